Background: an optimization exercise with open tools, aiming at small area. Do not read the settings as production practice.
Where RTL was checked, it was by simulation tests only, not by an equivalence proof against the original.
The runs stand in the order in which they began. Some may have run side by side, so a run need not build on the results above it, and the first need not be the original design.
Some runs may be left out. An edit can pass the tests and still lose a function that they never use.
Function not checked in runs 1 and 2: the RTL went through the layout flow alone.
In runs 3 to 9 the design's own scripts or RTL, not TritonCTS, make the clock network.
No driver is modelled on the clock port, so clock power and skew are understated where the tree is cut down; a real chip needs a root buffer or a tree.
Power figures rest on the tool's default switching activity, not on a simulated workload.

==> flow/design.v <==
module pia_term (
    input  wire        clk,
    input  wire        rst_n,         
    input  wire        fast_video,    
    input  wire        pb_enable,     
    input  wire        bus_req,       
    input  wire        bus_we,        
    input  wire [15:0] bus_addr,
    input  wire [7:0]  bus_wdata,
    output reg  [7:0]  bus_rdata,     
    input  wire        bus_reset,     
    input  wire        rr_poll,       
    input  wire        key_valid,
    input  wire [7:0]  key_data,
    input  wire        tick_us,       
    input  wire [7:0]  pb_data,       
    input  wire        pb_last,       
    output wire        pb_pop,        
    output reg         term_char_valid,
    output reg  [6:0]  term_char,
    output reg         term_newline,
    output reg         reset_req,
    output reg         terminated
);
    localparam [7:0]  TERM_CODE    = 8'h04;    
    localparam [7:0]  RESET_CODE   = 8'h12;    
    localparam [7:0]  KBD_KEY_INIT = 8'h00;
    localparam [7:0]  CR_CODE      = 8'h0D;
    localparam [7:0]  LF_CODE      = 8'h0A;
    localparam [7:0]  PRINT_MIN    = 8'h20;
    localparam [5:0]  LINE_WIDTH   = 6'd40;
    localparam [14:0] BUSY_US      = 15'd16666;
    function [7:0] upper;
        input [7:0] c;
        begin
            if (c >= 8'h61 && c <= 8'h7A)
                upper = c - 8'h20;
            else
                upper = c;
        end
    endfunction
    function [7:0] norm_in;
        input [7:0] c;
        reg   [7:0] c1;
        begin
            c1      = (c == LF_CODE) ? CR_CODE : c;
            norm_in = upper(c1) | 8'h80;
        end
    endfunction
    reg [7:0]  ora, ddra, cra;
    reg [7:0]  orb, ddrb, crb;
    reg [7:0]  kbd_key;
    reg        kbd_pending;
    reg        pb_active;
    reg [14:0] busy_cnt;       
    reg [5:0]  col;
    wire       sel     = bus_addr[4];
    wire [1:0] slot    = bus_addr[1:0];
    wire       rd      = bus_req & ~bus_we & sel;
    wire       wr      = bus_req &  bus_we & sel;
    wire       mode_a  = cra[2];
    wire       mode_b  = crb[2];
    wire       rd_cra  = rd & (slot == 2'd1);
    wire       wr_orb  = wr & (slot == 2'd2) & mode_b;
    wire       busy    = ~fast_video & ~pb_active & (busy_cnt != 15'd0);
    wire       ready   = pb_active | kbd_pending;
    assign pb_pop = rd_cra & pb_active;
    reg [7:0] rdata_next;
    always @(*) begin
        if (!sel) begin
            rdata_next = 8'hFF;
        end else begin
            case (slot)
                2'd0: rdata_next = mode_a ? kbd_key : ddra;
                2'd1: rdata_next = {ready, cra[6:0]};
                2'd2: rdata_next = mode_b ? {busy, orb[6:0]} : ddrb;
                default: rdata_next = crb;
            endcase
        end
    end
    wire [7:0] out_c     = upper({1'b0, bus_wdata[6:0]});
    wire       out_cr    = (out_c == CR_CODE);
    wire       out_print = (out_c >= PRINT_MIN);
    wire       out_wrap  = out_print && (col + 6'd1 == LINE_WIDTH);
    wire       key_live  = key_valid & ~terminated;
    wire       key_term  = key_live & (key_data == TERM_CODE);
    wire       key_rst   = key_live & (key_data == RESET_CODE);
    wire       pb_active_after_bus = pb_active & ~(pb_pop & pb_last);
    wire       key_norm  = key_live & ~key_term & ~key_rst & ~pb_active_after_bus;
    wire       tick      = tick_us & ~terminated;
    always @(posedge clk) begin
        if (!rst_n) begin
            ora             <= 8'h00;
            ddra            <= 8'h00;
            cra             <= 8'h00;
            orb             <= 8'h00;
            ddrb            <= 8'h00;
            crb             <= 8'h00;
            kbd_key         <= KBD_KEY_INIT;
            kbd_pending     <= 1'b0;
            pb_active       <= pb_enable;
            busy_cnt        <= 15'd0;
            col             <= 6'd0;
            bus_rdata       <= 8'h00;
            term_char_valid <= 1'b0;
            term_char       <= 7'h00;
            term_newline    <= 1'b0;
            reset_req       <= 1'b0;
            terminated      <= 1'b0;
        end else begin
            term_char_valid <= 1'b0;
            term_newline    <= 1'b0;
            if (bus_reset) begin
                ora  <= 8'h00;
                ddra <= 8'h00;
                cra  <= 8'h00;
                orb  <= 8'h00;
                ddrb <= 8'h00;
                crb  <= 8'h00;
            end
            if (bus_req && !bus_we) begin
                bus_rdata <= rdata_next;
                if (rd_cra) begin
                    if (pb_active) begin
                        kbd_key <= norm_in(pb_data);
                        if (pb_last)
                            pb_active <= 1'b0;
                    end else begin
                        kbd_pending <= 1'b0;
                    end
                end
            end
            if (wr) begin
                case (slot)
                    2'd0: if (mode_a) ora <= bus_wdata; else ddra <= bus_wdata;
                    2'd1: cra <= bus_wdata;
                    2'd2: if (mode_b) orb <= bus_wdata; else ddrb <= bus_wdata;
                    default: crb <= bus_wdata;
                endcase
            end
            if (rr_poll)
                reset_req <= 1'b0;
            if (wr_orb) begin
                if (out_cr) begin
                    term_newline <= 1'b1;
                    col          <= 6'd0;
                end else if (out_print) begin
                    term_char_valid <= 1'b1;
                    term_char       <= out_c[6:0];
                    if (out_wrap) begin
                        term_newline <= 1'b1;
                        col          <= 6'd0;
                    end else begin
                        col <= col + 6'd1;
                    end
                end
            end
            if (wr_orb)
                busy_cnt <= tick ? BUSY_US - 15'd1 : BUSY_US;
            else if (tick && busy_cnt != 15'd0)
                busy_cnt <= busy_cnt - 15'd1;
            if (key_term)
                terminated <= 1'b1;
            if (key_rst)
                reset_req <= 1'b1;
            if (key_norm) begin
                kbd_key     <= norm_in(key_data);
                kbd_pending <= 1'b1;
            end
        end
    end
endmodule
==> flow/run.sh <==
#!/bin/bash
# synth_recipe.tcl (not shown) runs the flow's synth.tcl, then flattens the netlist and writes it again
# the make line also repeats each setting of config.mk as NAME=value (left out here)
make -C /OpenROAD-flow-scripts/flow DESIGN_CONFIG=/design/flow/config.mk WORK_HOME=/design/flow/orfs CLKGATE_MAP_FILE= SYNTH_SCRIPT=/design/flow/synth_recipe.tcl finish
==> flow/config.mk <==
export PLATFORM = sky130hd
export DESIGN_NAME = pia_term
export DESIGN_NICKNAME = pia_term
export VERILOG_FILES = /design/flow/design.v
export SDC_FILE = /design/flow/constraint.sdc
export NUM_CORES = 4
export LEC_CHECK = 0
export CAP_MARGIN = 20
export CORE_MARGIN = 2
export CORE_UTILIZATION = 40
export SLEW_MARGIN = 20
==> flow/constraint.sdc <==
create_clock -name core_clock -period 10.0 [get_ports {clk}]
set_input_delay 2.0000 -clock core_clock [delete_from_list [all_inputs] [get_ports {clk}]]
set_output_delay 2.0000 -clock core_clock [all_outputs]
set_load 0.01 [all_outputs]
==> results.json, run 1 <==
{
  "outcome": "finished clean",
  "pre_cts_ws_ps": 3570,
  "crit_top_cell": "clkdlybuf4s50_1",
  "timing.fmax_mhz": 155,
  "drt_iter0_drc": 237,
  "synth_edf_count": 1,
  "slowest_stage": "clkdlybuf4s50_1",
  "cts_resized": 0,
  "cts_inserted_buffers": 9,
  "port_buffers": 57,
  "clk_pin_slew_ps": 90,
  "worst_ep_required_time_ps": 8000,
  "grt_pass1_wl_um": 17300,
  "track_usage": 0.185,
  "p_per_area_nw_per_um2": 175,
  "synth_sequential_area_ratio": 0.403,
  "drv_slew": 0,
  "startpoint_type": "input port",
  "worstPathMaxFanout": 22,
  "rr_worst_depth": 6,
  "vias": 3937,
  "r2r_start": "busy_cnt[4]",
  "dp.cells": 698,
  "post_cts_buffers": 0,
  "critPathCaptureType": "primary output",
  "clock_latency_ps": 360,
  "layout-drive-gt1-share": 0.0679,
  "gp_congestion": 0.817,
  "diodes": 0,
  "regToRegSetupSlack_ps": 7430,
  "syn-cell-area_um2": 4390,
  "fin_ws_ps": 3530,
  "cts_hold_buf": 0,
  "die_width_um": 109,
  "avgRoutedWirePerCell_um": 15.0,
  "cts_buffer_depth": 2,
  "hp-start": "reset_req",
  "synth.distinct_cells": 58,
  "final-instance-count-excl-fill": 714,
  "grt_max_degree": 66,
  "grtUsageMet1": 0.251,
  "die_area_um2": 11800,
  "hold_end": "reset_req",
  "rows": 38,
  "drtAntennaViolNets": 0,
  "coreArea_um2": 10800,
  "final_common_cell": "dfxtp_1",
  "syn_area_per_cell_um2": 8.17,
  "fin_crit_sh": 0.647,
  "maxSlewHeadroom": 0.446,
  "via_per_inst": 5.51,
  "cp_slowest_stage_delay_ps": 840,
  "synth_ff_type": "dfxtp_1",
  "dp_hpwl_um": 7330,
  "grt_busiest_layer": "met2",
  "ir_worst_vdd_mv": 0.112,
  "detail_route.first_pass.iterations": 4,
  "max-cap-violations": 0,
  "grt-ovfl-total": 0,
  "syn_to_final_growth_pct": 18.7,
  "synth_cells": 538,
  "start_util": 0.407,
  "fin_nets": 626,
  "grt_pass1_vias": 3532,
  "grt_use_met2": 0.295,
  "wl_um": 10700,
  "hold_viol": 0,
  "cts_sinks": 88,
  "async_reset_ff_frac": 0,
  "drcViolationCount": 0,
  "skew_ps": 8.33,
  "yosysWarnings": 1,
  "period_needed_ps": 6470,
  "worstHoldPathType": "flop to flop",
  "crit_type": "input port to primary output",
  "hold_ws_ps": 479,
  "antenna_found_initial": 0,
  "num_io_pins": 71,
  "critPathArrivalTime_ps": 4470,
  "holdPathStages": 2,
  "tritoncts": "built",
  "tightest_slew_ps": 828,
  "reg2reg_to": "busy_cnt[14]",
  "ys_ff_latch": 88,
  "die_y_um": 109,
  "grtUsageMet3": 0.0383,
  "h-tree-depth": 3,
  "path_cells": "clkdlybuf4s50_1 -> nand3b_1 -> nor2_1 -> clkdlybuf4s50_1",
  "cts_root_buffer": "clkbuf_8",
  "fin_setup_tns_ps": 0,
  "rsz0062_at_grt": "false",
  "mostFrequentLayoutCells": "dfxtp_1, nor2_1, a21oi_1",
  "setup_violations": 0,
  "total_power_w": 0.000914,
  "leakagePower_nw": 1.83
}
-- worst max-delay path, delay by kind of cell --
family,cells,cell delay (ps)
simple gates,2,960
buf+inv,2,1510
-- layer usage --
layer	part of all wire	vias up	wire [µm]
li1	-	1976	-
met1	0.47	1855	5080
met2	0.46	92	4940
met3	0.053	14	565
met4	0.015	0	157
met5	0	-	0
-- synthesized netlist by cell type (3+ instances only) --
cell / count / share of area
xnor2_1: 10 / 0.020
nor2b_1: 5 / 0.0071
or4_1: 3 / 0.0051
inv_1: 10 / 0.0085
nor2_1: 86 / 0.073
and3_1: 4 / 0.0057
ha_1: 6 / 0.017
buf_1: 5 / 0.0043
dfxtp_1: 87 / 0.40
mux2_2: 3 / 0.0077
a22o_1: 3 / 0.0060
o21a_1: 3 / 0.0051
and2_1: 4 / 0.0057
a211oi_1: 13 / 0.022
or3b_2: 3 / 0.0060
o21ai_0: 13 / 0.015
mux2i_1: 18 / 0.041
nand2_1: 25 / 0.021
nor3_1: 13 / 0.015
nor3b_1: 35 / 0.060
nand2b_1: 4 / 0.0057
nor4_1: 7 / 0.010
o211ai_1: 3 / 0.0051
nand3b_1: 13 / 0.022
xor2_1: 4 / 0.0080
o22ai_1: 9 / 0.013
a21oi_1: 64 / 0.073
nand3_1: 11 / 0.013
clkbuf_1: 36 / 0.031
-- power by group --
group          internal, W  leakage, nW  switching, W
combinational     0.000116         1.02      0.000132
clock             0.000115       0.0952      0.000133
sequential        0.000385        0.717     0.0000333
-- sequential cells by signal (all words and copies together) (netlist names) --
signal / flops
bus_rdata: 8
busy_cnt: 15
col: 6
cra: 7
crb: 8
ddra: 8
ddrb: 8
kbd_key: 8
kbd_pending: 1
orb: 7
pb_active: 1
reset_req: 1
term_char: 7
term_char_valid: 1
term_newline: 1
terminated: 1
-- stage by stage --
stage	utilization	instance area, µm²
5_1_grt	0.483	5210
3_3_place_gp	0.465	5020
3_5_place_dp	0.465	5020
4_1_cts	0.483	5210
2_1_floorplan	-	4390
6_report	0.483	5210
-- logic make-up (layout without fill, tap and decap cells) --
kind of cell               count (synthesis)  after routing  synth area share
muxes                                     22             22            0.0538
AOI/OAI and AO/OA                        128            128             0.175
xor gates and xnor gates                  14             14            0.0279
and+or+nand+nor                          228            228             0.278
DFF                                       88             88             0.403
buffers and inverters                     52             88            0.0447
adders and majority gates                  6              6            0.0171
-- worst max path at each step --
stage	start	to	slack, ps	cells after the start
finish	bus_addr[1]	pb_pop	3530	4
detailed placement	bus_addr[1]	pb_pop	3570	4
global placement	bus_addr[1]	pb_pop	3570	4
floorplan	bus_addr[0]	pb_pop	5110	3
CTS	bus_addr[1]	pb_pop	3570	4
global route	bus_addr[1]	pb_pop	3440	4
-- final cells by class --
| class | count | area (µm²) |
|---|---|---|
| Clock buffer | 9 | 124 |
| Clock inverter | 7 | 72.6 |
| Fill cell | 1068 | 5580 |
| Inverter | 10 | 37.5 |
| Multi-Input combinational cell | 398 | 2420 |
| Sequential cell | 88 | 1770 |
| Tap cell | 140 | 175 |
| Timing Repair Buffer | 62 | 608 |
==> run 2: changes to the inputs <==
==> flow/design.v (replaced) <==
module pia_term (
    input  wire        clk,
    input  wire        rst_n,         
    input  wire        fast_video,    
    input  wire        pb_enable,     
    input  wire        bus_req,       
    input  wire        bus_we,        
    input  wire [15:0] bus_addr,
    input  wire [7:0]  bus_wdata,
    output reg  [7:0]  bus_rdata,     
    input  wire        bus_reset,     
    input  wire        rr_poll,       
    input  wire        key_valid,
    input  wire [7:0]  key_data,
    input  wire        tick_us,       
    input  wire [7:0]  pb_data,       
    input  wire        pb_last,       
    output wire        pb_pop,        
    output reg         term_char_valid,
    output wire [6:0]  term_char,
    output reg         term_newline,
    output reg         reset_req,
    output reg         terminated
);
    localparam [7:0]  TERM_CODE  = 8'h04;    
    localparam [7:0]  RESET_CODE = 8'h12;    
    localparam [14:0] BUSY_LD    = 15'h17bb;   
    localparam [14:0] BUSY_LD_T  = 15'h2f77;   
    localparam [14:0] BUSY_LAST  = 15'h4000;   
    localparam [5:0]  COL_LAST   = 6'h2d;      
    reg [7:0]  ddra, ddrb, crb;
    reg [6:0]  cra, orb;
    reg [6:0]  key;            
    reg        key_v;          
    reg        kbd_pending;
    reg        pb_active;
    reg [14:0] busy_lfsr;
    reg        busy_run;
    reg [5:0]  col;
    wire       sel     = bus_addr[4];
    wire [1:0] slot    = bus_addr[1:0];
    wire       rd      = bus_req & ~bus_we & sel;
    wire       wr      = bus_req &  bus_we & sel & rst_n;
    wire       mode_a  = cra[2];
    wire       mode_b  = crb[2];
    wire       rd_cra  = rd & (slot == 2'd1);
    wire       clrn    = rst_n & ~bus_reset;
    wire       wr_ddra = wr & (slot == 2'd0) & ~mode_a;
    wire       wr_cra  = wr & (slot == 2'd1);
    wire       wr_ddrb = wr & (slot == 2'd2) & ~mode_b;
    wire       wr_orb  = wr & (slot == 2'd2) &  mode_b;
    wire       wr_crb  = wr & (slot == 2'd3);
    wire       busy    = ~fast_video & ~pb_active & busy_run;
    wire       ready   = pb_active | kbd_pending;
    assign pb_pop = rd_cra & pb_active;
    wire       s_ff   = ~sel;
    wire       s_ddra = sel & (slot == 2'd0) & ~mode_a;
    wire       s_key  = sel & (slot == 2'd0) &  mode_a & key_v;
    wire       s_st   = sel & (slot == 2'd1);
    wire       s_ddrb = sel & (slot == 2'd2) & ~mode_b;
    wire       s_orb  = sel & (slot == 2'd2) &  mode_b;
    wire       s_crb  = sel & (slot == 2'd3);
    wire [7:0] rdata_next =
          {8{s_ff}}
        | ({8{s_ddra}} & ddra)
        | ({8{s_key}}  & {1'b1, key})
        | ({8{s_st}}   & {ready, cra})
        | ({8{s_ddrb}} & ddrb)
        | ({8{s_orb}}  & {busy, orb})
        | ({8{s_crb}}  & crb);
    wire [6:0] wc        = bus_wdata[6:0];
    wire       out_cr    = (wc == 7'h0D);
    wire       out_print = wc[6] | wc[5];
    wire       out_wrap  = out_print & (col == COL_LAST);
    wire       o_lower   = orb[6] & orb[5] & (orb[4:0] != 5'd0) & (orb[4:0] <= 5'd26);
    assign term_char = {orb[6], orb[5] & ~o_lower, orb[4:0]};
    wire       key_live  = key_valid & ~terminated;
    wire       key_term  = key_live & (key_data == TERM_CODE);
    wire       key_rst   = key_live & (key_data == RESET_CODE);
    wire       pb_active_after_bus = pb_active & ~(pb_pop & pb_last);
    wire       key_norm  = key_live & ~key_term & ~key_rst & ~pb_active_after_bus;
    wire       tick      = tick_us & ~terminated;
    function [6:0] norm7;
        input [7:0] c;
        reg lf, lower;
        begin
            lf    = (c == 8'h0A);
            lower = ~c[7] & c[6] & c[5] & (c[4:0] != 5'd0) & (c[4:0] <= 5'd26);
            norm7 = {c[6], c[5] & ~lower, c[4:3], c[2] | lf, c[1] & ~lf, c[0] | lf};
        end
    endfunction
    wire [6:0] nk       = norm7(key_data);
    wire [6:0] np       = norm7(pb_data);
    wire       pb_ld    = pb_pop & ~key_norm;
    wire       key_hold = ~key_norm & ~pb_pop;
    wire       h_ddra  = clrn & ~wr_ddra;
    wire       h_cra   = clrn & ~wr_cra;
    wire       h_ddrb  = clrn & ~wr_ddrb;
    wire       h_orb   = clrn & ~wr_orb;
    wire       h_crb   = clrn & ~wr_crb;
    wire [14:0] b_ld   = tick ? BUSY_LD_T : BUSY_LD;
    wire        b_st   = tick & ~wr_orb;
    wire        b_hd   = ~tick & ~wr_orb;
    wire [14:0] b_sh   = {busy_lfsr[13:0], ~(busy_lfsr[14] ^ busy_lfsr[13])};
    wire        c_inc  = wr_orb & out_print & ~out_wrap;
    wire        c_hd   = rst_n & ~(wr_orb & (out_print | out_cr));
    wire [5:0]  c_sh   = {col[4:0], ~(col[5] ^ col[4])};
    always @(posedge clk) begin
        bus_rdata <= rdata_next;
        ddra <= ({8{wr_ddra}} & bus_wdata)      | ({8{h_ddra}} & ddra);
        cra  <= ({7{wr_cra}}  & bus_wdata[6:0]) | ({7{h_cra}}  & cra);
        ddrb <= ({8{wr_ddrb}} & bus_wdata)      | ({8{h_ddrb}} & ddrb);
        orb  <= ({7{wr_orb}}  & bus_wdata[6:0]) | ({7{h_orb}}  & orb);
        crb  <= ({8{wr_crb}}  & bus_wdata)      | ({8{h_crb}}  & crb);
        key  <= ({7{key_norm}} & nk) | ({7{pb_ld}} & np) | ({7{key_hold}} & key);
        key_v <= rst_n & (key_v | key_norm | pb_pop);
        kbd_pending <= rst_n & (key_norm | (kbd_pending & ~(rd_cra & ~pb_active)));
        pb_active   <= rst_n ? pb_active_after_bus : pb_enable;
        busy_lfsr <= ({15{wr_orb}} & b_ld) | ({15{b_st}} & b_sh) | ({15{b_hd}} & busy_lfsr);
        busy_run  <= rst_n & (wr_orb | (busy_run & ~(tick & (busy_lfsr == BUSY_LAST))));
        col <= ({6{c_inc}} & c_sh) | ({6{c_hd}} & col);
        term_char_valid <= wr_orb & out_print;
        term_newline    <= wr_orb & (out_cr | out_wrap);
        reset_req       <= rst_n & (key_rst | (reset_req & ~rr_poll));
        terminated      <= rst_n & (terminated | key_term);
    end
endmodule
==> flow/flow/run.sh (new file) <==
#!/bin/bash
# Own layout flow: the standard ORFS flow (standard.sh) with
#  - synthesis through flow/synth.tcl (standard script, area-oriented ABC script),
#  - port buffers of the smallest buffer cell,
#  - a small clock tree without dummy loads.
# Each step's full output goes to its own log file in this folder.
set -uo pipefail
HERE=$(pwd)
export FLOW_ABC_SCRIPT=$HERE/flow/abc_area.script
CTS="-sink_clustering_enable -repair_clock_nets -dont_use_dummy_load -buf_list sky130_fd_sc_hd__clkbuf_8 -sink_clustering_size 50 -sink_clustering_max_diameter 200"
bash standard.sh SYNTH_SCRIPT=$HERE/flow/synth.tcl synth > log_synth.txt 2>&1 || exit 1
bash standard.sh "BUFFER_PORTS_ARGS=-buffer_cell sky130_fd_sc_hd__buf_1" "CTS_ARGS=$CTS" finish > log_layout.txt 2>&1 || exit 1
==> flow/flow/abc_area.script (new file) <==
&get -n
&st
&dch
&nf -a
&put
topo
==> flow/flow/synth.tcl (new file) <==
# The standard synthesis script (synth_recipe.tcl), with Yosys's abc call
# redirected to this flow's area-oriented ABC script. Registers are mapped
# before abc runs, so they are exactly those of the standard synthesis.
proc synth {args} { yosys synth -nofsm -noshare {*}$args }
proc abc {args} {
  set i [lsearch -exact $args -script]
  if {$i >= 0} { lset args [expr {$i+1}] $::env(FLOW_ABC_SCRIPT) }
  yosys abc {*}$args
}
source $::env(SCRIPTS_DIR)/synth.tcl
# left out here: clear keep_hierarchy, flatten, clean up, hide names made inside functions, write 1_2_yosys.v
==> flow/standard.sh (new file) <==
#!/bin/bash
# synth_recipe.tcl (not shown) runs the flow's synth.tcl, then flattens the netlist and writes it again
# the make line also repeats each setting of config.mk as NAME=value (left out here)
make -C /OpenROAD-flow-scripts/flow DESIGN_CONFIG=/design/flow/config.mk WORK_HOME=/design/flow/orfs CLKGATE_MAP_FILE= SYNTH_SCRIPT=/design/flow/synth_recipe.tcl "${@:-finish}"
removed: flow/run.sh
==> run 2 against run 1 <==
  * Critical path depth up 1
  * Cell area down 30%
  * Fmax up 25%
  * Via count down 28%
  * Power down 35%
  * Wire length down 23%
  * First-iteration DRC count down 4.6%
  * Critical endpoint unchanged
  * Largest cell class is now sequential cells
==> results.json, run 2 <==
{
  "outcome": "finished clean",
  "pre_cts_ws_ps": 4830,
  "h-tree-depth": 3,
  "regToRegSetupSlack_ps": 8110,
  "vias": 2840,
  "synth_sequential_area_ratio": 0.513,
  "slowest_stage": "buf_1",
  "cp_slowest_stage_delay_ps": 510,
  "cts_buffer_depth": 2,
  "async_reset_ff_frac": 0,
  "syn_area_per_cell_um2": 9.94,
  "final_util": 0.470,
  "yosys.cell_count.top_type": "dfxtp_1",
  "dp.cells": 476,
  "maxSlewHeadroom": 0.390,
  "rows": 32,
  "cts_resized": 0,
  "grt_pass1_vias": 2640,
  "tritoncts": "built",
  "critPathArrivalTime_ps": 3170,
  "via_per_inst": 5.86,
  "path_cells": "buf_1 -> and3b_1 -> nand3_1 -> clkinv_1 -> buf_1",
  "period_needed_ps": 5170,
  "cts_inserted_buffers": 9,
  "clk_pin_slew_ps": 80,
  "leakagePower_nw": 1.33,
  "die_area_um2": 8740,
  "grt_pass1_wl_um": 13400,
  "yosys.area.top_type": "dfxtp_1",
  "ys_top_cells_by_area": "dfxtp_1, a22o_1, nand2_1",
  "start_util": 0.414,
  "rr_worst_depth": 5,
  "largest_reg_flops": 15,
  "setup_violations": 0,
  "ys_ff_latch": 82,
  "antenna_found_initial": 0,
  "grt-ovfl-total": 0,
  "cts_root_buffer": "clkbuf_8",
  "track_usage": 0.198,
  "fin_crit_sh": 0.517,
  "coreArea_um2": 7730,
  "worstHoldPathType": "flop to flop",
  "cts_hold_buf": 0,
  "crit_type": "input port to primary output",
  "ir_worst_vdd_mv": 0.0748,
  "p_per_area_nw_per_um2": 165,
  "rsz0062_at_grt": "false",
  "final_cell_area_um2": 3630,
  "fin_setup_tns_ps": 0,
  "fin_nets": 437,
  "drtAntennaViolNets": 0,
  "drcViolationCount": 0,
  "synth_edf_count": 0,
  "clock_latency_ps": 350,
  "final_common_cell": "dfxtp_1",
  "syn_to_final_growth_pct": 13.4,
  "timing.fmax_mhz": 193,
  "synth_ff_type": "dfxtp_1",
  "synth_top_area_frac": 0.513,
  "diodes": 0,
  "critPathCaptureType": "primary output",
  "die_width_um": 93.5,
  "num_io_pins": 71,
  "detail_route.first_pass.iterations": 7,
  "grt_max_degree": 17,
  "syn-cell-area_um2": 3200,
  "mostFrequentLayoutCells": "dfxtp_1, buf_1, a22o_1",
  "gp_congestion": 0.872,
  "tightest_slew_ps": 908,
  "die_y_um": 93.5,
  "max-cap-violations": 0,
  "worst_ep_required_time_ps": 8000,
  "holdPathStages": 1,
  "port_buffers": 57,
  "synth.distinct_cells": 42,
  "fin_ws_ps": 4830,
  "worstPathMaxFanout": 16,
  "synth_common_cells": "dfxtp_1, a22o_1, nand2_1",
  "final-instance-count-excl-fill": 485,
  "synth_cells": 322,
  "drt_iter0_drc": 226,
  "cts_sinks": 82,
  "largest_register": "busy_lfsr",
  "skew_ps": 25.9,
  "place_area_um2": 3510,
  "dp_hpwl_um": 5890,
  "crit_top_cell": "buf_1",
  "hold_viol": 0,
  "wl_um": 8240,
  "yosysWarnings": 1,
  "avgRoutedWirePerCell_um": 17.0,
  "layout-drive-gt1-share": 0.0261,
  "startpoint_type": "input port",
  "drv_slew": 0,
  "post_cts_buffers": 0
}
## run 2: cell count changes after synthesis, sizes merged, moves of 11 or more
cell	previous run	this run
a211oi	13	0
a21oi	65	5
a22o	3	45
clkbuf	37	0
mux2i	18	0
nand2	25	43
nand3b	13	2
nor2	86	20
nor3b	35	2
## run 2: path summary, 6_finish.rpt
check,from,end
max reg2reg,terminated,key[5]
min reg2reg,crb[3],crb[3]
min,crb[3],crb[3]
max,bus_addr[4],pb_pop
## run 2: critical path, delay by kind of cell
family / cells / cell delay (ps)
simple gates: 2 / 410
buf+inv: 3 / 760
## run 2: final cells by class
type	instances	area (µm²)
Timing Repair Buffer	58	221
Inverter	5	18.8
Sequential cell	82	1640
Multi-Input combinational cell	229	1500
Fill cell	751	4100
Clock buffer	9	124
Tap cell	102	128
## run 2: logic make-up (layout without fill, tap and decap cells)
kind of cell	count (synthesis)	count (layout)	synth area share
DFF	82	82	0.513
xor gates and xnor gates	1	1	0.00274
adders and majority gates	1	1	0.00391
buffers and inverters	11	72	0.0199
and+or+nand+nor	119	119	0.185
AOI/OAI and AO/OA	108	108	0.276
## run 2: where the power goes
group	switching, W	total [W]	internal [W]
clock network	0.0000979	0.000178	0.0000804
registers	0.0000149	0.000362	0.000347
logic	0.0000331	0.0000572	0.0000241
total	0.000146	0.000598	0.000452
## run 2: through the flow
stage	total power, W	hold slack [ps]
floorplan	0.000399	434
global placement	0.000425	456
detailed placement	0.000426	457
CTS	0.000604	478
global route	0.000628	493
finish	0.000598	477
## run 2: layer usage
metal  track usage  vias up  part of all wire
li1              -     1366                 -
met1         0.281     1358              0.46
met2         0.292      101              0.45
met3        0.0492       15             0.065
met4        0.0723        0             0.022
met5             0        -                 0
==> run 3: changes to the inputs <==
--- a/flow/design.v
+++ b/flow/design.v
@@ -89,10 +89,9 @@
             norm7 = {c[6], c[5] & ~lower, c[4:3], c[2] | lf, c[1] & ~lf, c[0] | lf};
         end
     endfunction
-    wire [6:0] nk       = norm7(key_data);
-    wire [6:0] np       = norm7(pb_data);
-    wire       pb_ld    = pb_pop & ~key_norm;
-    wire       key_hold = ~key_norm & ~pb_pop;
+    wire       key_ld   = key_norm | pb_pop;
+    wire [7:0] kc       = key_norm ? key_data : pb_data;
+    wire [6:0] kn       = norm7(kc);
     wire       h_ddra  = clrn & ~wr_ddra;
     wire       h_cra   = clrn & ~wr_cra;
     wire       h_ddrb  = clrn & ~wr_ddrb;
@@ -112,8 +111,9 @@
         ddrb <= ({8{wr_ddrb}} & bus_wdata)      | ({8{h_ddrb}} & ddrb);
         orb  <= ({7{wr_orb}}  & bus_wdata[6:0]) | ({7{h_orb}}  & orb);
         crb  <= ({8{wr_crb}}  & bus_wdata)      | ({8{h_crb}}  & crb);
-        key  <= ({7{key_norm}} & nk) | ({7{pb_ld}} & np) | ({7{key_hold}} & key);
-        key_v <= rst_n & (key_v | key_norm | pb_pop);
+        if (key_ld)
+            key <= kn;
+        key_v <= rst_n & (key_v | key_ld);
         kbd_pending <= rst_n & (key_norm | (kbd_pending & ~(rd_cra & ~pb_active)));
         pb_active   <= rst_n ? pb_active_after_bus : pb_enable;
         busy_lfsr <= ({15{wr_orb}} & b_ld) | ({15{b_st}} & b_sh) | ({15{b_hd}} & busy_lfsr);
==> flow/flow/run.sh (replaced) <==
#!/bin/bash
# Own layout flow: the standard ORFS flow (standard.sh) with
#  - synthesis through flow/synth.tcl: the standard script, except that
#    Yosys's abc step tries each flow/abc_*.script (area-oriented) and keeps
#    the smallest mapping (registers are mapped before abc, so they are the
#    standard synthesis's registers);
#  - port buffers of the smallest buffer cell (sky130_fd_sc_hd__buf_1);
#  - a flat clock tree (flow/clock_tree.tcl): the clock port drives three
#    clock buffers, each at the centre of a balanced cluster of registers;
#  - a denser floorplan.
# Each step's full output goes to its own log file in this folder.
set -uo pipefail
HERE=$(pwd)
export FLOW_ABC_SCRIPTS="$(ls $HERE/flow/abc_*.script | tr '\n' ' ')"
export FLOW_CLK_BUF=sky130_fd_sc_hd__clkbuf_16
export FLOW_CLK_N=3
export PRE_CTS_TCL=$HERE/flow/clock_tree.tcl
OPTS=(CORE_UTILIZATION=65 "BUFFER_PORTS_ARGS=-buffer_cell sky130_fd_sc_hd__buf_1" PRE_CTS_TCL=$PRE_CTS_TCL)
bash standard.sh SYNTH_SCRIPT=$HERE/flow/synth.tcl "${OPTS[@]}" synth > log_synth.txt 2>&1 || exit 1
bash standard.sh "${OPTS[@]}" finish > log_layout.txt 2>&1 || exit 1
==> flow/flow/abc_a3.script (new file) <==
&get -n
&st
&dch
&nf -a
&put
topo
==> flow/flow/abc_b3.script (new file) <==
&get -n
&st
&dc2
&dch -f
&nf -a
&put
topo
==> flow/flow/abc_c5.script (new file) <==
&get -n
&st
&dch
&nf -a -R 1000
&put
topo
==> flow/flow/abc_d3.script (new file) <==
&get -n
&st
&dch -f
&nf -a
&put
topo
==> flow/flow/abc_d4.script (new file) <==
&get -n
&st
&dc2
&dch
&nf -a -R 1000
&put
topo
==> flow/flow/abc_d7.script (new file) <==
strash
dch
map -a
strash
&get -n
&st
&dch
&nf -a -R 1000
&put
topo
==> flow/flow/clock_tree.tcl (new file) <==
# Clock tree: the clock port drives FLOW_CLK_N clock buffers (FLOW_CLK_BUF),
# each placed at the centre of a cluster of register clock pins. Clusters are
# balanced: at most ceil(registers / FLOW_CLK_N) registers each.
proc clock_tree_synthesis {args} {
  set block [ord::get_db_block]
  set dbu [$block getDbUnitsPerMicron]
  set pts {}
  foreach inst [$block getInsts] {
    if {[[$inst getMaster] isSequential]} {
      set b [$inst getBBox]
      lappend pts [list [$inst getName] [expr {([$b xMin] + [$b xMax]) / 2.0 / $dbu}] [expr {([$b yMin] + [$b yMax]) / 2.0 / $dbu}]]
    }
  }
  set k $::env(FLOW_CLK_N)
  set n [llength $pts]
  set cap [expr {($n + $k - 1) / $k}]
  set pts [lsort -real -index 1 $pts]
  set cents {}
  for {set i 0} {$i < $k} {incr i} {
    set p [lindex $pts [expr {int(($i + 0.5) * $n / $k)}]]
    lappend cents [list [lindex $p 1] [lindex $p 2]]
  }
  for {set it 0} {$it < 30} {incr it} {
    # capacitated assignment: closest (register, cluster) pairs first
    set pairs {}
    set j 0
    foreach p $pts {
      for {set i 0} {$i < $k} {incr i} {
        set c [lindex $cents $i]
        lappend pairs [list [expr {abs([lindex $p 1] - [lindex $c 0]) + abs([lindex $p 2] - [lindex $c 1])}] $j $i]
      }
      incr j
    }
    set pairs [lsort -real -index 0 $pairs]
    array unset asg
    for {set i 0} {$i < $k} {incr i} { set cnt($i) 0; set sx($i) 0.0; set sy($i) 0.0 }
    foreach pr $pairs {
      lassign $pr d j i
      if {[info exists asg($j)] || $cnt($i) >= $cap} continue
      set asg($j) $i
      incr cnt($i)
      set p [lindex $pts $j]
      set sx($i) [expr {$sx($i) + [lindex $p 1]}]
      set sy($i) [expr {$sy($i) + [lindex $p 2]}]
    }
    set cents {}
    for {set i 0} {$i < $k} {incr i} {
      lappend cents [list [expr {$sx($i) / max(1, $cnt($i))}] [expr {$sy($i) / max(1, $cnt($i))}]]
    }
  }
  for {set i 0} {$i < $k} {incr i} {
    set pins {}
    for {set j 0} {$j < $n} {incr j} {
      if {$asg($j) == $i} { lappend pins [get_pins [lindex [lindex $pts $j] 0]/CLK] }
    }
    if {[llength $pins] == 0} continue
    set c [lindex $cents $i]
    puts "clock buffer $i at $c for [llength $pins] registers"
    insert_buffer -buffer_cell $::env(FLOW_CLK_BUF) -net clk -load_pins $pins -location $c -buffer_name clkbuf_$i
  }
  set_propagated_clock [all_clocks]
}
==> flow/flow/synth.tcl (replaced) <==
# The standard synthesis script (synth_recipe.tcl), with Yosys's abc call
# replaced: the same abc command is tried with each of this flow's ABC
# scripts (FLOW_ABC_SCRIPTS) and the smallest mapping is kept. Registers are
# mapped before abc runs, so they are exactly those of the standard synthesis.
proc synth {args} { yosys synth -nofsm -noshare {*}$args }
proc abc {args} {
  set i [lsearch -exact $args -script]
  set lib [lindex $args [expr {[lsearch -exact $args -liberty] + 1}]]
  yosys design -save flow_pre_abc
  set best ""
  set best_area 1e30
  foreach s $::env(FLOW_ABC_SCRIPTS) {
    yosys design -load flow_pre_abc
    set a $args
    lset a [expr {$i + 1}] $s
    yosys abc {*}$a
    yosys opt_clean
    yosys tee -q -o $::env(RESULTS_DIR)/abc_try.txt stat -liberty $lib
    set f [open $::env(RESULTS_DIR)/abc_try.txt]
    set txt [read $f]
    close $f
    regexp {Chip area for module[^:]*:\s*([0-9.]+)} $txt -> area
    puts "FLOW abc script $s: area $area"
    if {$area < $best_area} { set best_area $area; set best $s }
  }
  puts "FLOW abc script chosen: $best ($best_area)"
  yosys design -load flow_pre_abc
  lset args [expr {$i + 1}] $best
  yosys abc {*}$args
}
source $::env(SCRIPTS_DIR)/synth.tcl
# left out here: clear keep_hierarchy, flatten, clean up, hide names made inside functions, write 1_2_yosys.v
removed: flow/flow/abc_area.script
==> run 3 against run 2 <==
  * Synthesized cell count is 9.6% lower
  * Combinational power down 8.7%
  * Global-route usage is 6.5 points higher
  * Synthesized area decreased by 2.5%
  * Critical endpoint unchanged
  * Die area decreased by 38%
  * Fmax down 7.1%
  * Cell area shrank 5.4%
  * Largest power group unchanged
  * Critical path depth grew 1
  * Via count fell by 8.2%
  * Sequential power hardly changed
  * Register-to-register slack lost 900 ps
  * Worst hold slack gained 0.70 ps
==> results.json, run 3 <==
{
  "outcome": "finished clean",
  "clock_latency_ps": 160,
  "path_cells": "buf_1 -> nor2b_1 -> nand3_1 -> nor2_1 -> and2_0 -> buf_1",
  "fin_setup_tns_ps": 0,
  "track_usage": 0.263,
  "die_width_um": 73.3,
  "num_io_pins": 71,
  "vias": 2608,
  "layout-drive-gt1-share": 0.00870,
  "die_y_um": 73.3,
  "synth_cells": 291,
  "pre_cts_ws_ps": 4430,
  "yosys.cell_count.top_type": "dfxtp_1",
  "final-instance-count-excl-fill": 399,
  "fin_crit_sh": 0.557,
  "dp_hpwl_um": 5010,
  "largest_reg_flops": 15,
  "period_needed_ps": 5570,
  "cts_hold_buf": 0,
  "grt_pass1_vias": 2380,
  "worst_ep_required_time_ps": 8000,
  "crit_top_cell": "buf_1",
  "cp.buffers_inverters": 2,
  "clk_pin_slew_ps": 100,
  "syn-cell-area_um2": 3120,
  "start_util": 0.666,
  "drv_slew": 0,
  "leakagePower_nw": 1.26,
  "rsz0062_at_grt": "false",
  "synth_sequential_area_ratio": 0.548,
  "yosysWarnings": 1,
  "maxSlewHeadroom": 0.270,
  "diodes": 0,
  "hp-start": "key_v",
  "drt_iter0_drc": 217,
  "yosys.area.top_type": "dfxtp_1",
  "async_reset_ff_frac": 0,
  "skew_ps": 7.44,
  "fin_nets": 399,
  "dp.cells": 396,
  "worstHoldPathType": "flop to flop",
  "hold_viol": 0,
  "fillCellCount": 360,
  "critPathArrivalTime_ps": 3570,
  "crit_family": "simple AND/OR/NAND/NOR gates",
  "synth_common_cells": "dfxtp_1, a22o_1, nand2_1, nor2_1, a21oi_1",
  "fin_ws_ps": 4430,
  "drcViolationCount": 0,
  "antenna_found_initial": 0,
  "cts_resized": 0,
  "grt-ovfl-total": 0,
  "grt_pass1_wl_um": 11400,
  "timing.fmax_mhz": 180,
  "startpoint_type": "input port",
  "max-cap-violations": 0,
  "rr_worst_depth": 7,
  "p_per_area_nw_per_um2": 159,
  "gp_congestion": 0.864,
  "via_per_inst": 6.54,
  "die_area_um2": 5380,
  "drtAntennaViolNets": 0,
  "port_buffers": 57,
  "rows": 25,
  "avgRoutedWirePerCell_um": 17.7,
  "critical_path.startpoint": "bus_addr[0]",
  "wl_um": 7060,
  "syn_to_final_growth_pct": 9.98,
  "worstPathMaxFanout": 9,
  "coreArea_um2": 4690,
  "final_common_cell": "dfxtp_1",
  "critPathCaptureType": "primary output",
  "post_cts_buffers": 0,
  "mostFrequentLayoutCells": "dfxtp_1, buf_1, a22o_1",
  "grt_max_degree": 29,
  "largest_register": "busy_lfsr",
  "holdPathStages": 1,
  "syn_area_per_cell_um2": 10.7,
  "synth_edf_count": 7,
  "cp_slowest_stage_delay_ps": 640,
  "detail_route.first_pass.iterations": 5,
  "synth_top_area_frac": 0.481,
  "tightest_slew_ps": 1090,
  "ir_worst_vdd_mv": 0.129,
  "ys_top_cells_by_area": "dfxtp_1, a22o_1, edfxtp_1",
  "r2r_start": "terminated",
  "ys_ff_latch": 82,
  "synth_ff_type": "dfxtp_1",
  "crit_cells": 6,
  "crit_type": "input port to primary output",
  "setup_violations": 0,
  "slowest_stage": "nor2b_1",
  "synth.distinct_cells": 40
}
[run 3: changes by cell type after synthesis, moves of 4 or more]
cell,before,now
edfxtp_1,0,7
mux2_1,0,5
o21ai_0,10,2
a21oi_1,5,11
a221o_1,5,0
nor2_1,20,24
nand2_1,43,24
nor3_1,7,3
dfxtp_1,82,75
a221oi_1,7,3
nor2b_1,5,9
[run 3: logic make-up (layout without fill, tap and decap cells)]
family,count (synthesis),in the layout,synth area share
muxes,8,8,0.0276
adders and majority gates,1,1,0.00401
and+or+nand+nor,98,98,0.159
DFF,82,82,0.548
buffers and inverters,10,64,0.0192
AOI/OAI and AO/OA,91,91,0.240
xor gates and xnor gates,1,1,0.00280
[run 3: area by class of cell, clock buffers not listed]
type / instances / area [µm²] / share of cell area
Sequential cell: 82 / 1710 / 0.498
Multi-Input combinational cell: 199 / 1350 / 0.393
Timing Repair Buffer: 57 / 214 / 0.0623
Tap cell: 54 / 67.6 / 0.0197
Inverter: 4 / 15.0 / 0.00437
[run 3: final timing paths]
kind,end,slack (ps)
min reg2reg,key_v,480
max reg2reg,key[1],7210
max,pb_pop,4430
min,key_v,480
[run 3: per-stage QoR]
step	utilization	cell area [µm²]	power, W	hold WS [ps]
finish	0.732	3430	0.000547	478
global route	0.732	3430	0.000567	495
CTS	0.732	3430	0.000546	479
detailed placement	0.716	3360	0.000419	456
global placement	0.716	3360	0.000416	450
floorplan	-	3120	0.000397	434
[run 3: routing by layer]
layer | GRT usage | part of all wire
met1 | 0.380 | 0.44
met2 | 0.428 | 0.46
met3 | 0.0206 | 0.065
met4 | 0.0687 | 0.028
met5 | 0 | 0
[run 3: worst register-to-register path, stage by stage (launching register included)]
cell     delay [ps]
dfxtp_1         410
nor2b_1          80
nand4_1         100
nand4_1         430
mux2_1          510
or4b_1          540
nor4_1          410
nor2_1           70
[run 3: power by group]
group           total, W  internal [W]  switching (W)
Sequential      0.000360      0.000349      0.0000109
Combinational  0.0000522     0.0000206      0.0000316
Clock           0.000135     0.0000554      0.0000791
==> run 4: changes to the inputs <==
--- a/flow/design.v
+++ b/flow/design.v
@@ -28,6 +28,8 @@
     localparam [14:0] BUSY_LD_T  = 15'h2f77;   
     localparam [14:0] BUSY_LAST  = 15'h4000;   
     localparam [5:0]  COL_LAST   = 6'h2d;      
+    localparam [14:0] BUSY_LAST_M = 15'b111_1110_1011_1101;
+    localparam [5:0]  COL_LAST_M  = 6'b11_0111;
     reg [7:0]  ddra, ddrb, crb;
     reg [6:0]  cra, orb;
     reg [6:0]  key;            
@@ -71,7 +73,7 @@
     wire [6:0] wc        = bus_wdata[6:0];
     wire       out_cr    = (wc == 7'h0D);
     wire       out_print = wc[6] | wc[5];
-    wire       out_wrap  = out_print & (col == COL_LAST);
+    wire       out_wrap  = out_print & ((col & COL_LAST_M) == (COL_LAST & COL_LAST_M));
     wire       o_lower   = orb[6] & orb[5] & (orb[4:0] != 5'd0) & (orb[4:0] <= 5'd26);
     assign term_char = {orb[6], orb[5] & ~o_lower, orb[4:0]};
     wire       key_live  = key_valid & ~terminated;
@@ -117,7 +119,7 @@
         kbd_pending <= rst_n & (key_norm | (kbd_pending & ~(rd_cra & ~pb_active)));
         pb_active   <= rst_n ? pb_active_after_bus : pb_enable;
         busy_lfsr <= ({15{wr_orb}} & b_ld) | ({15{b_st}} & b_sh) | ({15{b_hd}} & busy_lfsr);
-        busy_run  <= rst_n & (wr_orb | (busy_run & ~(tick & (busy_lfsr == BUSY_LAST))));
+        busy_run  <= rst_n & (wr_orb | (busy_run & ~(tick & ((busy_lfsr & BUSY_LAST_M) == (BUSY_LAST & BUSY_LAST_M)))));
         col <= ({6{c_inc}} & c_sh) | ({6{c_hd}} & col);
         term_char_valid <= wr_orb & out_print;
         term_newline    <= wr_orb & (out_cr | out_wrap);
==> flow/flow/abc_e2.script (new file) <==
&get -n
&st
&dc2
&dch -f
&nf -a -R 1000
&put
topo
==> flow/flow/abc_e3.script (new file) <==
&get -n
&st
&dc2
&dc2
&dch
&nf -a -R 1000
&put
topo
==> flow/flow/abc_e7.script (new file) <==
strash
refactor
rewrite
&get -n
&dch
&nf -a -R 1000
&put
topo
==> flow/flow/abc_e8.script (new file) <==
strash
rewrite -z
refactor -z
balance
&get -n
&dch
&nf -a -R 1000
&put
topo
removed: flow/flow/abc_b3.script
removed: flow/flow/abc_d3.script
removed: flow/flow/abc_d7.script
==> run 4 against run 3 <==
  * Still clean on timing, DRC and antenna
  * Core utilization grew 0.089 points
  * Power down 0.70%
  * Global-route usage decreased by 1.4 points
  * Wire length down 3.7%
  * Cell area down 0.55%
  * Combinational power is 2% lower
  * First-iteration DRC count grew 19%
  * Clock power about the same
  * Via count shrank 1.6%
==> results.json, run 4 <==
{
  "grt_pass1_vias": 2319,
  "dp.cells": 393,
  "num_io_pins": 71,
  "die_y_um": 73.1,
  "layout-drive-gt1-share": 0.00877,
  "clock_latency_ps": 160,
  "setup_violations": 0,
  "syn_to_final_growth_pct": 10.0,
  "crit_top_cell": "buf_1",
  "tightest_slew_ps": 1000,
  "ir_worst_vdd_mv": 0.153,
  "grt_max_degree": 29,
  "crit_type": "input port to primary output",
  "fin_setup_tns_ps": 0,
  "comb_power_share": 0.094,
  "via_per_inst": 6.48,
  "diodes": 0,
  "synth_sequential_area_ratio": 0.551,
  "largest_reg_flops": 15,
  "syn_area_per_cell_um2": 10.8,
  "start_util": 0.666,
  "grt-ovfl-total": 0,
  "synth_top_area_frac": 0.484,
  "wl_um": 6800,
  "synth.distinct_cells": 37,
  "track_usage": 0.249,
  "fillCellCount": 353,
  "p_switching_w": 0.000118,
  "drcViolationCount": 0,
  "slowest_stage": "nor2b_1",
  "worstPathMaxFanout": 9,
  "hold_ws_ps": 476,
  "coreArea_um2": 4660,
  "clk_pin_slew_ps": 100,
  "startpoint_type": "input port",
  "gp_congestion": 0.870,
  "detail_route.first_pass.iterations": 5,
  "cp_slowest_stage_delay_ps": 580,
  "cts_hold_buf": 0,
  "port_buffers": 57,
  "yosysWarnings": 1,
  "fin_crit_sh": 0.550,
  "die_area_um2": 5340,
  "cts_resized": 0,
  "seqPwrFrac": 0.661,
  "clkPwrFrac": 0.245,
  "yosys.cell_count.top_type": "dfxtp_1",
  "grtUsageMet3": 0.0249,
  "final_common_cell": "dfxtp_1",
  "syn-cell-area_um2": 3100,
  "max-cap-violations": 0,
  "worst_ep_required_time_ps": 8000,
  "synth_edf_count": 7,
  "rows": 25,
  "grt_pass1_wl_um": 10800,
  "total_power_w": 0.000543,
  "drtAntennaViolNets": 0,
  "post_cts_buffers": 0,
  "drv_slew": 0,
  "period_needed_ps": 5500,
  "critPathArrivalTime_ps": 3500,
  "outcome": "finished clean",
  "grt_use_met2": 0.401,
  "intPower_w": 0.000425,
  "skew_ps": 4.15,
  "async_reset_ff_frac": 0,
  "ys_ff_latch": 82,
  "ys_top_cells_by_area": "dfxtp_1, a22o_1, edfxtp_1",
  "dp_hpwl_um": 4860,
  "synth_common_cells": "dfxtp_1, a22o_1, nor2_1",
  "maxSlewHeadroom": 0.328,
  "grt_busiest_layer": "met2",
  "synth_cells": 288,
  "vias": 2567,
  "hold_viol": 0,
  "largest_register": "busy_lfsr",
  "avgRoutedWirePerCell_um": 17.2,
  "swShare": 0.218,
  "mostFrequentLayoutCells": "dfxtp_1, buf_1, a22o_1",
  "final-instance-count-excl-fill": 396,
  "leakagePower_nw": 1.26,
  "grtUsageMet1": 0.355,
  "rsz0062_at_grt": "false",
  "timing.fmax_mhz": 182,
  "worstHoldPathType": "flop to flop",
  "path_cells": "buf_1 -> nor2b_1 -> nand3_1 -> nor2_1 -> and2_0 -> buf_1",
  "antenna_found_initial": 0,
  "p_per_area_nw_per_um2": 159,
  "critPathCaptureType": "primary output",
  "drt_iter0_drc": 258,
  "fin_nets": 396,
  "die_width_um": 73.1,
  "yosys.area.top_type": "dfxtp_1",
  "synth_ff_type": "dfxtp_1"
}
==> run 4: stage by stage <==
stage	util	area, µm²	worst slack [ps]
finish	0.733	3420	4500
global route	0.733	3420	4290
detailed placement	0.717	3340	4550
floorplan	-	3100	5180
CTS	0.733	3420	4530
global placement	0.717	3340	4590
==> run 4: cell type report, clock buffers not listed <==
cell class / count / area, µm² / area share
inverters: 2 / 7.51 / 0.00220
multi-input cells: 198 / 1340 / 0.392
flip-flops and latches: 82 / 1710 / 0.501
well taps: 54 / 67.6 / 0.0198
repair buffers: 57 / 214 / 0.0626
==> run 4: final timing paths <==
kind         slack, ps    startpoint           end  cells past startpoint
max               4500   bus_addr[0]        pb_pop                      6
min                480  busy_lfsr[6]  busy_lfsr[6]                      2
max reg2reg       7500    terminated        key[5]                      6
min reg2reg        480  busy_lfsr[6]  busy_lfsr[6]                      2
==> run 4: worst max-delay path: cells and delay by family <==
kind | cells | cell delay (ps)
buf+inv | 2 | 390
simple gates | 4 | 1110
==> run 4: routing by layer <==
| metal | vias to the layer above | share of wire |
|---|---|---|
| met5 | - | 0 |
| met4 | 0 | 0.031 |
| met3 | 18 | 0.072 |
| met2 | 125 | 0.45 |
| met1 | 1193 | 0.45 |
| li1 | 1231 | - |
==> run 4: cell families after synthesis <==
logic type,Yosys count,synth area share
adders and majority gates,1,0.00403
xor gates and xnor gates,1,0.00282
muxes,8,0.0270
DFF,82,0.551
AOI/OAI and AO/OA,91,0.238
buffers and inverters,8,0.0169
and+or+nand+nor,97,0.160
==> run 4: power by group through the flow <==
| stage | Sequential [W] | Clock, W | Combinational [W] |
|---|---|---|---|
| after floorplan | 0.000365 | 0 | 0.0000307 |
| after global placement | 0.000366 | 0 | 0.0000489 |
| after detailed placement | 0.000366 | 0 | 0.0000508 |
| after CTS | 0.000359 | 0.000135 | 0.0000509 |
| after global routing | 0.000361 | 0.000147 | 0.0000568 |
| final | 0.000359 | 0.000133 | 0.0000510 |
==> run 5: changes to the inputs <==
--- a/flow/design.v
+++ b/flow/design.v
@@ -16,9 +16,9 @@
     input  wire [7:0]  pb_data,       
     input  wire        pb_last,       
     output wire        pb_pop,        
-    output reg         term_char_valid,
+    output wire        term_char_valid,
     output wire [6:0]  term_char,
-    output reg         term_newline,
+    output wire        term_newline,
     output reg         reset_req,
     output reg         terminated
 );
@@ -39,6 +39,7 @@
     reg [14:0] busy_lfsr;
     reg        busy_run;
     reg [5:0]  col;
+    reg        wr_orb_q;       
     wire       sel     = bus_addr[4];
     wire [1:0] slot    = bus_addr[1:0];
     wire       rd      = bus_req & ~bus_we & sel;
@@ -76,6 +77,8 @@
     wire       out_wrap  = out_print & ((col & COL_LAST_M) == (COL_LAST & COL_LAST_M));
     wire       o_lower   = orb[6] & orb[5] & (orb[4:0] != 5'd0) & (orb[4:0] <= 5'd26);
     assign term_char = {orb[6], orb[5] & ~o_lower, orb[4:0]};
+    assign term_char_valid = wr_orb_q & (orb[6] | orb[5]);
+    assign term_newline    = wr_orb_q & bus_rdata[0];
     wire       key_live  = key_valid & ~terminated;
     wire       key_term  = key_live & (key_data == TERM_CODE);
     wire       key_rst   = key_live & (key_data == RESET_CODE);
@@ -92,7 +95,7 @@
         end
     endfunction
     wire       key_ld   = key_norm | pb_pop;
-    wire [7:0] kc       = key_norm ? key_data : pb_data;
+    wire [7:0] kc       = key_norm ? key_data : pb_pop ? pb_data : {1'b1, key};
     wire [6:0] kn       = norm7(kc);
     wire       h_ddra  = clrn & ~wr_ddra;
     wire       h_cra   = clrn & ~wr_cra;
@@ -107,22 +110,20 @@
     wire        c_hd   = rst_n & ~(wr_orb & (out_print | out_cr));
     wire [5:0]  c_sh   = {col[4:0], ~(col[5] ^ col[4])};
     always @(posedge clk) begin
-        bus_rdata <= rdata_next;
+        bus_rdata <= {rdata_next[7:1], (rdata_next[0] & ~bus_we) | (wr_orb & (out_cr | out_wrap))};
         ddra <= ({8{wr_ddra}} & bus_wdata)      | ({8{h_ddra}} & ddra);
         cra  <= ({7{wr_cra}}  & bus_wdata[6:0]) | ({7{h_cra}}  & cra);
         ddrb <= ({8{wr_ddrb}} & bus_wdata)      | ({8{h_ddrb}} & ddrb);
         orb  <= ({7{wr_orb}}  & bus_wdata[6:0]) | ({7{h_orb}}  & orb);
         crb  <= ({8{wr_crb}}  & bus_wdata)      | ({8{h_crb}}  & crb);
-        if (key_ld)
-            key <= kn;
+        key <= kn;
         key_v <= rst_n & (key_v | key_ld);
         kbd_pending <= rst_n & (key_norm | (kbd_pending & ~(rd_cra & ~pb_active)));
         pb_active   <= rst_n ? pb_active_after_bus : pb_enable;
         busy_lfsr <= ({15{wr_orb}} & b_ld) | ({15{b_st}} & b_sh) | ({15{b_hd}} & busy_lfsr);
         busy_run  <= rst_n & (wr_orb | (busy_run & ~(tick & ((busy_lfsr & BUSY_LAST_M) == (BUSY_LAST & BUSY_LAST_M)))));
         col <= ({6{c_inc}} & c_sh) | ({6{c_hd}} & col);
-        term_char_valid <= wr_orb & out_print;
-        term_newline    <= wr_orb & (out_cr | out_wrap);
+        wr_orb_q        <= wr_orb;
         reset_req       <= rst_n & (key_rst | (reset_req & ~rr_poll));
         terminated      <= rst_n & (terminated | key_term);
     end
==> flow/flow/abc_e6.script (new file) <==
&get -n
&st
&dc2
&dch
&nf -a -R 1000
&put
strash
&get -n
&dch
&nf -a -R 1000
&put
topo
==> run 5 against run 4 <==
  * Still clean on timing, DRC and antenna
  * Core utilization is 3.0 points higher
  * Fmax is 1.7% lower
  * Setup slack worse by 96 ps
  * Sequential share of layout area is 2.3 points lower
  * Sequential power hardly changed
  * Combinational power is 21% higher
  * Critical endpoint unchanged
  * Largest power group unchanged
==> results.json, run 5 <==
{
  "grt_max_degree": 28,
  "worstPathMaxFanout": 13,
  "synth_ff_type": "dfxtp_1",
  "leakagePower_nw": 1.26,
  "rows": 24,
  "mostFrequentLayoutCells": "dfxtp_1, buf_1, a22o_1",
  "p_per_area_nw_per_um2": 164,
  "rsz0062_at_grt": "false",
  "coreArea_um2": 4440,
  "hold_viol": 0,
  "vias": 2668,
  "outcome": "finished clean",
  "fin_ws_ps": 4400,
  "syn-cell-area_um2": 3070,
  "fin_nets": 418,
  "dp_hpwl_um": 5210,
  "fin_setup_tns_ps": 0,
  "hp-start": "busy_lfsr[11]",
  "clk_pin_slew_ps": 100,
  "track_usage": 0.277,
  "synth.distinct_cells": 34,
  "synth_edf_count": 0,
  "tightest_slew_ps": 1000,
  "critPathArrivalTime_ps": 3600,
  "synth_cells": 309,
  "dp.cells": 413,
  "grt-ovfl-total": 0,
  "yosys.cell_count.top_type": "dfxtp_1",
  "async_reset_ff_frac": 0,
  "yosysWarnings": 1,
  "worstHoldPathType": "flop to flop",
  "largest_reg_flops": 15,
  "cts_resized": 0,
  "die_y_um": 72.7,
  "syn_to_final_growth_pct": 10.5,
  "num_io_pins": 71,
  "total_power_w": 0.000556,
  "grt_pass1_wl_um": 11700,
  "setup_violations": 0,
  "grt_pass1_vias": 2461,
  "hold_ws_ps": 469,
  "skew_ps": 9.55,
  "drcViolationCount": 0,
  "critical_path.startpoint": "bus_addr[4]",
  "ir_worst_vdd_mv": 0.115,
  "fin_crit_sh": 0.560,
  "die_width_um": 72.7,
  "r2r_start": "terminated",
  "diodes": 0,
  "max-cap-violations": 0,
  "port_buffers": 57,
  "die_area_um2": 5290,
  "pre_cts_ws_ps": 4400,
  "layout-drive-gt1-share": 0.0137,
  "drt_iter0_drc": 317,
  "period_needed_ps": 5600,
  "synth_top_area_frac": 0.528,
  "cts_hold_buf": 0,
  "via_per_inst": 6.41,
  "post_cts_buffers": 0,
  "ys_top_cells_by_area": "dfxtp_1, a22o_1, nand2_1",
  "synth_sequential_area_ratio": 0.528,
  "start_util": 0.691,
  "antenna_found_initial": 0,
  "ys_ff_latch": 81,
  "gp_congestion": 0.848,
  "maxSlewHeadroom": 0.326,
  "crit_type": "input port to primary output",
  "drv_slew": 0,
  "drtAntennaViolNets": 0,
  "startpoint_type": "input port",
  "synth_common_cells": "dfxtp_1, a22o_1, nand2_1",
  "worst_ep_required_time_ps": 8000,
  "timing.fmax_mhz": 179,
  "final-instance-count-excl-fill": 416,
  "critPathCaptureType": "primary output",
  "largest_register": "busy_lfsr",
  "syn_area_per_cell_um2": 9.93,
  "wl_um": 7270,
  "final_common_cell": "dfxtp_1",
  "clock_latency_ps": 160,
  "yosys.area.top_type": "dfxtp_1",
  "avgRoutedWirePerCell_um": 17.5,
  "detail_route.first_pass.iterations": 7
}
run 5: cell types whose count changed after synthesis, moves of 3 or more:
| cell | change |
|---|---|
| o21ai_0 | +6 |
| edfxtp_1 | -7 |
| mux2_1 | -3 |
| dfxtp_1 | +6 |
| o22ai_1 | +3 |
| nand2_1 | +15 |
| a21oi_1 | +5 |
| clkinv_1 | +6 |
run 5: layout make-up, clock buffers not listed:
type / instances / area, µm²
sequential: 81 / 1620
multi-input combinational: 214 / 1380
fill: 342 / 1050
timing repair buffer: 58 / 221
tap: 52 / 65.1
inverter: 8 / 30.0
run 5: routing by layer:
layer	wire length, µm	vias up	global-route usage
li1	-	1295	-
met1	3140	1220	0.395
met2	3310	126	0.464
met3	548	27	0.0152
met4	270	0	0.0720
met5	0	-	0
run 5: path summary, 6_finish.rpt:
check	end	slack, ps	cells after the start
worst max-delay path	pb_pop	4400	6
worst min-delay path	busy_lfsr[12]	470	2
worst max register to register	key[5]	7350	8
worst min register to register	busy_lfsr[12]	470	2
run 5: stage by stage:
step / cell area [µm²] / utilization
finish: 3390 / 0.763
global route: 3390 / 0.763
CTS: 3390 / 0.762
detailed placement: 3310 / 0.745
global placement: 3310 / 0.745
floorplan: 3070 / -
run 5: kinds of logic after synthesis:
kind of cell,Yosys count,synth area share
adders and majority gates,1,0.00408
and+or+nand+nor,107,0.174
muxes,3,0.00978
xor gates and xnor gates,1,0.00285
AOI/OAI and AO/OA,102,0.256
DFF,81,0.528
buffers and inverters,14,0.0245
run 5: where the power goes:
part	total (W)	switching, W	internal (W)
registers	0.000358	0.0000132	0.000345
logic	0.0000617	0.0000372	0.0000245
clock network	0.000136	0.0000806	0.0000555
run 5: worst max-delay path, stage by stage:
cell	delay (ps)
buf_1	430
nand2_1	100
nor3_1	380
nand2_1	310
clkinv_1	210
buf_1	170
==> run 6: changes to the inputs <==
--- a/flow/design.v
+++ b/flow/design.v
@@ -26,9 +26,8 @@
     localparam [7:0]  RESET_CODE = 8'h12;    
     localparam [14:0] BUSY_LD    = 15'h17bb;   
     localparam [14:0] BUSY_LD_T  = 15'h2f77;   
-    localparam [14:0] BUSY_LAST  = 15'h4000;   
     localparam [5:0]  COL_LAST   = 6'h2d;      
-    localparam [14:0] BUSY_LAST_M = 15'b111_1110_1011_1101;
+    localparam [14:0] BUSY_NZ_M   = 15'b111_1101_0111_1011;
     localparam [5:0]  COL_LAST_M  = 6'b11_0111;
     reg [7:0]  ddra, ddrb, crb;
     reg [6:0]  cra, orb;
@@ -37,7 +36,6 @@
     reg        kbd_pending;
     reg        pb_active;
     reg [14:0] busy_lfsr;
-    reg        busy_run;
     reg [5:0]  col;
     reg        wr_orb_q;       
     wire       sel     = bus_addr[4];
@@ -53,6 +51,7 @@
     wire       wr_ddrb = wr & (slot == 2'd2) & ~mode_b;
     wire       wr_orb  = wr & (slot == 2'd2) &  mode_b;
     wire       wr_crb  = wr & (slot == 2'd3);
+    wire       busy_run = |(busy_lfsr & BUSY_NZ_M);
     wire       busy    = ~fast_video & ~pb_active & busy_run;
     wire       ready   = pb_active | kbd_pending;
     assign pb_pop = rd_cra & pb_active;
@@ -103,8 +102,8 @@
     wire       h_orb   = clrn & ~wr_orb;
     wire       h_crb   = clrn & ~wr_crb;
     wire [14:0] b_ld   = tick ? BUSY_LD_T : BUSY_LD;
-    wire        b_st   = tick & ~wr_orb;
-    wire        b_hd   = ~tick & ~wr_orb;
+    wire        b_st   = rst_n & tick & ~wr_orb & busy_run;
+    wire        b_hd   = rst_n & ~wr_orb & ~b_st;
     wire [14:0] b_sh   = {busy_lfsr[13:0], ~(busy_lfsr[14] ^ busy_lfsr[13])};
     wire        c_inc  = wr_orb & out_print & ~out_wrap;
     wire        c_hd   = rst_n & ~(wr_orb & (out_print | out_cr));
@@ -121,7 +120,6 @@
         kbd_pending <= rst_n & (key_norm | (kbd_pending & ~(rd_cra & ~pb_active)));
         pb_active   <= rst_n ? pb_active_after_bus : pb_enable;
         busy_lfsr <= ({15{wr_orb}} & b_ld) | ({15{b_st}} & b_sh) | ({15{b_hd}} & busy_lfsr);
-        busy_run  <= rst_n & (wr_orb | (busy_run & ~(tick & ((busy_lfsr & BUSY_LAST_M) == (BUSY_LAST & BUSY_LAST_M)))));
         col <= ({6{c_inc}} & c_sh) | ({6{c_hd}} & col);
         wr_orb_q        <= wr_orb;
         reset_req       <= rst_n & (key_rst | (reset_req & ~rr_poll));
==> run 6 against run 5 <==
  * Still clean on timing, DRC and antenna
  * Power decreased by 7.2%
  * First-iteration DRC count is 2.5% higher
  * Register-to-register slack got worse by 150 ps
  * Cell count decreased by 0.48%
  * Sequential share of layout area down 0.61 points
  * Sequential cell count decreased by 1
  * Clock power is essentially flat
  * Largest power group unchanged
==> results.json, run 6 <==
{
  "timing.fmax_mhz": 180,
  "worstHoldPathType": "flop to flop",
  "yosys.area_share.simple": 0.181,
  "tightest_slew_ps": 1030,
  "avgRoutedWirePerCell_um": 17.4,
  "syn_area_per_cell_um2": 10.0,
  "synth_cells": 306,
  "synth_comb_area_leader": "compound AO/OA/AOI/OAI gates",
  "yosys.cell_count.top_type": "dfxtp_1",
  "hold_viol": 0,
  "skew_ps": 9.39,
  "clkPwrFrac": 0.259,
  "seqPwrFrac": 0.650,
  "intPower_w": 0.000400,
  "leakagePower_nw": 1.26,
  "yosys.area.top_type": "dfxtp_1",
  "start_util": 0.690,
  "synth_top_area_frac": 0.522,
  "p_switching_w": 0.000116,
  "track_usage": 0.284,
  "largest_reg_flops": 15,
  "layout-drive-gt1-share": 0.0138,
  "synth.distinct_cells": 37,
  "ys_ff_latch": 80,
  "synth-compound-area-share": 0.259,
  "fin_nets": 416,
  "syn-cell-area_um2": 3070,
  "cts_hold_buf": 0,
  "post_cts_buffers": 0,
  "die_area_um2": 5290,
  "ir_worst_vdd_mv": 0.142,
  "synthXorXnorAreaFrac": 0.00285,
  "wl_um": 7210,
  "drcViolationCount": 0,
  "synth_edf_count": 0,
  "grt_pass1_wl_um": 12200,
  "async_reset_ff_frac": 0,
  "yosysWarnings": 1,
  "regToRegSetupSlack_ps": 7200,
  "max-cap-violations": 0,
  "cts_resized": 0,
  "fin_setup_tns_ps": 0,
  "rsz0062_at_grt": "false",
  "synth_fa_ha_area_frac": 0.00408,
  "synth_common_cells": "dfxtp_1, nand2_1, a22o_1",
  "largest_register": "busy_lfsr",
  "die_width_um": 72.7,
  "setup_violations": 0,
  "grt_pass1_vias": 2561,
  "critPathArrivalTime_ps": 3550,
  "antenna_found_initial": 0,
  "period_needed_ps": 5550,
  "dp_hpwl_um": 5220,
  "drv_slew": 0,
  "syn_to_final_growth_pct": 10.6,
  "gp_congestion": 0.907,
  "worstPathMaxFanout": 13,
  "grt_max_degree": 28,
  "crit_type": "input port to primary output",
  "num_io_pins": 71,
  "via_per_inst": 6.56,
  "port_buffers": 57,
  "p_per_area_nw_per_um2": 152,
  "fin_crit_sh": 0.555,
  "final_util": 0.763,
  "final_common_cell": "dfxtp_1",
  "swShare": 0.225,
  "grt-ovfl-total": 0,
  "die_y_um": 72.7,
  "detail_route.first_pass.iterations": 6,
  "ys_top_cells_by_area": "dfxtp_1, a22o_1, nand2_1",
  "drt_iter0_drc": 325,
  "synthMuxAreaShare": 0.00979,
  "comb_power_share": 0.091,
  "coreArea_um2": 4440,
  "worst_ep_required_time_ps": 8000,
  "outcome": "finished clean",
  "vias": 2717,
  "maxSlewHeadroom": 0.310,
  "drtAntennaViolNets": 0,
  "synth_sequential_area_ratio": 0.522,
  "rows": 24,
  "clk_pin_slew_ps": 100,
  "clock_latency_ps": 160,
  "startpoint_type": "input port",
  "diodes": 0,
  "synth_ff_type": "dfxtp_1",
  "mostFrequentLayoutCells": "dfxtp_1, buf_1, nand2_1",
  "critPathCaptureType": "primary output"
}
[run 6: kinds of logic after synthesis]
logic type | Yosys count
DFF | 80
xor gates and xnor gates | 1
AOI/OAI and AO/OA | 98
muxes | 3
adders and majority gates | 1
and+or+nand+nor | 112
buffers and inverters | 11
[run 6: power groups by stage]
stage          clock (W)  sequential, W  combinational [W]
3_5_place_dp           0       0.000343          0.0000459
5_1_grt         0.000144       0.000336          0.0000528
3_3_place_gp           0       0.000342          0.0000450
6_report        0.000133       0.000335          0.0000470
4_1_cts         0.000134       0.000335          0.0000462
2_1_floorplan          0       0.000340          0.0000262
[run 6: cell type report, clock buffers not listed]
type	count	area, µm²
fillers	342	1050
inverters	5	18.8
multi-input cells	215	1400
flip-flops and latches	80	1600
well taps	52	65.1
repair buffers	59	229
[run 6: path summary, 6_finish.rpt]
path | start | to | cells after the start
min reg2reg | busy_lfsr[14] | busy_lfsr[14] | 2
min | busy_lfsr[14] | busy_lfsr[14] | 2
max reg2reg | terminated | key[1] | 9
max | bus_addr[4] | pb_pop | 6
[run 6: metal layers]
layer / up-vias / track usage / part of all wire
met2: 138 / 0.433 / 0.44
met5: - / 0 / 0
met4: 0 / 0.0720 / 0.017
met3: 14 / 0.0166 / 0.075
met1: 1273 / 0.441 / 0.47
li1: 1292 / - / -
[run 6: per-stage QoR]
stage               instance area, µm²  hold WS (ps)  worst slack [ps]  power, W  std cells
finish                            3390           476              4450  0.000516        414
global route                      3390           502              4200  0.000533        414
CTS                               3390           483              4460  0.000515        414
detailed placement                3320           459              4450  0.000388        411
global placement                  3320           447              4480  0.000387        411
floorplan                         3070           433              5220  0.000367        306
[run 6: worst max-delay path, cell delays in order]
cell and delay [ps]:
buf_1 440, nand2_1 110, nor3_1 320, nand2_1 280, clkinv_1 220, buf_1 170
==> run 7: changes to the inputs <==
==> flow/flow/run.sh (replaced) <==
#!/bin/bash
# Own layout flow: the standard ORFS flow (standard.sh) with
#  - synthesis through flow/synth.tcl: the standard script, except that
#    Yosys's abc step tries each flow/abc_*.script (area-oriented) and keeps
#    the smallest mapping (registers are mapped before abc, so they are the
#    standard synthesis's registers);
#  - port buffers of the smallest buffer cell (sky130_fd_sc_hd__buf_1);
#  - a small clock tree (flow/clock_tree.tcl): the clock port drives one
#    inverter, which drives four inverters, each at the centre of a balanced
#    cluster of registers (two inversions to every register);
#  - a denser floorplan.
# Each step's full output goes to its own log file in this folder.
set -uo pipefail
HERE=$(pwd)
export FLOW_ABC_SCRIPTS="$(ls $HERE/flow/abc_*.script | tr '\n' ' ')"
export FLOW_CLK_ROOT=sky130_fd_sc_hd__inv_4
export FLOW_CLK_LEAF=sky130_fd_sc_hd__inv_8
export FLOW_CLK_N=4
export PRE_CTS_TCL=$HERE/flow/clock_tree.tcl
OPTS=(CORE_UTILIZATION=65 "BUFFER_PORTS_ARGS=-buffer_cell sky130_fd_sc_hd__buf_1" PRE_CTS_TCL=$PRE_CTS_TCL)
bash standard.sh SYNTH_SCRIPT=$HERE/flow/synth.tcl "${OPTS[@]}" synth > log_synth.txt 2>&1 || exit 1
bash standard.sh "${OPTS[@]}" finish > log_layout.txt 2>&1 || exit 1
--- a/flow/flow/clock_tree.tcl
+++ b/flow/flow/clock_tree.tcl
@@ -1,6 +1,8 @@
-# Clock tree: the clock port drives FLOW_CLK_N clock buffers (FLOW_CLK_BUF),
-# each placed at the centre of a cluster of register clock pins. Clusters are
-# balanced: at most ceil(registers / FLOW_CLK_N) registers each.
+# Clock tree: the clock port drives one inverter (FLOW_CLK_ROOT) at the centre
+# of the registers, which drives FLOW_CLK_N inverters (FLOW_CLK_LEAF), each at
+# the centre of a cluster of register clock pins, so every register sees the
+# clock through two inversions. Clusters are balanced: at most
+# ceil(registers / FLOW_CLK_N) registers each.
 proc clock_tree_synthesis {args} {
   set block [ord::get_db_block]
   set dbu [$block getDbUnitsPerMicron]
@@ -48,15 +50,39 @@
       lappend cents [list [expr {$sx($i) / max(1, $cnt($i))}] [expr {$sy($i) / max(1, $cnt($i))}]]
     }
   }
+  set db [ord::get_db]
+  set clk_net [$block findNet clk]
+  set sx0 0.0; set sy0 0.0
+  foreach c $cents { set sx0 [expr {$sx0 + [lindex $c 0]}]; set sy0 [expr {$sy0 + [lindex $c 1]}] }
+  set root_net [flow_clk_inv $block [$db findMaster $::env(FLOW_CLK_ROOT)] clkroot $clk_net \
+    [expr {$sx0 / $k}] [expr {$sy0 / $k}] $dbu]
   for {set i 0} {$i < $k} {incr i} {
-    set pins {}
+    set c [lindex $cents $i]
+    set leaf_net [flow_clk_inv $block [$db findMaster $::env(FLOW_CLK_LEAF)] clkleaf_$i $root_net \
+      [lindex $c 0] [lindex $c 1] $dbu]
+    set m 0
     for {set j 0} {$j < $n} {incr j} {
-      if {$asg($j) == $i} { lappend pins [get_pins [lindex [lindex $pts $j] 0]/CLK] }
+      if {$asg($j) == $i} {
+        set it [[$block findInst [lindex [lindex $pts $j] 0]] findITerm CLK]
+        $it disconnect
+        $it connect $leaf_net
+        incr m
+      }
     }
-    if {[llength $pins] == 0} continue
-    set c [lindex $cents $i]
-    puts "clock buffer $i at $c for [llength $pins] registers"
-    insert_buffer -buffer_cell $::env(FLOW_CLK_BUF) -net clk -load_pins $pins -location $c -buffer_name clkbuf_$i
+    puts "clock inverter $i at $c for $m registers"
   }
+  global_connect
   set_propagated_clock [all_clocks]
 }
+
+# a placed inverter named NAME driven by net IN; returns its output net
+proc flow_clk_inv {block master name in x y dbu} {
+  set inst [odb::dbInst_create $block $master $name]
+  set out [odb::dbNet_create $block ${name}_net]
+  $out setSigType CLOCK
+  [$inst findITerm A] connect $in
+  [$inst findITerm Y] connect $out
+  $inst setOrigin [expr {int($x * $dbu)}] [expr {int($y * $dbu)}]
+  $inst setPlacementStatus PLACED
+  return $out
+}
--- a/flow/flow/synth.tcl
+++ b/flow/flow/synth.tcl
@@ -13,7 +13,10 @@
     yosys design -load flow_pre_abc
     set a $args
     lset a [expr {$i + 1}] $s
-    yosys abc {*}$a
+    if {[catch {yosys abc {*}$a} err]} {
+      puts "FLOW abc script $s failed: $err"
+      continue
+    }
     yosys opt_clean
     yosys tee -q -o $::env(RESULTS_DIR)/abc_try.txt stat -liberty $lib
     set f [open $::env(RESULTS_DIR)/abc_try.txt]
==> run 7 against run 6 <==
  * Sequential cell count is the same
  * Register-to-register slack is essentially flat
  * Fmax grew 0.18%
  * Setup slack gained 9.9 ps
  * Highest routed layer unchanged
  * Core utilization shrank 0.53 points
  * Clock power shrank 8%
  * Global-route usage shrank 0.12 points
  * Sequential power is essentially flat
  * Largest power group unchanged
  * Worst hold slack gained 2.8 ps
  * Largest cell class unchanged
  * Cell area shrank 0.70%
  * Critical endpoint unchanged
  * Synthesized area is the same
  * Power shrank 2.0%
==> results.json, run 7 <==
{
  "outcome": "finished clean",
  "drt_iter0_drc": 301,
  "synth_common_cells": "dfxtp_1, nand2_1, a22o_1",
  "drtAntennaViolNets": 0,
  "skew_ps": 13.0,
  "fin_crit_sh": 0.554,
  "intPower_w": 0.000361,
  "largest_register": "busy_lfsr",
  "yosys.cell_count.top_type": "dfxtp_1",
  "die_width_um": 72.7,
  "track_usage": 0.283,
  "rows": 24,
  "final-instance-count-excl-fill": 416,
  "dp.cells": 411,
  "holdPathStages": 2,
  "tightest_slew_ps": 1060,
  "hold_end": "busy_lfsr[14]",
  "yosys.area.top_type": "dfxtp_1",
  "antenna_found_initial": 0,
  "yosysWarnings": 1,
  "coreArea_um2": 4440,
  "syn_to_final_growth_pct": 9.79,
  "multiInputGateArea_um2": 1400,
  "clock_latency_ps": 220,
  "fillCellCount": 349,
  "leakagePower_nw": 1.25,
  "syn-cell-area_um2": 3070,
  "cts_hold_buf": 0,
  "ys_ff_latch": 80,
  "seq_area_um2": 1600,
  "num_io_pins": 71,
  "grt-ovfl-total": 0,
  "hold_viol": 0,
  "die_y_um": 72.7,
  "drcViolationCount": 0,
  "critPathCaptureType": "primary output",
  "gp_congestion": 0.907,
  "via_per_inst": 6.52,
  "fin_nets": 418,
  "start_util": 0.690,
  "p_switching_w": 0.000145,
  "post_cts_buffers": 0,
  "diodes": 0,
  "grt_pass1_wl_um": 12200,
  "swShare": 0.286,
  "grt_max_degree": 21,
  "max-cap-violations": 0,
  "worstPathMaxFanout": 13,
  "grt_pass1_vias": 2548,
  "timing.fmax_mhz": 181,
  "seqPwrFrac": 0.664,
  "hp-start": "busy_lfsr[14]",
  "synth_cells": 306,
  "reg2reg_to": "key[1]",
  "critPathArrivalTime_ps": 3540,
  "final_common_cell": "dfxtp_1",
  "async_reset_ff_frac": 0,
  "comb_power_share": 0.093,
  "cts_resized": 0,
  "rr_worst_depth": 9,
  "period_needed_ps": 5540,
  "worst_ep_required_time_ps": 8000,
  "synth_edf_count": 0,
  "drv_slew": 0,
  "crit_type": "input port to primary output",
  "regToRegSetupSlack_ps": 7210,
  "mostFrequentLayoutCells": "dfxtp_1, buf_1, nand2_1",
  "die_area_um2": 5290,
  "synth.distinct_cells": 37,
  "ys_top_cells_by_area": "dfxtp_1, a22o_1, nand2_1",
  "p_per_area_nw_per_um2": 150,
  "syn_area_per_cell_um2": 10.0,
  "synth_ff_type": "dfxtp_1",
  "setup_violations": 0,
  "ir_worst_vdd_mv": 0.0992,
  "clk_pin_slew_ps": 110,
  "port_buffers": 57,
  "hold_ws_ps": 479,
  "worstHoldPathType": "flop to flop",
  "synth_top_area_frac": 0.522,
  "maxSlewHeadroom": 0.291,
  "largest_reg_flops": 15,
  "wl_um": 7210,
  "detail_route.first_pass.iterations": 5,
  "vias": 2713,
  "startpoint_type": "input port",
  "synth_sequential_area_ratio": 0.522,
  "rsz0062_at_grt": "false",
  "fin_setup_tns_ps": 0,
  "r2r_start": "terminated",
  "clkPwrFrac": 0.243,
  "dp_hpwl_um": 5220,
  "avgRoutedWirePerCell_um": 17.3,
  "layout-drive-gt1-share": 0.0192
}
[run 7: cell counts after synthesis]
No cell type changed its count.
[run 7: cell type report]
type | instances | area share
Inverter | 10 | 0.0208
Multi-Input combinational cell | 215 | 0.416
Timing Repair Buffer | 59 | 0.0680
Tap cell | 52 | 0.0193
Sequential cell | 80 | 0.475
[run 7: how the worst max path moves through the flow]
stage                start  endpoint  cells after the start
2_1_floorplan  bus_addr[1]    pb_pop                      4
3_3_place_gp   bus_addr[4]    pb_pop                      6
3_5_place_dp   bus_addr[4]    pb_pop                      6
4_1_cts        bus_addr[4]    pb_pop                      6
5_1_grt        bus_addr[4]    pb_pop                      6
6_report       bus_addr[4]    pb_pop                      6
[run 7: cells by family (layout without fill, tap and decap cells)]
family,count (synthesis),after routing,share of synthesized area
AOI/OAI and AO/OA,98,98,0.259
xor gates and xnor gates,1,1,0.00286
adders and majority gates,1,1,0.00408
buffers and inverters,11,69,0.0208
DFF,80,80,0.522
muxes,3,3,0.00979
and+or+nand+nor,112,112,0.181
[run 7: per-layer routing]
layer  vias up  wire, µm  GRT usage
met1      1261      3390      0.437
met3        17       583     0.0235
met5         -         0          0
met2       136      3060      0.425
li1       1299         -          -
met4         0       179     0.0802
[run 7: worst max-delay path, cell delays in order]
cell and delay [ps]:
buf_1 430, nand2_1 110, nor3_1 320, nand2_1 280, clkinv_1 230, buf_1 170
[run 7: through the flow]
step,util,power (W),setup WS (ps),area [µm²]
2_1_floorplan,-,0.000367,5220,3070
3_3_place_gp,0.746,0.000387,4480,3320
3_5_place_dp,0.746,0.000388,4450,3320
4_1_cts,0.758,0.000506,4460,3370
5_1_grt,0.758,0.000523,4220,3370
6_report,0.758,0.000505,4460,3370
[run 7: power groups by stage]
stage	sequential (W)	combinational (W)	clock, W
final	0.000335	0.0000470	0.000123
after global routing	0.000336	0.0000527	0.000134
after CTS	0.000335	0.0000461	0.000125
after detailed placement	0.000343	0.0000459	0
after global placement	0.000342	0.0000450	0
after floorplan	0.000340	0.0000262	0
==> run 8: changes to the inputs <==
--- a/flow/flow/run.sh
+++ b/flow/flow/run.sh
@@ -8,7 +8,8 @@
 #  - a small clock tree (flow/clock_tree.tcl): the clock port drives one
 #    inverter, which drives four inverters, each at the centre of a balanced
 #    cluster of registers (two inversions to every register);
-#  - a denser floorplan.
+#  - a denser floorplan, and global placement that is not timing-driven
+#    (the design has several ns of slack).
 # Each step's full output goes to its own log file in this folder.
 set -uo pipefail
 HERE=$(pwd)
@@ -17,6 +18,6 @@
 export FLOW_CLK_LEAF=sky130_fd_sc_hd__inv_8
 export FLOW_CLK_N=4
 export PRE_CTS_TCL=$HERE/flow/clock_tree.tcl
-OPTS=(CORE_UTILIZATION=65 "BUFFER_PORTS_ARGS=-buffer_cell sky130_fd_sc_hd__buf_1" PRE_CTS_TCL=$PRE_CTS_TCL)
+OPTS=(CORE_UTILIZATION=65 GPL_TIMING_DRIVEN=0 "BUFFER_PORTS_ARGS=-buffer_cell sky130_fd_sc_hd__buf_1" PRE_CTS_TCL=$PRE_CTS_TCL)
 bash standard.sh SYNTH_SCRIPT=$HERE/flow/synth.tcl "${OPTS[@]}" synth > log_synth.txt 2>&1 || exit 1
 bash standard.sh "${OPTS[@]}" finish > log_layout.txt 2>&1 || exit 1
==> run 8 against run 7 <==
  * Synthesized cell count unchanged
  * Global-route usage about the same
  * Largest power group unchanged
  * Cell count up 0.96%
  * Core utilization up 0.93 points
  * Sequential share of layout area down 0.58 points
  * Sequential cell count unchanged
  * Combinational power about the same
  * Cell area up 1.2%
  * Setup slack worse by 150 ps
  * Clock power about the same
  * Highest routed layer unchanged
  * Fmax down 2.7%
  * Still clean
==> results.json, run 8 <==
{
  "syn-cell-area_um2": 3070,
  "synth-compound-area-share": 0.259,
  "async_reset_ff_frac": 0,
  "coreArea_um2": 4440,
  "crit_family": "simple AND/OR/NAND/NOR gates",
  "hold_end": "busy_lfsr[3]",
  "synthXorXnorAreaFrac": 0.00285,
  "gp_congestion": 0.822,
  "fin_setup_tns_ps": 0,
  "yosys.cell_count.top_type": "dfxtp_1",
  "antenna_found_initial": 0,
  "max-cap-violations": 0,
  "top_layer_used": "met4",
  "crit_cells": 6,
  "period_needed_ps": 5690,
  "path_cells": "buf_1 -> nand2_1 -> nor3_1 -> nand2_1 -> clkinv_1 -> buf_1",
  "syn_to_final_growth_pct": 11.1,
  "synth_common_cells": "dfxtp_1, nand2_1, a22o_1",
  "synth_top_area_frac": 0.522,
  "drcViolationCount": 0,
  "synthMuxAreaShare": 0.00979,
  "track_usage": 0.283,
  "cts_hold_buf": 0,
  "die_width_um": 72.7,
  "wl_um": 7270,
  "ys_ff_latch": 80,
  "clk_pin_slew_ps": 90,
  "grt_max_degree": 21,
  "yosysWarnings": 1,
  "diodes": 0,
  "layout-drive-gt1-share": 0.0353,
  "leakagePower_nw": 1.28,
  "wl_met3_um": 514,
  "largest_reg_flops": 15,
  "yosys.area_share.simple": 0.181,
  "avgRoutedWirePerCell_um": 17.3,
  "detail_route.first_pass.iterations": 6,
  "yosys.area.top_type": "dfxtp_1",
  "grt-ovfl-total": 0,
  "post_cts_buffers": 0,
  "critical_path.startpoint": "bus_addr[4]",
  "critPathCaptureType": "primary output",
  "worst_ep_required_time_ps": 8000,
  "synth_comb_area_leader": "compound AO/OA/AOI/OAI gates",
  "p_per_area_nw_per_um2": 148,
  "vias": 2729,
  "reg2reg_to": "key[1]",
  "via_per_inst": 6.50,
  "cp_slowest_stage_delay_ps": 430,
  "clock_latency_ps": 210,
  "drt_iter0_drc": 258,
  "rr_worst_depth": 9,
  "final_common_cell": "dfxtp_1",
  "crit_type": "input port to primary output",
  "hold_ws_ps": 481,
  "grt_pass1_wl_um": 12100,
  "maxSlewHeadroom": 0.286,
  "die_y_um": 72.7,
  "worstPathMaxFanout": 13,
  "hp-start": "busy_lfsr[2]",
  "regToRegSetupSlack_ps": 7290,
  "syn_area_per_cell_um2": 10.0,
  "fin_nets": 422,
  "startpoint_type": "input port",
  "total_power_w": 0.000505,
  "cp.buffers_inverters": 3,
  "setup_violations": 0,
  "drtAntennaViolNets": 0,
  "largest_register": "busy_lfsr",
  "rows": 24,
  "die_area_um2": 5290,
  "start_util": 0.690,
  "dp_hpwl_um": 5270,
  "synth_fa_ha_area_frac": 0.00408,
  "outcome": "finished clean",
  "skew_ps": 13.9,
  "cts_resized": 0,
  "met2_length_um": 3260,
  "port_buffers": 57,
  "synth.distinct_cells": 37,
  "worstHoldPathType": "flop to flop",
  "hold_viol": 0,
  "synth_cells": 306,
  "timing.fmax_mhz": 176,
  "synth_sequential_area_ratio": 0.522,
  "critPathArrivalTime_ps": 3690,
  "mostFrequentLayoutCells": "dfxtp_1, buf_1, nand2_1",
  "fin_crit_sh": 0.569,
  "r2r_start": "terminated",
  "ys_top_cells_by_area": "dfxtp_1, a22o_1, nand2_1",
  "grt_pass1_vias": 2570,
  "synth_edf_count": 0,
  "drv_slew": 0,
  "rsz0062_at_grt": "false",
  "synth_ff_type": "dfxtp_1",
  "tightest_slew_ps": 1060,
  "slowest_stage": "buf_1",
  "holdPathStages": 2,
  "ir_worst_vdd_mv": 0.0911,
  "met1_length_um": 3390,
  "num_io_pins": 71
}
[run 8: cell counts after synthesis]
No cell type changed its count.
[run 8: metal layers]
layer	global-route usage	up-vias
met5	0	-
met4	0.0638	0
met3	0.0304	12
met2	0.456	117
met1	0.413	1287
li1	-	1313
[run 8: area by class of cell]
type                    instances  area, µm²
flip-flops and latches         80       1600
multi-input cells             215       1410
fillers                       339       1030
repair buffers                 57        214
inverters                      10       70.1
well taps                      52       65.1
plain buffers                   6       45.0
[run 8: how the worst max path moves through the flow]
stage / endpoint / slack, ps
global placement: pb_pop / 4440
floorplan: pb_pop / 5220
global route: pb_pop / 4140
finish: pb_pop / 4310
CTS: pb_pop / 4360
detailed placement: pb_pop / 4370
[run 8: worst min-delay path: stages (launching register included)]
cell	delay [ps]
dfxtp_1	320
nand2_1	50
nand3_1	60
[run 8: per-stage QoR]
stage	setup slack [ps]	instances	cell area [µm²]	util
floorplan	5220	306	3070	-
global placement	4440	415	3350	0.753
detailed placement	4370	415	3360	0.756
CTS	4360	420	3410	0.767
global route	4140	420	3410	0.767
finish	4310	420	3410	0.767
[run 8: kinds of logic after synthesis]
| logic type | count (synthesis) |
|---|---|
| compound gates | 98 |
| xor+xnor | 1 |
| fa+ha+maj | 1 |
| buf+inv | 11 |
| flops | 80 |
| mux | 3 |
| simple gates | 112 |
[run 8: where the power goes]
part	switching [W]	leakage, nW	internal (W)
logic	0.0000308	0.598	0.0000160
clock network	0.000106	0.0287	0.0000162
registers	0.00000723	0.651	0.000329
total	0.000144	1.28	0.000361
==> run 9: changes to the inputs <==
--- a/flow/flow/run.sh
+++ b/flow/flow/run.sh
@@ -18,6 +18,6 @@
 export FLOW_CLK_LEAF=sky130_fd_sc_hd__inv_8
 export FLOW_CLK_N=4
 export PRE_CTS_TCL=$HERE/flow/clock_tree.tcl
-OPTS=(CORE_UTILIZATION=65 GPL_TIMING_DRIVEN=0 "BUFFER_PORTS_ARGS=-buffer_cell sky130_fd_sc_hd__buf_1" PRE_CTS_TCL=$PRE_CTS_TCL)
+OPTS=(CORE_UTILIZATION=65 GPL_TIMING_DRIVEN=0 REMOVE_ABC_BUFFERS=1 "BUFFER_PORTS_ARGS=-buffer_cell sky130_fd_sc_hd__buf_1" PRE_CTS_TCL=$PRE_CTS_TCL)
 bash standard.sh SYNTH_SCRIPT=$HERE/flow/synth.tcl "${OPTS[@]}" synth > log_synth.txt 2>&1 || exit 1
 bash standard.sh "${OPTS[@]}" finish > log_layout.txt 2>&1 || exit 1
==> run 9 against run 8 <==
  * Highest routed layer unchanged
  * Critical path depth did not move
  * Synthesized area is the same
  * Clock power is essentially flat
  * Critical endpoint unchanged
==> results.json, run 9 <==
{
  "period_needed_ps": 5590,
  "cts_resized": 0,
  "syn_to_final_growth_pct": 9.67,
  "comb_power_share": 0.092,
  "tightest_slew_ps": 1090,
  "grt_pass1_wl_um": 11600,
  "post_cts_buffers": 0,
  "antenna_found_initial": 0,
  "critPathCaptureType": "primary output",
  "detail_route.first_pass.iterations": 7,
  "drcViolationCount": 0,
  "fillCellCount": 349,
  "die_y_um": 72.7,
  "syn-cell-area_um2": 3070,
  "worstHoldPathType": "flop to flop",
  "vias": 2717,
  "avgRoutedWirePerCell_um": 17.4,
  "synth_cells": 306,
  "final_util": 0.757,
  "wl_um": 7190,
  "grt_pass1_vias": 2350,
  "swShare": 0.286,
  "setup.worst_path.end": "pb_pop",
  "rsz0062_at_grt": "false",
  "worst_ep_required_time_ps": 8000,
  "dp_hpwl_um": 5220,
  "gp_congestion": 0.885,
  "async_reset_ff_frac": 0,
  "skew_ps": 13.2,
  "fin_crit_sh": 0.559,
  "synth_sequential_area_ratio": 0.522,
  "critPathArrivalTime_ps": 3590,
  "final_common_cell": "dfxtp_1",
  "reg2reg_to": "key[1]",
  "setup_violations": 0,
  "cts_hold_buf": 0,
  "die_area_um2": 5290,
  "critical_path.startpoint": "bus_addr[4]",
  "timing.fmax_mhz": 179,
  "yosys.cell_count.top_type": "dfxtp_1",
  "grt_max_degree": 21,
  "ys_top_cells_by_area": "dfxtp_1, a22o_1, nand2_1",
  "startpoint_type": "input port",
  "drt_iter0_drc": 355,
  "grt-ovfl-total": 0,
  "synth_common_cells": "dfxtp_1, nand2_1, a22o_1",
  "p_per_area_nw_per_um2": 150,
  "rr_worst_depth": 9,
  "via_per_inst": 6.56,
  "synth_edf_count": 0,
  "clock_latency_ps": 220,
  "synth.distinct_cells": 37,
  "clkPwrFrac": 0.245,
  "largest_register": "busy_lfsr",
  "syn_area_per_cell_um2": 10.0,
  "outcome": "finished clean",
  "coreArea_um2": 4440,
  "cp_slowest_stage_delay_ps": 410,
  "start_util": 0.690,
  "port_buffers": 57,
  "final_cell_area_um2": 3360,
  "rows": 24,
  "drv_slew": 0,
  "fin_nets": 416,
  "path_cells": "buf_1 -> nand2_1 -> nor3_1 -> nand2_1 -> clkinv_1 -> buf_1",
  "p_switching_w": 0.000145,
  "largest_reg_flops": 15,
  "ir_worst_vdd_mv": 0.126,
  "clk_pin_slew_ps": 90,
  "ys_ff_latch": 80,
  "yosysWarnings": 1,
  "synth_ff_type": "dfxtp_1",
  "mostFrequentLayoutCells": "dfxtp_1, buf_1, nand2_1",
  "synth_top_area_frac": 0.522,
  "leakagePower_nw": 1.24,
  "max-cap-violations": 0,
  "crit_type": "input port to primary output",
  "yosys.area.top_type": "dfxtp_1",
  "maxSlewHeadroom": 0.266,
  "drtAntennaViolNets": 0,
  "num_io_pins": 71,
  "slowest_stage": "buf_1",
  "r2r_start": "terminated",
  "die_width_um": 72.7,
  "seqPwrFrac": 0.663,
  "place_area_um2": 3310,
  "layout-drive-gt1-share": 0.0193,
  "intPower_w": 0.000361,
  "hold_ws_ps": 478,
  "diodes": 0,
  "hold_viol": 0,
  "total_power_w": 0.000505,
  "worstPathMaxFanout": 13,
  "track_usage": 0.274,
  "fin_setup_tns_ps": 0,
  "regToRegSetupSlack_ps": 7260
}
-- run 9: cell counts after synthesis --
No cell type changed its count.
-- run 9: power by group through the flow --
stage	Combinational (W)	Sequential [W]	Clock [W]
after floorplan	0.0000262	0.000340	0
after global placement	0.0000446	0.000342	0
after detailed placement	0.0000459	0.000342	0
after CTS	0.0000460	0.000335	0.000127
after global routing	0.0000526	0.000336	0.000139
final	0.0000466	0.000335	0.000124
-- run 9: how the worst min path moves through the flow --
| stage | from | endpoint | cells past startpoint |
|---|---|---|---|
| after floorplan | busy_lfsr[14] | busy_lfsr[14] | 2 |
| final | busy_lfsr[7] | busy_lfsr[7] | 2 |
| after global routing | col[3] | col[4] | 1 |
| after CTS | col[3] | col[4] | 1 |
| after detailed placement | busy_lfsr[14] | busy_lfsr[14] | 2 |
| after global placement | busy_lfsr[14] | busy_lfsr[14] | 2 |
-- run 9: kinds of logic after synthesis --
group                      synth area share
and+or+nand+nor                       0.181
AOI/OAI and AO/OA                     0.259
DFF                                   0.522
buffers and inverters                0.0208
muxes                               0.00979
xor gates and xnor gates            0.00286
adders and majority gates           0.00408
-- run 9: area by class of cell --
| class | instances | area, µm² | share of cell area |
|---|---|---|---|
| sequential | 80 | 1600 | 0.476 |
| multi-input combinational | 215 | 1410 | 0.420 |
| timing repair buffer | 57 | 214 | 0.0636 |
| inverter | 10 | 70.1 | 0.0208 |
| tap | 52 | 65.1 | 0.0193 |
-- run 9: worst max-delay path: cells and delay by family --
kind,cells,cell delay [ps]
buf+inv,3,810
simple gates,3,770
-- run 9: stage by stage --
stage | cells | setup slack [ps]
6_report | 414 | 4410
5_1_grt | 414 | 4190
4_1_cts | 414 | 4400
3_5_place_dp | 409 | 4410
3_3_place_gp | 409 | 4460
2_1_floorplan | 300 | 5220
-- run 9: routing by layer --
layer	wire length, µm	track usage	part of all wire
met1	3330	0.443	0.46
met2	3170	0.400	0.44
met3	596	0.0276	0.083
met4	93	0.0453	0.013
met5	0	0	0

[re-timing with driven ports]
How much do the figures lean on ideal ports? The routed layouts below were timed once more, with nothing changed but the port constraints.
Step 1 (the two cells are an assumption about what drives the block):
set clk [get_ports {clk}]
set_driving_cell -lib_cell sky130_fd_sc_hd__clkbuf_16 $clk
set_driving_cell -lib_cell sky130_fd_sc_hd__buf_2 [delete_from_list [all_inputs] $clk]
Step 2 also shifts input and output timing later by t, the mid clock arrival at the registers, as if the neighbouring blocks saw the same clock.
a / b / c = ideal ports / drivers / drivers and shift; a / b = the first two.
run | t, ns | setup slack, ns | worst setup path at the end
run 1 | 0.393 | 3.530 / 3.503 / 3.503 | input to output
run 2 | 0.365 | 4.827 / 4.802 / 4.802 | input to output
run 3 | 0.222 | 4.430 / 4.398 / 4.398 | input to output
run 4 | 0.223 | 4.496 / 4.458 / 4.458 | input to output
run 5 | 0.216 | 4.400 / 4.375 / 4.375 | input to output
run 6 | 0.218 | 4.452 / 4.425 / 4.425 | input to output
run 7 | 0.245 | 4.462 / 4.435 / 4.435 | input to output
run 8 | 0.239 | 4.308 / 4.281 / 4.281 | input to output
run 9 | 0.245 | 4.412 / 4.388 / 4.388 | input to output
After both steps every run listed still meets setup and hold. The setup slack of run 4, which loses most, moves by -0.038 ns with the drivers and by -0.038 ns with both steps.
